Source: an optimization exercise on an open RTL-to-GDS flow (aim: small area). Production flows keep margins and buffers that such runs may drop.
At most, simulation tests tie the RTL to the original design; equivalence was not proved.
Runs are listed by start time; runs that overlapped did not see each other's results, and the first one shown may already differ from the original design.
Some runs may be left out. An edit can pass the tests and still lose a function that they never use.
Function not checked in runs 1, 5, 9 and 10: the RTL went through the layout flow alone.
No activity file was given, so power comes from the tool's default toggle rates.

### flow/design.v
module ppp_rx (
    input             clk,
    input             rst,
    input             in_valid,
    input      [7:0]  in_data,
    output reg        pay_valid,
    output reg [7:0]  pay_data,
    output reg        rec_valid,
    output reg        rec_err,
    output reg [31:0] rec_w0,
    output reg [31:0] rec_w1,
    output reg [31:0] rec_w2,
    output reg [31:0] rec_w3
);
    localparam [11:0] MAX_INNER = 12'd3012;
    localparam [7:0] FLAG = 8'h7E;
    localparam [7:0] ESC  = 8'h7D;
    localparam [7:0] ERR_TOO_SHORT       = 8'h30;
    localparam [7:0] ERR_TRAILING_ESCAPE = 8'h31;
    localparam [7:0] ERR_OVERSIZE        = 8'h32;
    function [15:0] crc16_byte(input [15:0] crc_in, input [7:0] b);
        integer k;
        reg [15:0] c;
        begin
            c = crc_in ^ {8'h00, b};
            for (k = 0; k < 8; k = k + 1)
                c = c[0] ? ((c >> 1) ^ 16'h8408) : (c >> 1);
            crc16_byte = c;
        end
    endfunction
    reg        open_q;       
    reg        esc_q;        
    reg [11:0] raw_cnt;      
    reg [11:0] n_cnt;        
    reg [7:0]  h0, h1, h2, h3;   
    reg [7:0]  d0, d1;       
    reg [15:0] crc;          
    reg [11:0] pl_cnt;       
    reg [7:0]  ctl_code;
    reg [7:0]  ctl_ident;
    reg [15:0] ctl_len;
    wire is_flag = in_valid && (in_data == FLAG);
    wire is_body = in_valid && open_q && (in_data != FLAG);
    wire push    = is_body && (esc_q || (in_data != ESC));
    wire [7:0] u = esc_q ? (in_data ^ 8'h20) : in_data;
    wire       ac_hdr    = (h0 == 8'hFF) && (h1 == 8'h03);
    wire [7:0] proto_b0  = ac_hdr ? h2 : h0;
    wire [11:0] pstart   = (ac_hdr ? 12'd2 : 12'd0) + (proto_b0[0] ? 12'd1 : 12'd2);
    wire        evict    = push && (n_cnt >= 12'd2);
    wire [11:0] evict_ix = n_cnt - 12'd2;
    wire        emit     = evict && (evict_ix >= pstart);
    reg        r_err;
    reg [7:0]  r_code;
    reg [11:0] m;
    reg        r_ac;
    reg [11:0] r_k;
    reg [7:0]  r_pb0, r_pb1;
    reg [15:0] r_proto;
    reg        r_pc;
    reg        r_fcs_ok;
    reg [15:0] r_fcs_rx;
    reg [15:0] r_fcs_calc;
    reg        r_ctl_valid;
    reg        r_ovr, r_under;
    reg [15:0] r_end;
    reg [15:0] r_opt_len;
    always @(*) begin
        m          = n_cnt - 12'd2;
        r_err      = 1'b0;
        r_code     = 8'h00;
        r_ac       = (m >= 12'd2) && (h0 == 8'hFF) && (h1 == 8'h03);
        r_k        = r_ac ? 12'd2 : 12'd0;
        r_pb0      = r_ac ? h2 : h0;
        r_pb1      = r_ac ? h3 : h1;
        r_proto    = 16'h0000;
        r_pc       = 1'b0;
        r_fcs_rx   = {d1, d0};
        r_fcs_calc = ~crc;
        r_fcs_ok   = (r_fcs_rx == r_fcs_calc);
        r_ctl_valid = 1'b0;
        r_ovr      = 1'b0;
        r_under    = 1'b0;
        r_end      = 16'h0000;
        r_opt_len  = 16'h0000;
        if (raw_cnt > MAX_INNER) begin
            r_err  = 1'b1;
            r_code = ERR_OVERSIZE;
        end else if (esc_q) begin
            r_err  = 1'b1;
            r_code = ERR_TRAILING_ESCAPE;
        end else if (n_cnt < 12'd3) begin
            r_err  = 1'b1;
            r_code = ERR_TOO_SHORT;
        end else if (m < r_k + 12'd1) begin
            r_err  = 1'b1;
            r_code = ERR_TOO_SHORT;
        end else if (r_pb0[0]) begin
            r_proto = {8'h00, r_pb0};
            r_pc    = 1'b1;
        end else if (m < r_k + 12'd2) begin
            r_err  = 1'b1;
            r_code = ERR_TOO_SHORT;
        end else begin
            r_proto = {r_pb0, r_pb1};
        end
        if ((r_proto == 16'hC021 || r_proto == 16'h8021 ||
             r_proto == 16'h8057 || r_proto == 16'hC023) && pl_cnt >= 12'd4) begin
            r_ctl_valid = 1'b1;
            r_ovr       = ctl_len > {4'h0, pl_cnt};
            r_under     = ctl_len < 16'd4;
            r_end       = r_under ? 16'd4 : ctl_len;
            if (r_end > {4'h0, pl_cnt})
                r_end = {4'h0, pl_cnt};
            r_opt_len   = r_end - 16'd4;
        end
    end
    wire close = is_flag && open_q && (raw_cnt != 12'd0);
    always @(posedge clk) begin
        if (rst) begin
            open_q    <= 1'b0;
            esc_q     <= 1'b0;
            raw_cnt   <= 12'd0;
            n_cnt     <= 12'd0;
            pl_cnt    <= 12'd0;
            crc       <= 16'hFFFF;
            pay_valid <= 1'b0;
            rec_valid <= 1'b0;
        end else begin
            pay_valid <= 1'b0;
            rec_valid <= 1'b0;
            if (is_flag) begin
                open_q  <= 1'b1;
                esc_q   <= 1'b0;
                raw_cnt <= 12'd0;
                n_cnt   <= 12'd0;
                pl_cnt  <= 12'd0;
                crc     <= 16'hFFFF;
            end else if (is_body) begin
                if (raw_cnt <= MAX_INNER)
                    raw_cnt <= raw_cnt + 12'd1;
                if (push) begin
                    esc_q <= 1'b0;
                    case (n_cnt)
                        12'd0: h0 <= u;
                        12'd1: h1 <= u;
                        12'd2: h2 <= u;
                        12'd3: h3 <= u;
                        default: ;
                    endcase
                    d0 <= d1;
                    d1 <= u;
                    if (n_cnt != 12'hFFF)
                        n_cnt <= n_cnt + 12'd1;
                    if (evict)
                        crc <= crc16_byte(crc, d0);
                    if (emit) begin
                        pay_valid <= 1'b1;
                        pay_data  <= d0;
                        case (pl_cnt)
                            12'd0: ctl_code  <= d0;
                            12'd1: ctl_ident <= d0;
                            12'd2: ctl_len[15:8] <= d0;
                            12'd3: ctl_len[7:0]  <= d0;
                            default: ;
                        endcase
                        if (pl_cnt != 12'hFFF)
                            pl_cnt <= pl_cnt + 12'd1;
                    end
                end else begin
                    esc_q <= 1'b1;
                end
            end
            if (close) begin
                rec_valid <= 1'b1;
                rec_err   <= r_err;
                if (r_err) begin
                    rec_w0 <= {24'h000000, r_code};
                    rec_w1 <= 32'h0;
                    rec_w2 <= 32'h0;
                    rec_w3 <= 32'h0;
                end else begin
                    rec_w0 <= {10'h000, r_under, r_ovr, r_ctl_valid, r_pc, r_ac,
                               r_fcs_ok, r_proto};
                    rec_w1 <= {r_fcs_calc, r_fcs_rx};
                    rec_w2 <= r_ctl_valid ? {ctl_len, ctl_ident, ctl_code} : 32'h0;
                    rec_w3 <= {16'h0000, r_opt_len};
                end
            end
        end
    end
endmodule
### flow/run.sh
#!/bin/bash
# synth_recipe.tcl (not shown) runs the flow's synth.tcl, then flattens the netlist and writes it again
# the make line also repeats each setting of config.mk as NAME=value (left out here)
make -C /OpenROAD-flow-scripts/flow DESIGN_CONFIG=/design/flow/config.mk WORK_HOME=/design/flow/orfs CLKGATE_MAP_FILE= SYNTH_SCRIPT=/design/flow/synth_recipe.tcl finish
### flow/config.mk
export PLATFORM = sky130hd
export DESIGN_NAME = ppp_rx
export DESIGN_NICKNAME = ppp_rx
export VERILOG_FILES = /design/flow/design.v
export SDC_FILE = /design/flow/constraint.sdc
export NUM_CORES = 4
export LEC_CHECK = 0
export CAP_MARGIN = 20
export CORE_MARGIN = 2
export CORE_UTILIZATION = 40
export SLEW_MARGIN = 20
### flow/constraint.sdc
create_clock -name core_clock -period 5.5 [get_ports {clk}]
set_input_delay 1.1000 -clock core_clock [delete_from_list [all_inputs] [get_ports {clk}]]
set_output_delay 1.1000 -clock core_clock [all_outputs]
set_load 0.01 [all_outputs]
==> results of run 1 <==
[synth_stat cells (all sizes together), types with 24 or more instances]
master	number
nor2	87
nor2b	30
nand2	57
xor2	25
nand4	24
dfxtp	56
inv	30
xnor2	52
edfxtp	190
buf	34
ha	43
and2	44
clkbuf	27
[path summary, 6_finish.rpt]
| check | depth (start not counted) | end | slack [ps] | start |
|---|---|---|---|---|
| hold reg to reg | 0 | d0[3] | 500 | d1[3] |
| setup reg to reg | 19 | rec_w3[12] | 470 | n_cnt[2] |
| setup / recovery | 19 | rec_w3[12] | 470 | n_cnt[2] |
| hold / removal | 0 | d0[3] | 500 | d1[3] |
[registers in the layout (all words and copies together), names as in the netlist, 12 cells and up]
name	cells
rec_w1	32
rec_w2	32
rec_w0	21
crc	16
ctl_len	16
rec_w3	16
n_cnt	12
pl_cnt	12
raw_cnt	12
[per-stage QoR]
| stage | setup WS, ps | std cells | util (%) |
|---|---|---|---|
| 6_report | 467 | 1430 | 49.6 |
| 2_1_floorplan | 25.7 | 928 | - |
| 4_1_cts | 340 | 1430 | 49.6 |
| 3_5_place_dp | 374 | 1378 | 46.1 |
| 3_3_place_gp | 513 | 1378 | 46.1 |
| 5_1_grt | 90.3 | 1430 | 49.6 |
[cells in the final DEF, fill, tap and decap left out, types with 5 or more instances in the layout]
master | netlist | final
a21o_1 | 8 | 8
nor4_1 | 12 | 11
nand2_1 | 57 | 57
nor3_1 | 9 | 9
nand3_1 | 14 | 13
o21ai_0 | 17 | 17
and3_1 | 19 | 19
o21a_1 | 7 | 7
clkdlybuf4s50_1 | 0 | 122
o211a_1 | 5 | 5
a31oi_1 | 6 | 6
nand4_1 | 24 | 24
edfxtp_1 | 190 | 190
ha_1 | 43 | 43
or2_2 | 5 | 5
mux2i_1 | 11 | 11
dfxtp_1 | 56 | 55
or3_1 | 6 | 6
clkinv_2 | 0 | 6
conb_1 | 1 | 29
nor2_1 | 86 | 85
inv_1 | 29 | 29
xor2_1 | 25 | 25
and2_1 | 44 | 44
buf_4 | 27 | 8
a21oi_1 | 17 | 16
o211ai_1 | 15 | 15
nor2b_1 | 30 | 30
clkbuf_16 | 0 | 28
xnor2_1 | 52 | 52
[layer usage]
metal / track usage (%) / part of all wire (%)
met5: 0 / 0
met4: 4.38 / 2.1
met3: 2.17 / 4.5
met2: 27.7 / 47
met1: 23.0 / 46
[cell type report]
type	instances	area [um^2]	share of cell area, %
Multi-Input combinational cell	591	3960	29.0
Clock buffer	36	771	5.64
Tap cell	378	473	3.46
Clock inverter	16	178	1.30
Inverter	30	113	0.824
Timing Repair Buffer	133	1340	9.82
Sequential cell	246	6830	50.0
[logic make-up after synthesis]
family,count (synthesis),synth area share (%)
and+or+nand+nor,326,15.4
DFF,246,61.4
AOI/OAI and AO/OA,104,6.77
buffers and inverters,91,4.31
xor gates and xnor gates,77,6.07
adders and majority gates,43,4.84
muxes,12,1.19
other,1,0.0337
[repair_timing]
| item | in CTS | in global routing |
|---|---|---|
| setup buffers | 0 | 0 |
| gates resized for setup | 0 | 1 |
| endpoints found under the setup margin | 0 | 2 |
==> flow_metrics.py, run 1 <==
metrics = {
    "global_route": {
        "grt_overflow": 0,
        "antenna_found_initial": 0,
        "grt_pass1_vias": 6888,
        "grt_start_max_net_pins": 68,
        "track_usage_pct": 16.7,
        "grt_pass1_wl_um": 38000,
    },
    "clocking": {
        "htree_levels": 1,
        "clk_latency_ps": 550,
        "cts_tree": "built",
        "clock_path_buffers": 3,
        "cts_made_buffers": 28,
        "hold_buffers": 0,
        "clock-sinks": 246,
        "path_clk_slew_ps": 60,
        "root_buffer": "clkbuf_16",
    },
    "logic_synthesis": {
        "postSynthCellCount": 900,
        "ys_types": 65,
        "synth_seq_cells": 246,
        "synth_top_area_cell": "edfxtp_1",
        "yosysTopAreaCellShare_pct": 51.3,
        "async_flop_share_pct": 0,
        "synthFlopType": "edfxtp_1",
        "synth_edf_count": 190,
        "yosysSeqAreaShare_pct": 61.4,
        "synth_area_leaders": "edfxtp_1 (51%), dfxtp_1 (10%), ha_1 (4.8%), xnor2_1 (4.1%), nor2_1 (2.9%)",
        "avgSynthCellArea_um2": 12.4,
        "synth_area_um2": 11100,
        "ys_warn_count": 1,
    },
    "sta": {
        "final-hold-violation-count": 0,
        "timing.fmax_ghz": 0.199,
        "whs_ps": 499,
        "rsz0062_at_grt": "no",
        "slew_headroom_pct": 36.0,
        "finClkSkew_ps": 17.2,
        "setup_viol": 0,
        "tightest_slew_ps": 953,
        "fin_crit_sh_pct": 91.5,
        "finalMaxSlewViolations": 0,
        "min_period_ps": 5030,
        "fin_tns_setup_ps": 0,
    },
    "finish": {
        "nNetsFinal": 1084,
        "final_area_um2": 13700,
        "drive_above_1_share_pct": 7.89,
        "fillers": 2438,
        "antenna_cells": 0,
        "area_delta_synth_final_pct": 22.8,
    },
    "status": {
        "status": "timing/DRC/antenna clean",
    },
    "worst_setup_path": {
        "cp-start-kind": "register",
        "critPathMaxStageDelay_ps": 490,
        "crit_chain": "inv_1 -> ha_1 -> inv_1 -> or3_1 -> a211o_1 -> o31a_1 -> inv_2 -> buf_4 -> ha_1 -> nor2b_1 -> nor3_1 -> or2_2 -> a21oi_2 -> and3_1 -> a31o_1 -> or4_4 -> a2111oi_4 -> buf_12 -> nor3b_1",
        "worstSetupPathType": "register to register",
        "crit_fanout": 49,
        "cp_num_buf_inv": 5,
        "crit_required_ps": 5870,
        "cp-end-kind": "register",
        "crit_arrival_ps": 5400,
        "cp_slowest_cell": "or4_4",
        "cp_top_family": "simple AND/OR/NAND/NOR gates",
    },
    "placement": {
        "place_congestion": 0.850,
        "dp_hpwl_um": 17100,
        "port_buffers": 122,
        "postPlaceCellArea_um2": 12700,
    },
    "route": {
        "drc": 0,
        "wire_per_inst_um": 17.0,
        "vias_per_cell": 4.92,
        "detail-route-antenna-nets": 0,
        "first_pass_iters": 4,
        "route.vias.total": 7029,
        "drt_iter0_drc": 455,
        "routed_wl_um": 24300,
    },
    "floorplan": {
        "floorplan.die_area_um2": 29100,
        "die_w_um": 171,
        "rows": 61,
        "io_pins": 150,
        "dieHeight_um": 171,
        "initial_core_util_pct": 40.4,
        "core_area_um2": 27600,
    },
    "hold_path": {
        "worst_hold_path_type": "register to register",
    },
    "job": {
        "max_cap_viol_count": 0,
    },
}
Power of run 1 is not shown: the default activity estimate is doubtful for this run.
==> run 2, diff against run 1 <==
==> flow/design.v (replaced) <==
module ppp_rx (
    input             clk,
    input             rst,
    input             in_valid,
    input      [7:0]  in_data,
    output            pay_valid,
    output     [7:0]  pay_data,
    output            rec_valid,
    output            rec_err,
    output     [31:0] rec_w0,
    output     [31:0] rec_w1,
    output     [31:0] rec_w2,
    output     [31:0] rec_w3
);
    localparam [7:0]  FLAG = 8'h7E;
    localparam [7:0]  ESC  = 8'h7D;
    localparam [11:0] L_3012 = 12'h8B8;
    function [15:0] crc16_byte(input [15:0] crc_in, input [7:0] b);
        integer k;
        reg [15:0] c;
        begin
            c = crc_in ^ {8'h00, b};
            for (k = 0; k < 8; k = k + 1)
                c = c[0] ? ((c >> 1) ^ 16'h8408) : (c >> 1);
            crc16_byte = c;
        end
    endfunction
    reg        open_q;       
    reg        esc_q;        
    reg        pay_q;        
    reg [11:0] cnt;          
    reg [11:0] lfsr;         
    reg        over;         
    reg        acq;          
    reg        ctl;          
    reg        cx0, cx1;     
    reg [7:0]  b0, b1;       
    reg [7:0]  b2, b3;       
    reg [7:0]  d0, d1;       
    reg [15:0] crc;          
    wire is_flag = in_valid && (in_data == FLAG);
    wire is_body = in_valid && open_q && (in_data != FLAG);
    wire push    = is_body && (esc_q || (in_data != ESC));
    wire [7:0] u = {in_data[7:6], in_data[5] ^ esc_q, in_data[4:0]};
    wire [2:0] cl   = cnt[2:0];
    wire       c_lt4 = (cnt[11:2] == 10'd0);
    wire       c_eq1 = c_lt4 && (cl[1:0] == 2'd1);
    wire       c_eq2 = c_lt4 && (cl[1:0] == 2'd2);
    wire       c_eq3 = c_lt4 && (cl[1:0] == 2'd3);
    wire acq_now = (b0 == 8'hFF) && (d0 == 8'h03);
    wire first = !pay_q && (((cl == 3'd3) && b0[0] && !acq_now) ||
                            ((cl == 3'd4) && !b0[0]) ||
                            ((cl == 3'd5) && b0[0]) ||
                            (cl == 3'd6));
    wire evict = pay_q || cl[2] || cl[1];
    wire emit  = push && (pay_q || first);
    wire is_ctl = !b0[0] &&
                  (((b0 == 8'hC0) && ((b1 == 8'h21) || (b1 == 8'h23))) ||
                   ((b0 == 8'h80) && ((b1 == 8'h21) || (b1 == 8'h57))));
    wire nonempty = pay_q || (cl != 3'd0) || esc_q;
    wire short = !pay_q && ((cl < 3'd3) ||
                            ((cl == 3'd3) && !b0[0]) ||
                            ((cl == 3'd4) && b0[0]) ||
                            ((cl == 3'd5) && !b0[0]));
    wire err = over || esc_q || short;
    wire        r_ac  = acq && !(!pay_q && (cl == 3'd3));
    wire        r_pc  = !ctl && b0[0];
    wire        s57   = !cx0 && cx1;
    wire [15:0] p_ctl = {1'b1, cx0, 6'd0, 1'b0, s57, !s57, s57, 1'b0, s57, cx1, 1'b1};
    wire [15:0] r_proto = ctl ? p_ctl : (b0[0] ? {8'h00, b0} : {b0, b1});
    wire [15:0] r_fcs_rx   = {d1, d0};
    wire [15:0] r_fcs_calc = ~crc;
    wire        r_fcs_ok   = (r_fcs_rx == r_fcs_calc);
    wire [15:0] len    = {b0, b1};
    wire        cv     = ctl && !c_lt4 && !err;
    wire        r_under = (len < 16'd4);
    wire        r_ovr   = (len > {4'h0, cnt});
    wire [11:0] r_end   = r_ovr ? cnt : len[11:0];
    wire [11:0] r_opt   = r_end - 12'd4;
    assign rec_valid = !rst && is_flag && open_q && nonempty;
    assign rec_err   = err;
    assign rec_w0 = err ? {24'h0, 6'b001100, over, !over && esc_q}
                        : {10'h0, cv && r_under, cv && r_ovr, cv, r_pc, r_ac,
                           r_fcs_ok, r_proto};
    assign rec_w1 = err ? 32'h0 : {r_fcs_calc, r_fcs_rx};
    assign rec_w2 = cv ? {b0, b1, b3, b2} : 32'h0;
    assign rec_w3 = {20'h0, (cv && !r_under) ? r_opt : 12'h0};
    assign pay_valid = !rst && emit;
    assign pay_data  = d0;
    always @(posedge clk) begin
        if (rst)
            open_q <= 1'b0;
        else if (is_flag)
            open_q <= 1'b1;
        if (is_flag) begin
            esc_q <= 1'b0;
            pay_q <= 1'b0;
            cnt   <= 12'd0;
            lfsr  <= 12'd0;
            over  <= 1'b0;
            ctl   <= 1'b0;
            crc   <= 16'hFFFF;
        end else if (is_body) begin
            lfsr <= {lfsr[10:0], ~(lfsr[11] ^ lfsr[5] ^ lfsr[3] ^ lfsr[0])};
            if (lfsr == L_3012)
                over <= 1'b1;
            if (push) begin
                esc_q <= 1'b0;
                d0 <= d1;
                d1 <= u;
                cnt <= first ? 12'd1 : cnt + 12'd1;
                if (first)
                    pay_q <= 1'b1;
                if (evict)
                    crc <= crc16_byte(crc, d0);
                if (!pay_q) begin
                    if (cl == 3'd3)
                        acq <= acq_now;
                    if ((cl == 3'd2) || ((cl == 3'd4) && b0[0]))
                        b0 <= d0;
                    if ((cl == 3'd3) || (cl == 3'd5))
                        b1 <= d0;
                end else begin
                    if (c_eq2) begin
                        ctl <= is_ctl;
                        cx0 <= b0[6];
                        cx1 <= b1[1];
                        if (is_ctl)
                            b0 <= d0;
                    end
                    if (c_eq3 && ctl)
                        b1 <= d0;
                    if (c_eq1)
                        b3 <= d0;
                end
                if (first)
                    b2 <= d0;
            end else begin
                esc_q <= 1'b1;
            end
        end
    end
endmodule
==> run 2 against run 1 <==
Final area decreased by 47%; global-route usage rose by 4.1 points; sequential share of layout area is 17 points lower; still clean; die area is 48% lower; highest routed layer unchanged.
==> flow_metrics.py, run 2 <==
metrics = {
    "status": {
        "status": "timing/DRC/antenna clean",
    },
    "hold_path": {
        "worstHoldStart": "open_q",
        "hold_end": "open_q",
        "worst_hold_path_type": "register to register",
        "hold_depth": 2,
    },
    "route": {
        "detail-route-antenna-nets": 0,
        "drt_iter0_drc": 322,
        "first_pass_iters": 5,
        "routed_wl_um": 15700,
        "route.vias.total": 4693,
        "vias_per_cell": 5.20,
        "wire_per_inst_um": 17.4,
        "drc": 0,
    },
    "logic_synthesis": {
        "post-synth-top-count-cell": "nor2_1",
        "synth_area_um2": 5690,
        "synth_top_area_cell": "edfxtp_1",
        "ys_warn_count": 1,
        "yosysTopAreaCellShare_pct": 26.9,
        "async_flop_share_pct": 0,
        "yosysSeqAreaShare_pct": 42.8,
        "synth_edf_count": 51,
        "synthFlopType": "edfxtp_1",
        "avgSynthCellArea_um2": 9.43,
        "synth_common_cells": "nor2_1 (68), nand2_1 (55), and2_1 (53)",
        "postSynthCellCount": 603,
        "ys_types": 68,
        "synth_area_leaders": "edfxtp_1 (27%), dfxtp_1 (16%), xnor2_1 (5.9%), and2_1 (5.8%), nor2_1 (4.5%)",
        "synth_seq_cells": 96,
    },
    "finish": {
        "multi_input_area_um2": 2950,
        "mostFrequentLayoutCell": "clkdlybuf4s50_1",
        "nNetsFinal": 746,
        "stdcell_count": 902,
        "area_delta_synth_final_pct": 27.8,
        "utilization_pct": 52.4,
        "fillers": 1305,
        "seq_area_um2": 2430,
        "antenna_cells": 0,
        "drive_above_1_share_pct": 8.03,
        "largest_register_ffs": 16,
        "reg.largest.list": "crc x16, cnt x12, lfsr x12",
        "final_cell_mix": "clkdlybuf4s50_1 (118), nor2_1 (68), nand2_1 (55)",
        "final_area_um2": 7270,
        "largest-register": "crc",
    },
    "floorplan": {
        "dieHeight_um": 123,
        "rows": 43,
        "io_pins": 150,
        "core_area_um2": 13900,
        "floorplan.die_area_um2": 15200,
        "die_w_um": 123,
        "initial_core_util_pct": 41.0,
    },
    "worst_setup_path": {
        "r2r-end": "b1[5]",
        "crit_fanout": 8,
        "regToRegSetupSlack_ps": 2500,
        "reg2regPathDepth": 6,
        "r2r-start": "cnt[4]",
        "cp-start-kind": "register",
        "crit_required_ps": 4400,
        "cp-end-kind": "output port",
        "worstSetupPathType": "register to output port",
        "crit_arrival_ps": 4090,
    },
    "sta": {
        "setup_viol": 0,
        "min_period_ps": 5190,
        "rsz0062_at_grt": "no",
        "slew_headroom_pct": 36.2,
        "timing.fmax_ghz": 0.193,
        "tightest_slew_ps": 957,
        "finalMaxSlewViolations": 0,
        "final-hold-violation-count": 0,
        "fin_tns_setup_ps": 0,
        "fin_crit_sh_pct": 94.4,
        "finClkSkew_ps": 7.84,
    },
    "clocking": {
        "path_clk_slew_ps": 70,
        "clk_latency_ps": 350,
        "clock-sinks": 96,
        "root_buffer": "clkbuf_16",
        "clock_path_buffers": 2,
        "htree_levels": 3,
        "cts_tree": "built",
        "hold_buffers": 0,
        "cts_made_buffers": 9,
    },
    "global_route": {
        "grt_overflow": 0,
        "grt_pass1_vias": 4386,
        "antenna_found_initial": 0,
        "grt_pass1_wl_um": 24200,
        "track_usage_pct": 20.8,
        "grt_start_max_net_pins": 37,
    },
    "placement": {
        "port_buffers": 118,
        "place_congestion": 0.896,
        "dp.cells": 886,
        "postPlaceCellArea_um2": 6960,
        "dp_hpwl_um": 11500,
    },
    "power": {
        "p_leak_uw": 0.00275,
        "powerDensity_nw_per_um2": 231,
        "ir_drop_mv": 0.163,
    },
    "job": {
        "max_cap_viol_count": 0,
    },
}
[run 2: cell types whose count changed in the layout (fill, tap and decap cells not counted), sizes merged, moves of 14 or more]
| cell | delta |
|---|---|
| edfxtp | -139 |
| nor2b | -28 |
| clkbuf | -27 |
| ha | -25 |
| nor2 | -18 |
| nand4 | -14 |
| o211ai | -14 |
| xnor2 | -14 |
[run 2: kinds of logic after synthesis]
| family | count (synthesis) | synth area share, % |
|---|---|---|
| xor+xnor | 54 | 8.31 |
| mux | 12 | 2.20 |
| other cells | 1 | 0.0659 |
| flops | 96 | 42.8 |
| fa+ha+maj | 18 | 3.96 |
| simple gates | 257 | 24.1 |
| compound gates | 85 | 11.0 |
| buf+inv | 80 | 7.54 |
[run 2: final cells by class]
type | instances | share of cell area [%]
multi-input combinational | 457 | 40.6
tap | 180 | 3.10
timing repair buffer | 131 | 17.6
clock inverter | 7 | 1.08
clock buffer | 9 | 3.10
inverter | 22 | 1.14
sequential | 96 | 33.4
[run 2: through the flow]
stage	hold WS (ps)	setup WS (ps)	total power (uW)
3_3_place_gp	458	750	1050
4_1_cts	491	207	1690
3_5_place_dp	473	594	1060
5_1_grt	522	105	1750
6_report	488	309	1680
2_1_floorplan	446	1150	975
[run 2: report_power, final]
group / internal [uW] / switching, uW
clock network: 326 / 312
registers: 772 / 30.7
logic: 118 / 121
[run 2: worst max path at each step]
stage,from,to,slack [ps],cells after the start
2_1_floorplan,cnt[2],rec_w3[10],1150,15
3_3_place_gp,b1[7],rec_w3[10],750,13
3_5_place_dp,b1[7],rec_w3[10],590,13
4_1_cts,b1[7],rec_w3[10],210,13
5_1_grt,b1[7],rec_w3[10],110,13
6_report,b1[7],rec_w3[10],310,13
[run 2: metal layers]
layer,routed length (um),global-route usage [%]
met1,7270,29.1
met2,7080,32.1
met3,1130,5.07
met4,221,5.75
met5,0,0
[run 2: timing repair]
action	CTS	global route
endpoints found under the hold margin	0	0
setup buffers	0	0
resized for setup	0	1
endpoints found under the setup margin	0	1
[run 2: critical path, stage by stage (launching register included)]
cell	delay [ps]
edfxtp_1	520
ha_1	380
nand4_1	180
o21bai_1	340
nor4b_4	100
nor2_2	240
mux2i_2	270
ha_1	260
nand3b_1	140
nor4_1	240
xor2_1	200
nor2_1	70
a211oi_2	210
clkdlybuf4s50_1	570
==> run 3, diff against run 2 <==
--- a/flow/config.mk
+++ b/flow/config.mk
@@ -9,3 +9,3 @@
 export CORE_MARGIN = 2
-export CORE_UTILIZATION = 40
+export CORE_UTILIZATION = 70
 export SLEW_MARGIN = 20
==> run 3 against run 2 <==
Still clean; final cell count is 8.8% lower; combinational power up 5%; synthesized cell count unchanged; core utilization is 38 points higher; register-to-register slack better by 170 ps; critical path type unchanged.
==> flow_metrics.py, run 3 <==
metrics = {
    "global_route": {
        "grt_pass1_wl_um": 25800,
        "grt_overflow": 0,
        "grt_pass1_vias": 4981,
        "grt_start_max_net_pins": 38,
        "track_usage_pct": 38.1,
        "antenna_found_initial": 0,
    },
    "floorplan": {
        "dieHeight_um": 94.2,
        "io_pins": 150,
        "rows": 32,
        "die_w_um": 94.2,
        "core_area_um2": 7810,
        "initial_core_util_pct": 72.9,
        "floorplan.die_area_um2": 8860,
    },
    "finish": {
        "antenna_cells": 0,
        "largest_register_ffs": 16,
        "drive_above_1_share_pct": 7.49,
        "final_cell_mix": "clkdlybuf4s50_1 (118), nor2_1 (68), nand2_1 (55)",
        "area_delta_synth_final_pct": 24.0,
        "nNetsFinal": 745,
        "fillers": 349,
        "reg.largest.list": "crc x16, cnt x12, lfsr x12",
        "stdcell_count": 823,
        "largest-register": "crc",
        "mostFrequentLayoutCell": "clkdlybuf4s50_1",
    },
    "worst_setup_path": {
        "cp_slowest_cell": "edfxtp_1",
        "crit_arrival_ps": 4170,
        "cp-start-kind": "register",
        "cp-end-kind": "output port",
        "worstSetupPathType": "register to output port",
        "crit_required_ps": 4400,
        "regToRegSetupSlack_ps": 2670,
        "crit_fanout": 7,
        "critPathMaxStageDelay_ps": 570,
        "cp_num_buf_inv": 1,
        "crit_chain": "ha_1 -> nand4_1 -> nor4_1 -> a21o_1 -> nor2_2 -> mux2i_2 -> ha_1 -> nand3b_1 -> nor4_1 -> xor2_1 -> nor2_1 -> a211oi_2 -> clkdlybuf4s50_1",
        "cp_top_family": "simple AND/OR/NAND/NOR gates",
    },
    "route": {
        "drc": 0,
        "drt_iter0_drc": 511,
        "vias_per_cell": 6.31,
        "detail-route-antenna-nets": 0,
        "wire_per_inst_um": 20.3,
        "routed_wl_um": 16700,
        "first_pass_iters": 6,
        "route.vias.total": 5193,
    },
    "sta": {
        "rsz0062_at_grt": "no",
        "fin_crit_sh_pct": 95.8,
        "finClkSkew_ps": 14.0,
        "finalMaxSlewViolations": 0,
        "timing.fmax_ghz": 0.190,
        "fin_tns_setup_ps": 0,
        "setup_viol": 0,
        "layout_setup_ws_ps": 233,
        "slew_headroom_pct": 34.2,
        "tightest_slew_ps": 987,
        "min_period_ps": 5270,
        "final-hold-violation-count": 0,
    },
    "placement": {
        "place_congestion": 0.986,
        "port_buffers": 118,
        "dp.cells": 806,
        "place_ws_ps": 658,
        "dp_hpwl_um": 11200,
    },
    "job": {
        "max_cap_viol_count": 0,
    },
    "logic_synthesis": {
        "synth_edf_count": 51,
        "yosysSeqAreaShare_pct": 42.8,
        "yosysTopAreaCellShare_pct": 26.9,
        "async_flop_share_pct": 0,
        "postSynthCellCount": 603,
        "ys_warn_count": 1,
        "synth_area_um2": 5690,
        "post-synth-top-count-cell": "nor2_1",
        "synth_top_area_cell": "edfxtp_1",
        "synth_seq_cells": 96,
        "synth_area_leaders": "edfxtp_1 (27%), dfxtp_1 (16%), xnor2_1 (5.9%), and2_1 (5.8%), nor2_1 (4.5%)",
        "avgSynthCellArea_um2": 9.43,
        "synthFlopType": "edfxtp_1",
        "synth_common_cells": "nor2_1 (68), nand2_1 (55), and2_1 (53)",
        "ys_types": 68,
    },
    "clocking": {
        "cts_made_buffers": 9,
        "htree_levels": 3,
        "root_buffer": "clkbuf_8",
        "clock-sinks": 96,
        "clock_path_buffers": 2,
        "post_cts_resized": 0,
        "path_clk_slew_ps": 100,
        "clk_latency_ps": 370,
        "hold_buffers": 0,
        "cts_tree": "built",
    },
    "power": {
        "p_leak_uw": 0.00269,
        "p_total_uw": 1540,
        "powerDensity_nw_per_um2": 218,
        "ir_drop_mv": 0.186,
    },
    "hold_path": {
        "worst_hold_path_type": "register to register",
    },
    "status": {
        "status": "timing/DRC/antenna clean",
    },
}
==> run 3: final timing paths <==
check / start / end / depth (start not counted)
max: b0[2] / rec_w3[10] / 13
min: open_q / open_q / 2
max reg2reg: cnt[0] / b2[1] / 6
min reg2reg: open_q / open_q / 2
==> run 3: kinds of logic after synthesis <==
family | synth area share [%]
buffers and inverters | 7.54
DFF | 42.8
and+or+nand+nor | 24.1
adders and majority gates | 3.96
other | 0.0659
xor gates and xnor gates | 8.31
AOI/OAI and AO/OA | 11.0
muxes | 2.20
==> run 3: cell type report <==
cell class / count / area, um^2 / share of cell area [%]
clock buffers: 9 / 124 / 1.76
clock inverters: 7 / 77.6 / 1.10
inverters: 22 / 82.6 / 1.17
multi-input cells: 457 / 2940 / 41.7
flip-flops and latches: 96 / 2430 / 34.5
well taps: 102 / 128 / 1.81
repair buffers: 130 / 1270 / 18.0
==> run 3: routing by layer <==
layer | part of all wire (%) | vias to the layer above | global-route usage, %
met2 | 49 | 413 | 65.2
met1 | 37 | 2451 | 46.1
met5 | 0 | - | 0
li1 | - | 2260 | -
met3 | 10 | 69 | 7.46
met4 | 3.9 | 0 | 17.5
==> run 3: worst min-delay path, cell delays in order, from the launching register on <==
cell and delay, ps:
dfxtp_1 340, nor2_1 100, nor2_1 40
==> run 3: stage by stage <==
step	hold slack [ps]	instance area [um^2]	utilization (%)
finish	517	7060	90.4
global route	533	7060	90.4
CTS	512	7050	90.3
detailed placement	485	6850	87.7
global placement	462	6850	87.7
floorplan	446	5800	-
==> run 3: timing repair <==
item,CTS,global route
endpoints found under the setup margin,0,1
endpoints found under the hold margin,0,0
setup buffers,0,1
==> run 3: power by group <==
part / internal (uW) / total (uW) / leakage, uW / switching [uW]
combinational: 119 / 252 / 0.00177 / 133
clock: 215 / 480 / 0.0000958 / 265
sequential: 772 / 807 / 0.000828 / 34.4
total: 1110 / 1540 / 0.00269 / 432
==> run 4, diff against run 3 <==
--- a/flow/config.mk
+++ b/flow/config.mk
@@ -9,3 +9,4 @@
 export CORE_MARGIN = 2
-export CORE_UTILIZATION = 70
+export CORE_UTILIZATION = 60
+export CTS_BUF_LIST = sky130_fd_sc_hd__clkbuf_8
 export SLEW_MARGIN = 20
==> run 4 against run 3 <==
Maximum frequency grew 0.33%; register-to-register slack gained 50 ps; synthesized area is the same; power shrank 1.8%; global-route usage shrank 9.3 points; count of clock-buffer cells in the layout is the same.
==> flow_metrics.py, run 4 <==
metrics = {
    "clocking": {
        "root_buffer": "clkbuf_8",
        "hold_buffers": 0,
        "clock_path_buffers": 2,
        "cts_made_buffers": 9,
        "cts_tree": "built",
        "clk_latency_ps": 360,
        "clock-sinks": 96,
        "htree_levels": 3,
        "path_clk_slew_ps": 100,
    },
    "route": {
        "drt_iter0_drc": 216,
        "first_pass_iters": 5,
        "vias_per_cell": 5.62,
        "wl_met1_um": 6360,
        "route.vias.total": 4780,
        "detail-route-antenna-nets": 0,
        "wl_met3_um": 1220,
        "drc": 0,
        "top_layer_used": "met4",
        "routed-wl-met2_um": 6940,
        "wire_per_inst_um": 17.4,
        "routed_wl_um": 14800,
    },
    "finish": {
        "nNetsFinal": 746,
        "area_delta_synth_final_pct": 24.9,
        "mostFrequentLayoutCell": "clkdlybuf4s50_1",
        "reg.largest.list": "crc x16, cnt x12, lfsr x12",
        "largest_register_ffs": 16,
        "antenna_cells": 0,
        "final_cell_mix": "clkdlybuf4s50_1 (118), nor2_1 (68), nand2_1 (55)",
        "largest-register": "crc",
        "drive_above_1_share_pct": 7.89,
    },
    "sta": {
        "fin_tns_setup_ps": 0,
        "slew_headroom_pct": 35.8,
        "fin_crit_sh_pct": 95.4,
        "rsz0062_at_grt": "no",
        "min_period_ps": 5250,
        "layout_setup_ws_ps": 250,
        "tightest_slew_ps": 963,
        "setup_viol": 0,
        "timing.fmax_ghz": 0.190,
        "whs_ps": 496,
        "finalMaxSlewViolations": 0,
        "finClkSkew_ps": 20.1,
        "final-hold-violation-count": 0,
    },
    "logic_synthesis": {
        "yosysSeqAreaShare_pct": 42.8,
        "synth_area_leaders": "edfxtp_1 (27%), dfxtp_1 (16%), xnor2_1 (5.9%), and2_1 (5.8%), nor2_1 (4.5%)",
        "synthFlopType": "edfxtp_1",
        "synth_common_cells": "nor2_1 (68), nand2_1 (55), and2_1 (53)",
        "post-synth-top-count-cell": "nor2_1",
        "synth_area_um2": 5690,
        "postSynthCellCount": 603,
        "ys_types": 68,
        "async_flop_share_pct": 0,
        "avgSynthCellArea_um2": 9.43,
        "ys_warn_count": 1,
        "yosysTopAreaCellShare_pct": 26.9,
        "synth_seq_cells": 96,
        "synth_top_area_cell": "edfxtp_1",
        "synth_edf_count": 51,
    },
    "placement": {
        "port_buffers": 118,
        "place_congestion": 0.905,
        "dp_hpwl_um": 10700,
        "place_ws_ps": 632,
    },
    "worst_setup_path": {
        "cp_num_buf_inv": 1,
        "worstSetupPathType": "register to output port",
        "cp-end-kind": "output port",
        "crit_top_cell": "ha_1",
        "regToRegSetupSlack_ps": 2720,
        "cp-start-kind": "register",
        "crit_arrival_ps": 4150,
        "crit_chain": "ha_1 -> a211o_1 -> a211oi_4 -> nor4b_4 -> nor2_2 -> mux2i_2 -> ha_1 -> nand3b_1 -> nor4_1 -> xor2_1 -> nor2_1 -> a211oi_2 -> clkdlybuf4s50_1",
        "crit_required_ps": 4400,
        "cp_slowest_cell": "clkdlybuf4s50_1",
        "critPathMaxStageDelay_ps": 560,
        "cp_top_family": "simple AND/OR/NAND/NOR gates",
        "crit_fanout": 7,
    },
    "floorplan": {
        "die_w_um": 101,
        "initial_core_util_pct": 61.6,
        "rows": 35,
        "floorplan.die_area_um2": 10300,
        "dieHeight_um": 101,
        "core_area_um2": 9240,
        "io_pins": 150,
    },
    "job": {
        "max_cap_viol_count": 0,
    },
    "hold_path": {
        "worst_hold_path_type": "register to register",
    },
    "global_route": {
        "grt_pass1_vias": 4518,
        "antenna_found_initial": 0,
        "track_usage_pct": 28.8,
        "grt_pass1_wl_um": 23000,
        "grt_start_max_net_pins": 38,
        "grt_overflow": 0,
    },
    "power": {
        "ir_drop_mv": 0.143,
        "p_leak_uw": 0.00270,
        "powerDensity_nw_per_um2": 213,
    },
    "status": {
        "status": "timing/DRC/antenna clean",
    },
}
==> run 4: cell counts after synthesis <==
Identical to the previous run, type by type.
==> run 4: power breakdown <==
part | total [uW] | internal [uW] | switching [uW]
registers | 804 | 772 | 31.4
clock network | 468 | 214 | 254
logic | 240 | 119 | 121
==> run 4: path summary, 6_finish.rpt <==
check,start,endpoint,cells after the start
min,open_q,open_q,2
min reg2reg,open_q,open_q,2
max reg2reg,cnt[0],b2[5],6
max,b0[1],rec_w3[10],13
==> run 4: kinds of logic (layout without fill, tap and decap cells) <==
| kind of cell | after synthesis | count (layout) | share of synthesized area [%] |
|---|---|---|---|
| buffers and inverters | 80 | 169 | 7.54 |
| AOI/OAI and AO/OA | 85 | 85 | 11.0 |
| muxes | 12 | 12 | 2.20 |
| adders and majority gates | 18 | 18 | 3.96 |
| other | 1 | 31 | 0.0659 |
| and+or+nand+nor | 257 | 257 | 24.1 |
| xor gates and xnor gates | 54 | 54 | 8.31 |
| DFF | 96 | 96 | 42.8 |
==> run 4: metrics by stage <==
| stage | power [uW] | utilization, % | area, um^2 | instances |
|---|---|---|---|---|
| floorplan | 975 | - | 5800 | 633 |
| global placement | 1050 | 74.6 | 6890 | 834 |
| detailed placement | 1060 | 74.6 | 6890 | 834 |
| CTS | 1520 | 76.8 | 7090 | 850 |
| global route | 1570 | 76.9 | 7100 | 851 |
| finish | 1510 | 76.9 | 7100 | 851 |
==> run 4: layout make-up <==
cell class,count,area (um^2)
Multi-Input combinational cell,457,2950
Fill cell,687,2140
Inverter,22,82.6
Sequential cell,96,2430
Clock inverter,7,75.1
Timing Repair Buffer,131,1280
Clock buffer,9,124
Tap cell,129,161
==> run 4: layer usage <==
metal / vias to the layer above / GRT usage [%]
met5: - / 0
met4: 0 / 8.63
met3: 32 / 7.52
met2: 262 / 46.0
met1: 2218 / 38.8
li1: 2268 / -
==> run 4: worst min-delay path, delay by kind of cell, from the launching register on <==
family | cells | cell delay [ps]
flops | 1 | 350
simple gates | 2 | 120
==> run 4: timing repair <==
item / 4_1_cts / 5_1_grt
resized for setup: 0 / 1
setup buffers: 0 / 1
setup endpoints to repair: 0 / 1
==> run 5, diff against run 4 <==
--- a/flow/design.v
+++ b/flow/design.v
@@ -18,9 +18,7 @@
     function [15:0] crc16_byte(input [15:0] crc_in, input [7:0] b);
-        integer k;
-        reg [15:0] c;
+        reg [7:0] x;
         begin
-            c = crc_in ^ {8'h00, b};
-            for (k = 0; k < 8; k = k + 1)
-                c = c[0] ? ((c >> 1) ^ 16'h8408) : (c >> 1);
-            crc16_byte = c;
+            x = crc_in[7:0] ^ b;
+            x = x ^ {x[3:0], 4'h0};
+            crc16_byte = {8'h00, crc_in[15:8]} ^ {x, 8'h00} ^ {5'h00, x, 3'h0} ^ {12'h000, x[7:4]};
         end
@@ -75,6 +73,6 @@
     wire        cv     = ctl && !c_lt4 && !err;
+    wire        len_eq  = (len[15:12] == 4'h0) && (len[11:0] == cnt);
     wire        r_under = (len < 16'd4);
-    wire        r_ovr   = (len > {4'h0, cnt});
-    wire [11:0] r_end   = r_ovr ? cnt : len[11:0];
-    wire [11:0] r_opt   = r_end - 12'd4;
+    wire        r_ovr   = !len_eq;
+    wire [11:0] r_opt   = {cnt[11:2] - 10'd1, cnt[1:0]};
     assign rec_valid = !rst && is_flag && open_q && nonempty;
@@ -82,3 +80,3 @@
     assign rec_w0 = err ? {24'h0, 6'b001100, over, !over && esc_q}
-                        : {10'h0, cv && r_under, cv && r_ovr, cv, r_pc, r_ac,
+                        : {10'h0, cv && r_under, cv && !r_under && r_ovr, cv, r_pc, r_ac,
                            r_fcs_ok, r_proto};
@@ -110,3 +108,4 @@
                 d1 <= u;
-                cnt <= first ? 12'd1 : cnt + 12'd1;
+                if (!(pay_q && !c_lt4 && len_eq))
+                    cnt <= first ? 12'd1 : cnt + 12'd1;
                 if (first)
==> flow/flow/run.sh (new file) <==
#!/bin/bash
# The standard layout (standard.sh: the standard flow's synthesis and ORFS steps, unchanged
# scripts) with two arguments changed:
#  - port buffers are the smallest buffer (buf_1) instead of the default choice;
#  - clock tree synthesis inserts no dummy loads.
set -euo pipefail
export BUFFER_PORTS_ARGS="-buffer_cell sky130_fd_sc_hd__buf_1"
export CTS_ARGS="-sink_clustering_enable -repair_clock_nets -dont_use_dummy_load"
bash standard.sh > standard_flow.log 2>&1
==> flow/standard.sh (new file) <==
#!/bin/bash
# synth_recipe.tcl (not shown) runs the flow's synth.tcl, then flattens the netlist and writes it again
# the make line also repeats each setting of config.mk as NAME=value (left out here)
make -C /OpenROAD-flow-scripts/flow DESIGN_CONFIG=/design/flow/config.mk WORK_HOME=/design/flow/orfs CLKGATE_MAP_FILE= SYNTH_SCRIPT=/design/flow/synth_recipe.tcl "${@:-finish}"
--- a/flow/config.mk
+++ b/flow/config.mk
@@ -10,3 +10,2 @@
 export CORE_UTILIZATION = 60
-export CTS_BUF_LIST = sky130_fd_sc_hd__clkbuf_8
 export SLEW_MARGIN = 20
removed: flow/run.sh
==> run 5 against run 4 <==
Still clean on timing, DRC and antenna; register-to-register slack worse by 110 ps; power down 11%; routed wire length down 8.5%; sequential share of layout area up 5.9 points; first-iteration DRC count up 32%; sequential power about the same; synthesized area down 2.3%; clock skew up 22 ps; critical endpoint is now rec_w3[6]; largest power group unchanged.
==> flow_metrics.py, run 5 <==
metrics = {
    "logic_synthesis": {
        "synth_xor_area_share_pct": 8.51,
        "ys_types": 62,
        "synth_comb_area_leader": "simple AND/OR/NAND/NOR gates",
        "yosysSeqAreaShare_pct": 43.8,
        "synthMuxAreaShare_pct": 3.83,
        "synth_area_leaders": "edfxtp_1 (28%), dfxtp_1 (16%), xnor2_1 (4.7%), buf_4 (4.2%), and3_1 (4.2%)",
        "synthFlopType": "edfxtp_1",
        "async_flop_share_pct": 0,
        "synthAdderAreaFrac_pct": 1.80,
        "synth_edf_count": 51,
        "yosysTopAreaCellShare_pct": 27.6,
        "synth_common_cells": "nor2_1 (60), edfxtp_1 (51), dfxtp_1 (45)",
        "synth_compound_area_share_pct": 12.1,
        "synth_top_area_cell": "edfxtp_1",
        "post-synth-top-count-cell": "nor2_1",
        "avgSynthCellArea_um2": 9.66,
        "synth_seq_cells": 96,
        "postSynthCellCount": 575,
        "ys_warn_count": 1,
        "synth_area_um2": 5560,
        "yosys.area_share.simple_pct": 21.5,
    },
    "sta": {
        "finClkSkew_ps": 42.2,
        "whs_ps": 496,
        "tightest_slew_ps": 796,
        "timing.fmax_ghz": 0.208,
        "final-hold-violation-count": 0,
        "layout_setup_ws_ps": 698,
        "slew_headroom_pct": 46.9,
        "rsz0062_at_grt": "no",
        "setup_viol": 0,
        "min_period_ps": 4800,
        "finalMaxSlewViolations": 0,
        "fin_tns_setup_ps": 0,
        "fin_crit_sh_pct": 87.3,
    },
    "worst_setup_path": {
        "reg2regPathDepth": 5,
        "regToRegSetupSlack_ps": 2610,
        "cp-start-kind": "register",
        "worstSetupPathType": "register to output port",
        "cp_slowest_cell": "dfxtp_1",
        "crit_required_ps": 4400,
        "crit_fanout": 49,
        "cp-end-kind": "output port",
        "cp_num_buf_inv": 3,
        "r2r-end": "b0[3]",
        "r2r-start": "cnt[4]",
        "crit_chain": "inv_1 -> ha_1 -> a21oi_1 -> o221a_2 -> o211a_1 -> buf_4 -> nand3_1 -> a21oi_1 -> buf_1",
        "crit_arrival_ps": 3700,
        "crit_top_cell": "a21oi_1",
        "cp_top_family": "compound AO/OA/AOI/OAI gates",
        "critPathMaxStageDelay_ps": 690,
    },
    "global_route": {
        "use_met3_pct": 3.97,
        "busiest_layer": "met2",
        "use_met1_pct": 37.7,
        "grt_start_max_net_pins": 50,
        "grt_pass1_vias": 4055,
        "grt_overflow": 0,
        "antenna_found_initial": 0,
        "track_usage_pct": 26.2,
        "use_met2_pct": 41.3,
        "grt_pass1_wl_um": 20700,
    },
    "clocking": {
        "hold_buffers": 0,
        "root_buffer": "clkbuf_8",
        "postCtsSetupRepairBufs": 0,
        "htree_levels": 3,
        "post_cts_resized": 0,
        "clock-sinks": 96,
        "clock_path_buffers": 2,
        "cts_tree": "built",
        "path_clk_slew_ps": 80,
        "cts_made_buffers": 9,
        "clk_latency_ps": 360,
    },
    "finish": {
        "reg.largest.list": "crc x16, cnt x12, lfsr x12",
        "nNetsFinal": 690,
        "mostFrequentLayoutCell": "buf_1",
        "final_cell_mix": "buf_1 (118), nor2_1 (60), edfxtp_1 (51)",
        "antenna_cells": 0,
        "largest_register_ffs": 16,
        "drive_above_1_share_pct": 6.58,
        "area_delta_synth_final_pct": 9.03,
        "largest-register": "crc",
    },
    "placement": {
        "place_ws_ps": 1120,
        "dp_hpwl_um": 9360,
        "port_buffers": 118,
        "place_congestion": 0.883,
    },
    "status": {
        "status": "timing/DRC/antenna clean",
    },
    "power": {
        "comb_power_share_pct": 13.1,
        "pwr-share-clk_pct": 27.0,
        "p_sw_uw": 352,
        "p_sw_share_pct": 26.3,
        "seq_power_share_pct": 59.9,
        "powerDensity_nw_per_um2": 221,
        "ir_drop_mv": 0.179,
        "p_leak_uw": 0.00231,
        "intPower_uw": 989,
    },
    "floorplan": {
        "io_pins": 150,
        "initial_core_util_pct": 61.0,
        "dieHeight_um": 100,
        "rows": 35,
        "core_area_um2": 9110,
        "floorplan.die_area_um2": 10000,
        "die_w_um": 100,
    },
    "job": {
        "max_cap_viol_count": 0,
    },
    "route": {
        "detail-route-antenna-nets": 0,
        "drt_iter0_drc": 285,
        "drc": 0,
        "first_pass_iters": 5,
        "vias_per_cell": 5.90,
        "route.vias.total": 4600,
        "wire_per_inst_um": 17.4,
        "routed_wl_um": 13600,
    },
    "hold_path": {
        "worst_hold_path_type": "register to register",
        "worstHoldStart": "d1[7]",
        "hold_end": "d0[7]",
        "hold_depth": 0,
    },
}
[run 5: layout make-up]
class	count	area (um^2)
Inverter	15	56.3
Sequential cell	96	2430
Fill cell	789	3050
Tap cell	111	139
Clock buffer	9	124
Multi-Input combinational cell	423	2800
Timing Repair Buffer	126	510
[run 5: layer usage]
metal	part of all wire [%]	wire length, um
met5	0	0
met4	1.1	153
met2	47	6340
met1	44	5960
met3	8.2	1110
[run 5: worst register-to-register path, delay by kind of cell (launching register included)]
family / cells / cell delay, ps
AO/OA/AOI/OAI: 1 / 650
flip-flops: 1 / 470
AND/OR/NAND/NOR: 4 / 1370
[run 5: logic make-up after synthesis]
logic type	Yosys count
compound gates	89
xor+xnor	54
fa+ha+maj	8
buf+inv	86
flops	96
mux	21
other cells	1
simple gates	220
[run 5: worst max path at each step]
stage,end,cells after the start,startpoint
detailed placement,rec_w3[6],9,cnt[2]
finish,rec_w3[6],9,cnt[2]
global placement,rec_w3[6],9,cnt[2]
floorplan,pay_valid,6,in_data[1]
CTS,rec_w3[6],9,cnt[2]
global route,rec_w3[6],9,cnt[2]
[run 5: power groups by stage]
stage	clock, uW	sequential, uW	combinational [uW]
floorplan	0	807	159
global placement	0	819	170
global route	391	807	196
detailed placement	0	820	172
finish	362	804	176
CTS	365	804	174
[run 5: through the flow]
| step | instance area (um^2) | std cells | utilization, % | power (uW) |
|---|---|---|---|---|
| detailed placement | 5910 | 770 | 64.9 | 992 |
| floorplan | 5670 | 605 | - | 966 |
| global placement | 5910 | 770 | 64.9 | 989 |
| CTS | 6040 | 779 | 66.3 | 1340 |
| finish | 6060 | 780 | 66.5 | 1340 |
| global route | 6060 | 780 | 66.5 | 1390 |
==> run 6, diff against run 5 <==
--- a/flow/design.v
+++ b/flow/design.v
@@ -16,3 +16,3 @@
     localparam [7:0]  ESC  = 8'h7D;
-    localparam [11:0] L_3012 = 12'h8B8;
+    localparam [11:0] L_3012 = 12'h60E;
     function [15:0] crc16_byte(input [15:0] crc_in, input [7:0] b);
@@ -67,3 +67,3 @@
     wire [15:0] p_ctl = {1'b1, cx0, 6'd0, 1'b0, s57, !s57, s57, 1'b0, s57, cx1, 1'b1};
-    wire [15:0] r_proto = ctl ? p_ctl : (b0[0] ? {8'h00, b0} : {b0, b1});
+    wire [15:0] r_proto = ctl ? p_ctl : {b0[0] ? 8'h00 : b0, b1};
     wire [15:0] r_fcs_rx   = {d1, d0};
@@ -101,3 +101,3 @@
         end else if (is_body) begin
-            lfsr <= {lfsr[10:0], ~(lfsr[11] ^ lfsr[5] ^ lfsr[3] ^ lfsr[0])};
+            lfsr <= {lfsr[10:0], ~(lfsr[11] ^ lfsr[0])};
             if (lfsr == L_3012)
@@ -117,5 +117,7 @@
                         acq <= acq_now;
-                    if ((cl == 3'd2) || ((cl == 3'd4) && b0[0]))
+                    if ((cl == 3'd2) || ((cl == 3'd4) && b0[0])) begin
                         b0 <= d0;
-                    if ((cl == 3'd3) || (cl == 3'd5))
+                        b1 <= d0;
+                    end
+                    if (((cl == 3'd3) || (cl == 3'd5)) && !b0[0])
                         b1 <= d0;
==> run 6 against run 5 <==
Via count fell by 2.0%; sequential cell count did not move; sequential share of layout area rose by 0.59 points; clock power barely moved; core utilization rose by 1.3 points; setup slack improved by 150 ps; die area fell by 1.1%; register-to-register slack improved by 70 ps; sequential power fell by 0.9%; clock skew barely moved; combinational power rose by 76%; final area fell by 1.4%; critical endpoint is now rec_w0[17].
==> flow_metrics.py, run 6 <==
metrics = {
    "finish": {
        "utilization_pct": 67.8,
        "area_delta_synth_final_pct": 8.70,
        "antenna_cells": 0,
        "final_area_um2": 5970,
        "fillers": 743,
        "final_cell_mix": "buf_1 (118), nor2_1 (62), edfxtp_1 (51)",
        "largest_register_ffs": 16,
        "mostFrequentLayoutCell": "buf_1",
        "largest-register": "crc",
        "nNetsFinal": 686,
        "drive_above_1_share_pct": 4.96,
        "reg.largest.list": "crc x16, cnt x12, lfsr x12",
    },
    "clocking": {
        "htree_levels": 3,
        "path_clk_slew_ps": 90,
        "clk_latency_ps": 370,
        "root_buffer": "clkbuf_8",
        "postCtsSetupRepairBufs": 0,
        "hold_buffers": 0,
        "cts_tree": "built",
        "cts_made_buffers": 9,
        "clock-sinks": 96,
        "post_cts_resized": 0,
        "clock_path_buffers": 2,
    },
    "hold_path": {
        "worst_hold_path_type": "register to register",
    },
    "sta": {
        "rsz0062_at_grt": "no",
        "fin_tns_setup_ps": 0,
        "tightest_slew_ps": 1120,
        "layout_setup_ws_ps": 847,
        "fin_crit_sh_pct": 84.6,
        "finalMaxSlewViolations": 0,
        "setup_viol": 0,
        "min_period_ps": 4650,
        "timing.fmax_ghz": 0.215,
        "slew_headroom_pct": 24.8,
        "finClkSkew_ps": 42.4,
        "final-hold-violation-count": 0,
    },
    "global_route": {
        "grt_pass1_vias": 4084,
        "antenna_found_initial": 0,
        "grt_start_max_net_pins": 49,
        "grt_pass1_wl_um": 21400,
        "grt_overflow": 0,
        "track_usage_pct": 27.3,
    },
    "worst_setup_path": {
        "crit_arrival_ps": 3550,
        "critPathMaxStageDelay_ps": 660,
        "cp-end-kind": "output port",
        "crit_fanout": 22,
        "crit_chain": "inv_1 -> ha_1 -> a21oi_1 -> o211ai_1 -> a211oi_4 -> clkinv_1 -> buf_4 -> a211oi_1 -> buf_1",
        "cp_slowest_cell": "dfxtp_1",
        "worstSetupPathType": "register to output port",
        "crit_required_ps": 4400,
        "cp-start-kind": "register",
    },
    "placement": {
        "place_ws_ps": 1340,
        "dp_hpwl_um": 9570,
        "port_buffers": 118,
        "place_congestion": 0.883,
        "postPlaceCellArea_um2": 5850,
    },
    "power": {
        "p_total_uw": 1470,
        "powerDensity_nw_per_um2": 246,
        "p_leak_uw": 0.00228,
        "ir_drop_mv": 0.189,
    },
    "logic_synthesis": {
        "synth_top_area_cell": "edfxtp_1",
        "yosysSeqAreaShare_pct": 44.3,
        "avgSynthCellArea_um2": 9.59,
        "ys_types": 56,
        "synth_common_cells": "nor2_1 (62), edfxtp_1 (51), dfxtp_1 (45)",
        "synth_area_leaders": "edfxtp_1 (28%), dfxtp_1 (16%), and3_1 (4.7%), xnor2_1 (4.6%), buf_4 (4.5%)",
        "synth_seq_cells": 96,
        "async_flop_share_pct": 0,
        "synth_area_um2": 5490,
        "postSynthCellCount": 573,
        "ys_warn_count": 1,
        "synth_edf_count": 51,
        "post-synth-top-count-cell": "nor2_1",
        "yosysTopAreaCellShare_pct": 27.9,
        "synthFlopType": "edfxtp_1",
    },
    "floorplan": {
        "floorplan.die_area_um2": 9940,
        "core_area_um2": 8810,
        "rows": 34,
        "io_pins": 150,
        "initial_core_util_pct": 62.4,
        "die_w_um": 99.7,
        "dieHeight_um": 99.7,
    },
    "route": {
        "route.vias.total": 4507,
        "routed_wl_um": 13400,
        "first_pass_iters": 5,
        "detail-route-antenna-nets": 0,
        "wire_per_inst_um": 17.4,
        "drt_iter0_drc": 347,
        "vias_per_cell": 5.83,
        "drc": 0,
    },
    "status": {
        "status": "timing/DRC/antenna clean",
    },
    "job": {
        "max_cap_viol_count": 0,
    },
}
-- run 6: worst max-delay path, delay by kind of cell, from the launching register on --
kind,cells,cell delay (ps)
DFF,1,660
AOI/OAI and AO/OA,4,1200
adders and majority gates,1,290
buffers and inverters,4,1050
-- run 6: path summary, 6_finish.rpt --
check	endpoint	slack, ps	cells after the start	start
setup / recovery	rec_w0[17]	850	9	cnt[2]
hold / removal	open_q	500	2	open_q
setup reg to reg	b2[6]	2680	4	d0[2]
hold reg to reg	open_q	500	2	open_q
-- run 6: cell type report --
type | instances | area (um^2) | share of cell area, %
timing repair buffer | 125 | 495 | 8.30
clock buffer | 9 | 124 | 2.07
multi-input combinational | 419 | 2720 | 45.6
tap | 108 | 135 | 2.26
inverter | 16 | 60.1 | 1.01
sequential | 96 | 2430 | 40.7
-- run 6: cells by family after synthesis --
kind of cell	after synthesis	synth area share, %
multiplexers	20	3.69
buffers and inverters	88	8.82
AND/OR/NAND/NOR	224	21.6
other	1	0.0683
flip-flops	96	44.3
AO/OA/AOI/OAI	84	11.5
XOR/XNOR	52	8.29
adder cells (fa/ha/maj)	8	1.82
-- run 6: power by group --
group          total (uW)  switching (uW)  internal [uW]
logic                 310             199            111
registers             797            29.3            768
clock network         364             217            147
-- run 6: metrics by stage --
step	hold WS, ps	std cells
detailed placement	480	764
CTS	496	773
floorplan	446	603
global route	530	773
global placement	461	764
finish	496	773
-- run 6: per-layer routing --
metal	wire [um]	track usage [%]
met5	0	0
met4	196	7.69
met3	1030	5.13
met2	6190	43.0
met1	6010	38.8
==> run 7, diff against run 6 <==
--- a/flow/flow/run.sh
+++ b/flow/flow/run.sh
@@ -7,3 +7,3 @@
 export BUFFER_PORTS_ARGS="-buffer_cell sky130_fd_sc_hd__buf_1"
-export CTS_ARGS="-sink_clustering_enable -repair_clock_nets -dont_use_dummy_load"
+export CTS_ARGS="-sink_clustering_enable -repair_clock_nets -dont_use_dummy_load -buf_list sky130_fd_sc_hd__clkbuf_8"
 bash standard.sh > standard_flow.log 2>&1
--- a/flow/config.mk
+++ b/flow/config.mk
@@ -7,5 +7,5 @@
 export LEC_CHECK = 0
-export CAP_MARGIN = 20
+export CAP_MARGIN = 10
 export CORE_MARGIN = 2
-export CORE_UTILIZATION = 60
-export SLEW_MARGIN = 20
+export CORE_UTILIZATION = 70
+export SLEW_MARGIN = 10
==> run 7 against run 6 <==
Final area down 0.25%; power down 0.47%; count of clock-buffer cells in the layout unchanged; maximum frequency down 2.1%; clock power down 2%; sequential power about the same; synthesized area unchanged; global-route usage up 3.9 points; non-clock buffer count down 1; largest power group unchanged; worst hold slack worse by 8.5 ps; critical endpoint is now rec_w3[6]; combinational power about the same.
==> flow_metrics.py, run 7 <==
metrics = {
    "global_route": {
        "grt_start_max_net_pins": 58,
        "antenna_found_initial": 0,
        "grt_overflow": 0,
        "track_usage_pct": 31.2,
        "grt_pass1_vias": 4128,
        "grt_pass1_wl_um": 20800,
    },
    "finish": {
        "reg.largest.list": "crc x16, cnt x12, lfsr x12",
        "area_delta_synth_final_pct": 8.43,
        "largest-register": "crc",
        "largest_register_ffs": 16,
        "drive_above_1_share_pct": 4.82,
        "final_cell_mix": "buf_1 (118), nor2_1 (62), edfxtp_1 (51)",
        "multi_input_area_um2": 2720,
        "final_area_um2": 5960,
        "nNetsFinal": 685,
        "seq_area_um2": 2430,
        "fillers": 517,
        "antenna_cells": 0,
        "mostFrequentLayoutCell": "buf_1",
    },
    "floorplan": {
        "initial_core_util_pct": 71.8,
        "core_area_um2": 7650,
        "rows": 32,
        "die_w_um": 92.6,
        "io_pins": 150,
        "floorplan.die_area_um2": 8570,
        "dieHeight_um": 92.6,
    },
    "route": {
        "routed_wl_um": 13400,
        "drc": 0,
        "route.vias.total": 4624,
        "detail-route-antenna-nets": 0,
        "wire_per_inst_um": 17.5,
        "first_pass_iters": 5,
        "drt_iter0_drc": 369,
        "vias_per_cell": 6.04,
    },
    "logic_synthesis": {
        "synth_edf_count": 51,
        "synth_comb_area_leader": "simple AND/OR/NAND/NOR gates",
        "synthFlopType": "edfxtp_1",
        "ys_types": 56,
        "synthMuxAreaShare_pct": 3.69,
        "post-synth-top-count-cell": "nor2_1",
        "synth_top_area_cell": "edfxtp_1",
        "async_flop_share_pct": 0,
        "synth_xor_area_share_pct": 8.29,
        "synth_area_um2": 5490,
        "avgSynthCellArea_um2": 9.59,
        "synthAdderAreaFrac_pct": 1.82,
        "yosys.area_share.simple_pct": 21.6,
        "synth_common_cells": "nor2_1 (62), edfxtp_1 (51), dfxtp_1 (45)",
        "yosysTopAreaCellShare_pct": 27.9,
        "ys_warn_count": 1,
        "synth_compound_area_share_pct": 11.5,
        "yosysSeqAreaShare_pct": 44.3,
        "synth_seq_cells": 96,
        "synth_area_leaders": "edfxtp_1 (28%), dfxtp_1 (16%), and3_1 (4.7%), xnor2_1 (4.6%), buf_4 (4.5%)",
        "postSynthCellCount": 573,
    },
    "clocking": {
        "cts_made_buffers": 9,
        "cts_tree": "built",
        "clk_latency_ps": 370,
        "htree_levels": 3,
        "clock-sinks": 96,
        "hold_buffers": 0,
        "root_buffer": "clkbuf_8",
        "path_clk_slew_ps": 80,
        "postCtsSetupRepairBufs": 0,
        "post_cts_resized": 0,
        "clock_path_buffers": 2,
    },
    "sta": {
        "timing.fmax_ghz": 0.210,
        "rsz0062_at_grt": "no",
        "fin_tns_setup_ps": 0,
        "finalMaxSlewViolations": 0,
        "min_period_ps": 4750,
        "fin_crit_sh_pct": 86.4,
        "final-hold-violation-count": 0,
        "finClkSkew_ps": 47.7,
        "slew_headroom_pct": 23.2,
        "whs_ps": 488,
        "setup_viol": 0,
        "tightest_slew_ps": 1150,
    },
    "worst_setup_path": {
        "cp-end-kind": "output port",
        "crit_required_ps": 4400,
        "cp-start-kind": "register",
        "crit_arrival_ps": 3650,
        "crit_fanout": 57,
        "worstSetupPathType": "register to output port",
    },
    "placement": {
        "dp_hpwl_um": 9320,
        "postPlaceCellArea_um2": 5830,
        "place_congestion": 0.899,
        "port_buffers": 118,
    },
    "power": {
        "p_leak_uw": 0.00228,
        "powerDensity_nw_per_um2": 246,
        "ir_drop_mv": 0.200,
        "p_total_uw": 1460,
    },
    "hold_path": {
        "worst_hold_path_type": "register to register",
    },
    "job": {
        "max_cap_viol_count": 0,
    },
    "status": {
        "status": "timing/DRC/antenna clean",
    },
}
[run 7: cell counts after synthesis]
No cell type changed its count.
[run 7: through the flow]
stage | instances | setup slack, ps | utilization [%]
3_3_place_gp | 757 | 1400 | 76.3
5_1_grt | 766 | 471 | 77.9
3_5_place_dp | 757 | 1230 | 76.3
4_1_cts | 766 | 828 | 77.9
2_1_floorplan | 603 | 1980 | -
6_report | 766 | 746 | 77.9
[run 7: layout make-up]
type,count,area share (%)
inverter,16,1.01
multi-input combinational,419,45.7
timing repair buffer,124,8.19
sequential,96,40.8
clock buffer,9,2.08
tap,102,2.14
[run 7: logic make-up after synthesis]
kind of cell,Yosys count
AOI/OAI and AO/OA,84
xor gates and xnor gates,52
adders and majority gates,8
buffers and inverters,88
DFF,96
muxes,20
other,1
and+or+nand+nor,224
[run 7: worst paths after layout]
| kind | from | end | slack, ps | cells after the start |
|---|---|---|---|---|
| worst max-delay path | cnt[2] | rec_w3[6] | 750 | 9 |
| worst min-delay path | open_q | open_q | 490 | 2 |
| worst max register to register | d0[2] | b2[0] | 2620 | 4 |
| worst min register to register | open_q | open_q | 490 | 2 |
[run 7: metal layers]
metal  global-route usage, %  up-vias  part of all wire (%)
li1                        -     2153                     -
met1                    41.6     2143                    41
met2                    51.3      290                    47
met3                    5.21       38                   9.3
met4                    12.2        0                   2.5
met5                       0        -                     0
[run 7: where the power goes]
group	leakage, uW	internal (uW)	switching [uW]
registers	0.000827	768	29.5
logic	0.00139	110	199
clock network	0.0000647	147	211
[run 7: critical path, cell delays in order, from the launching register on]
cell and delay [ps]:
dfxtp_1 640, inv_1 250, ha_1 280, a21oi_1 210, o211ai_1 200, a211oi_4 310, buf_4 400, nand3_1 500
a21oi_1 310, buf_1 180
==> run 8, diff against run 7 <==
--- a/flow/flow/run.sh
+++ b/flow/flow/run.sh
@@ -7,3 +7,3 @@
 export BUFFER_PORTS_ARGS="-buffer_cell sky130_fd_sc_hd__buf_1"
-export CTS_ARGS="-sink_clustering_enable -repair_clock_nets -dont_use_dummy_load -buf_list sky130_fd_sc_hd__clkbuf_8"
+export CTS_ARGS="-sink_clustering_enable -repair_clock_nets -dont_use_dummy_load -buf_list sky130_fd_sc_hd__clkbuf_8 -sink_clustering_size 32 -sink_clustering_max_diameter 300"
 bash standard.sh > standard_flow.log 2>&1
==> run 8 against run 7 <==
Via count did not move; clock skew stayed put; critical path type unchanged; critical endpoint unchanged; first-iteration DRC count did not move; die area is the same; worst hold slack is the same; core utilization did not move; final cell count stayed put; sequential power about the same; final area unchanged; power stayed put.
==> flow_metrics.py, run 8 <==
metrics = {
    "status": {
        "status": "timing/DRC/antenna clean",
    },
    "worst_setup_path": {
        "regToRegSetupSlack_ps": 2620,
        "cp-start-kind": "register",
        "crit_chain": "inv_1 -> ha_1 -> a21oi_1 -> o211ai_1 -> a211oi_4 -> buf_4 -> nand3_1 -> a21oi_1 -> buf_1",
        "cp_num_buf_inv": 3,
        "cp_slowest_cell": "dfxtp_1",
        "reg2regPathDepth": 4,
        "cp_top_family": "compound AO/OA/AOI/OAI gates",
        "cp-end-kind": "output port",
        "crit_fanout": 57,
        "crit_arrival_ps": 3650,
        "crit_top_cell": "a21oi_1",
        "r2r-start": "d0[2]",
        "worstSetupPathType": "register to output port",
        "r2r-end": "b2[0]",
        "crit_required_ps": 4400,
        "critPathMaxStageDelay_ps": 640,
    },
    "clocking": {
        "hold_buffers": 0,
        "postCtsSetupRepairBufs": 0,
        "path_clk_slew_ps": 80,
        "htree_levels": 3,
        "clock-sinks": 96,
        "cts_made_buffers": 9,
        "root_buffer": "clkbuf_8",
        "clock_path_buffers": 2,
        "cts_tree": "built",
        "post_cts_resized": 0,
        "clk_latency_ps": 370,
    },
    "sta": {
        "finClkSkew_ps": 47.7,
        "tightest_slew_ps": 1150,
        "finalMaxSlewViolations": 0,
        "fin_tns_setup_ps": 0,
        "min_period_ps": 4750,
        "final-hold-violation-count": 0,
        "whs_ps": 488,
        "fin_crit_sh_pct": 86.4,
        "setup_viol": 0,
        "timing.fmax_ghz": 0.210,
        "rsz0062_at_grt": "no",
        "slew_headroom_pct": 23.2,
    },
    "hold_path": {
        "hold_depth": 2,
        "worst_hold_path_type": "register to register",
        "worstHoldStart": "open_q",
        "hold_end": "open_q",
    },
    "logic_synthesis": {
        "yosysSeqAreaShare_pct": 44.3,
        "synth_common_cells": "nor2_1 (62), edfxtp_1 (51), dfxtp_1 (45)",
        "yosys.area_share.simple_pct": 21.6,
        "synthAdderAreaFrac_pct": 1.82,
        "synth_area_um2": 5490,
        "synth_xor_area_share_pct": 8.29,
        "synthMuxAreaShare_pct": 3.69,
        "yosysTopAreaCellShare_pct": 27.9,
        "post-synth-top-count-cell": "nor2_1",
        "synth_comb_area_leader": "simple AND/OR/NAND/NOR gates",
        "synth_edf_count": 51,
        "synth_top_area_cell": "edfxtp_1",
        "avgSynthCellArea_um2": 9.59,
        "ys_warn_count": 1,
        "synth_area_leaders": "edfxtp_1 (28%), dfxtp_1 (16%), and3_1 (4.7%), xnor2_1 (4.6%), buf_4 (4.5%)",
        "synthFlopType": "edfxtp_1",
        "synth_seq_cells": 96,
        "postSynthCellCount": 573,
        "async_flop_share_pct": 0,
        "synth_compound_area_share_pct": 11.5,
        "ys_types": 56,
    },
    "floorplan": {
        "io_pins": 150,
        "floorplan.die_area_um2": 8570,
        "dieHeight_um": 92.6,
        "core_area_um2": 7650,
        "initial_core_util_pct": 71.8,
        "die_w_um": 92.6,
        "rows": 32,
    },
    "finish": {
        "drive_above_1_share_pct": 4.82,
        "mostFrequentLayoutCell": "buf_1",
        "antenna_cells": 0,
        "largest_register_ffs": 16,
        "largest-register": "crc",
        "reg.largest.list": "crc x16, cnt x12, lfsr x12",
        "area_delta_synth_final_pct": 8.43,
        "utilization_pct": 77.9,
        "nNetsFinal": 685,
        "final_cell_mix": "buf_1 (118), nor2_1 (62), edfxtp_1 (51)",
    },
    "power": {
        "powerDensity_nw_per_um2": 246,
        "p_leak_uw": 0.00228,
        "ir_drop_mv": 0.200,
    },
    "route": {
        "routed_wl_um": 13400,
        "drc": 0,
        "routed-wl-met2_um": 6330,
        "first_pass_iters": 5,
        "wl_met1_um": 5510,
        "wl_met3_um": 1250,
        "wire_per_inst_um": 17.5,
        "vias_per_cell": 6.04,
        "route.vias.total": 4624,
        "drt_iter0_drc": 369,
        "detail-route-antenna-nets": 0,
        "top_layer_used": "met4",
    },
    "global_route": {
        "grt_overflow": 0,
        "grt_pass1_vias": 4128,
        "grt_start_max_net_pins": 58,
        "track_usage_pct": 31.2,
        "antenna_found_initial": 0,
        "grt_pass1_wl_um": 20800,
    },
    "job": {
        "max_cap_viol_count": 0,
    },
    "placement": {
        "dp_hpwl_um": 9320,
        "port_buffers": 118,
        "place_congestion": 0.899,
    },
}
run 8: cell counts in the layout (fill, tap and decap cells not counted):
No cell type changed its count.
run 8: layout make-up:
type | instances | area (um^2)
clock buffer | 9 | 124
multi-input combinational | 419 | 2720
fill | 517 | 1690
inverter | 16 | 60.1
timing repair buffer | 124 | 488
tap | 102 | 128
sequential | 96 | 2430
run 8: layer usage:
layer / vias to the layer above / track usage [%]
met2: 290 / 51.3
met5: - / 0
met4: 0 / 12.2
met3: 38 / 5.21
met1: 2143 / 41.6
li1: 2153 / -
run 8: logic make-up (layout without fill, tap and decap cells):
family,Yosys count,after routing
AND/OR/NAND/NOR,224,224
flip-flops,96,96
buffers and inverters,88,149
AO/OA/AOI/OAI,84,84
XOR/XNOR,52,52
multiplexers,20,20
adder cells (fa/ha/maj),8,8
other,1,31
run 8: metrics by stage:
stage | cells | cell area (um^2) | total power, uW | setup slack, ps
after CTS | 766 | 5960 | 1460 | 828
after global routing | 766 | 5960 | 1530 | 471
after floorplan | 603 | 5610 | 1050 | 1980
after global placement | 757 | 5830 | 1110 | 1400
after detailed placement | 757 | 5830 | 1120 | 1230
final | 766 | 5960 | 1460 | 746
run 8: where the power goes:
group | total, uW | switching, uW | internal [uW]
Clock | 358 | 211 | 147
Sequential | 797 | 29.5 | 768
Combinational | 309 | 199 | 110
Total | 1460 | 439 | 1020
run 8: how the worst max path moves through the flow:
stage	startpoint	to	slack (ps)	cells past startpoint
final	cnt[2]	rec_w3[6]	750	9
after global routing	cnt[2]	rec_w3[6]	470	9
after CTS	cnt[2]	rec_w3[6]	830	9
after detailed placement	cnt[2]	rec_w3[6]	1230	9
after global placement	cnt[2]	rec_w3[6]	1400	9
after floorplan	in_data[7]	rec_valid	1980	4
run 8: worst min-delay path: stages (launching register included):
cell	delay [ps]
dfxtp_1	340
nor2_1	50
nor2_1	70
==> run 9, diff against run 8 <==
--- a/flow/design.v
+++ b/flow/design.v
@@ -16,3 +16,3 @@
     localparam [7:0]  ESC  = 8'h7D;
-    localparam [11:0] L_3012 = 12'h60E;
+    localparam [11:0] L_3013 = 12'hC1D;
     function [15:0] crc16_byte(input [15:0] crc_in, input [7:0] b);
@@ -30,3 +30,2 @@
     reg [11:0] lfsr;         
-    reg        over;         
     reg        acq;          
@@ -38,2 +37,3 @@
     reg [15:0] crc;          
+    wire over    = (lfsr == L_3013);    
     wire is_flag = in_valid && (in_data == FLAG);
@@ -97,3 +97,2 @@
             lfsr  <= 12'd0;
-            over  <= 1'b0;
             ctl   <= 1'b0;
@@ -101,5 +100,4 @@
         end else if (is_body) begin
-            lfsr <= {lfsr[10:0], ~(lfsr[11] ^ lfsr[0])};
-            if (lfsr == L_3012)
-                over <= 1'b1;
+            if (!over)
+                lfsr <= {lfsr[10:0], ~(lfsr[11] ^ lfsr[0])};
             if (push) begin
--- a/flow/flow/run.sh
+++ b/flow/flow/run.sh
@@ -7,3 +7,3 @@
 export BUFFER_PORTS_ARGS="-buffer_cell sky130_fd_sc_hd__buf_1"
-export CTS_ARGS="-sink_clustering_enable -repair_clock_nets -dont_use_dummy_load -buf_list sky130_fd_sc_hd__clkbuf_8 -sink_clustering_size 32 -sink_clustering_max_diameter 300"
+export CTS_ARGS="-sink_clustering_enable -repair_clock_nets -dont_use_dummy_load -buf_list sky130_fd_sc_hd__clkbuf_16"
 bash standard.sh > standard_flow.log 2>&1
==> run 9 against run 8 <==
Global-route usage decreased by 0.075 points; sequential share of layout area fell by 0.91 points; clock power grew 45%; worst hold slack better by 18 ps; sequential power down 0.6%; synthesized area is 0.30% lower; count of clock-buffer cells in the layout is the same; register-to-register slack worse by 20 ps; final cell count did not move; core utilization increased by 1.1 points; first-iteration DRC count grew 22%; synthesized cell count decreased by 0.87%.
==> flow_metrics.py, run 9 <==
metrics = {
    "sta": {
        "setup_viol": 0,
        "min_period_ps": 4560,
        "fin_tns_setup_ps": 0,
        "tightest_slew_ps": 1180,
        "slew_headroom_pct": 20.6,
        "rsz0062_at_grt": "no",
        "fin_crit_sh_pct": 82.9,
        "finClkSkew_ps": 27.8,
        "layout_setup_ws_ps": 940,
        "finalMaxSlewViolations": 0,
        "timing.fmax_ghz": 0.219,
        "final-hold-violation-count": 0,
    },
    "floorplan": {
        "floorplan.die_area_um2": 8550,
        "io_pins": 150,
        "initial_core_util_pct": 71.6,
        "dieHeight_um": 92.5,
        "core_area_um2": 7650,
        "die_w_um": 92.5,
        "rows": 32,
    },
    "worst_setup_path": {
        "crit_arrival_ps": 3460,
        "crit_required_ps": 4400,
        "critPathMaxStageDelay_ps": 710,
        "reg2regPathDepth": 7,
        "cp_slowest_cell": "dfxtp_1",
        "crit_top_cell": "a21oi_1",
        "cp-start-kind": "register",
        "crit_chain": "inv_1 -> ha_1 -> a21oi_1 -> o211ai_1 -> a21oi_1 -> nor2b_1 -> buf_4 -> inv_2 -> a211oi_1 -> buf_1",
        "crit_fanout": 26,
        "regToRegSetupSlack_ps": 2600,
        "cp_top_family": "buffers and inverters",
        "cp_num_buf_inv": 4,
        "startpoint": "cnt[2]",
        "r2r-end": "cnt[2]",
        "worstSetupPathType": "register to output port",
        "r2r-start": "esc_q",
        "crit_path_end": "rec_w0[17]",
        "cp.depth": 10,
        "cp-end-kind": "output port",
    },
    "logic_synthesis": {
        "ys_warn_count": 1,
        "async_flop_share_pct": 0,
        "synthFlopType": "edfxtp_1",
        "postSynthCellCount": 568,
        "post-synth-top-count-cell": "nor2_1",
        "synth_edf_count": 51,
        "synth_seq_cells": 95,
        "yosysTopAreaCellShare_pct": 28.0,
        "yosysSeqAreaShare_pct": 44.0,
        "synth_common_cells": "nor2_1 (66), edfxtp_1 (51), and2_1 (47)",
        "synth_area_leaders": "edfxtp_1 (28%), dfxtp_1 (16%), xnor2_1 (5.4%), and2_1 (5.4%), buf_4 (5.2%)",
        "ys_types": 57,
        "avgSynthCellArea_um2": 9.64,
        "synth_top_area_cell": "edfxtp_1",
        "synth_area_um2": 5480,
    },
    "finish": {
        "largest_register_ffs": 16,
        "reg.largest.list": "crc x16, cnt x12, lfsr x12",
        "nNetsFinal": 685,
        "fillers": 523,
        "final_area_um2": 6040,
        "drive_above_1_share_pct": 4.67,
        "antenna_cells": 0,
        "final_cell_mix": "buf_1 (118), nor2_1 (66), edfxtp_1 (51)",
        "largest-register": "crc",
        "mostFrequentLayoutCell": "buf_1",
        "area_delta_synth_final_pct": 10.3,
        "stdcell_count": 766,
    },
    "clocking": {
        "cts_made_buffers": 9,
        "hold_buffers": 0,
        "path_clk_slew_ps": 60,
        "post_cts_resized": 0,
        "clock_path_buffers": 2,
        "cts_tree": "built",
        "clock-sinks": 95,
        "clk_latency_ps": 340,
        "postCtsSetupRepairBufs": 0,
        "root_buffer": "clkbuf_16",
        "htree_levels": 3,
    },
    "placement": {
        "dp_hpwl_um": 9150,
        "postPlaceCellArea_um2": 5810,
        "place_ws_ps": 1510,
        "port_buffers": 118,
        "place_congestion": 0.979,
        "dp.cells": 756,
    },
    "job": {
        "max_cap_viol_count": 0,
    },
    "global_route": {
        "grt_pass1_wl_um": 20800,
        "antenna_found_initial": 0,
        "grt_start_max_net_pins": 34,
        "track_usage_pct": 31.1,
        "grt_overflow": 0,
        "grt_pass1_vias": 4139,
    },
    "route": {
        "drt_iter0_drc": 450,
        "detail-route-antenna-nets": 0,
        "vias_per_cell": 6.01,
        "first_pass_iters": 9,
        "route.vias.total": 4605,
        "drc": 0,
        "wire_per_inst_um": 17.5,
        "routed_wl_um": 13400,
    },
    "power": {
        "ir_drop_mv": 0.206,
        "powerDensity_nw_per_um2": 256,
        "p_leak_uw": 0.00218,
    },
    "status": {
        "status": "timing/DRC/antenna clean",
    },
    "hold_path": {
        "worst_hold_path_type": "register to register",
        "worstHoldStart": "d1[4]",
    },
}
run 9: power by group:
part / internal (uW) / switching (uW)
sequential: 760 / 32.2
clock: 288 / 232
combinational: 89.0 / 147
total: 1140 / 411
run 9: worst min path at each step:
stage / endpoint / cells after the start
floorplan: d0[0] / 0
global placement: open_q / 2
detailed placement: d0[4] / 0
CTS: d0[4] / 0
global route: d0[2] / 0
finish: d0[4] / 0
run 9: stage by stage:
stage	utilization, %	hold slack [ps]	total power, uW
2_1_floorplan	-	463	996
3_3_place_gp	76.0	482	1030
4_1_cts	78.9	498	1540
3_5_place_dp	76.0	486	1040
6_report	79.0	505	1550
5_1_grt	79.0	510	1600
run 9: routing by layer:
metal	track usage, %	share of wire (%)	up-vias
met5	0	0	-
met4	13.1	2.1	0
met3	6.10	9.6	38
met2	48.9	47	308
met1	42.5	41	2141
li1	-	-	2118
run 9: layout make-up:
cell class | instances | area [um^2] | area share (%)
Timing Repair Buffer | 124 | 485 | 8.04
Multi-Input combinational cell | 423 | 2740 | 45.4
Sequential cell | 95 | 2410 | 39.9
Tap cell | 102 | 128 | 2.11
Inverter | 13 | 48.8 | 0.808
Clock buffer | 9 | 225 | 3.73
run 9: cells by family (layout without fill, tap and decap cells):
family          after synthesis  count (layout)  synth area share (%)
mux                          28              28                  5.19
simple gates                228             228                  21.8
xor+xnor                     53              53                  8.48
compound gates               75              75                  10.0
buf+inv                      80             146                  8.57
fa+ha+maj                     8               8                  1.83
other cells                   1              31                0.0685
flops                        95              95                  44.0
==> run 10, diff against run 9 <==
--- a/flow/flow/run.sh
+++ b/flow/flow/run.sh
@@ -7,3 +7,4 @@
 export BUFFER_PORTS_ARGS="-buffer_cell sky130_fd_sc_hd__buf_1"
-export CTS_ARGS="-sink_clustering_enable -repair_clock_nets -dont_use_dummy_load -buf_list sky130_fd_sc_hd__clkbuf_16"
+export CTS_ARGS="-sink_clustering_enable -repair_clock_nets -dont_use_dummy_load -buf_list sky130_fd_sc_hd__clkbuf_8"
+export SKIP_REPAIR_TIE_FANOUT=1
 bash standard.sh > standard_flow.log 2>&1
==> run 10 against run 9 <==
Still clean on timing, DRC and antenna; first-iteration DRC count rose by 18%; non-clock buffer count up 1; global-route usage is 0.056 points higher; largest cell class unchanged; via count is 4.6% lower; critical path depth down 1; clock skew rose by 8.5 ps; critical endpoint is now rec_w3[6]; combinational power barely moved; synthesized area is the same; setup slack improved by 140 ps; register-to-register slack improved by 60 ps; sequential cell count unchanged.
==> flow_metrics.py, run 10 <==
metrics = {
    "status": {
        "status": "timing/DRC/antenna clean",
    },
    "logic_synthesis": {
        "synth_edf_count": 51,
        "synthAdderAreaFrac_pct": 1.83,
        "synth_top_area_cell": "edfxtp_1",
        "synth_xor_area_share_pct": 8.48,
        "ys_types": 57,
        "synth_comb_area_leader": "simple AND/OR/NAND/NOR gates",
        "ys_warn_count": 1,
        "avgSynthCellArea_um2": 9.64,
        "synth_seq_cells": 95,
        "synth_area_leaders": "edfxtp_1 (28%), dfxtp_1 (16%), xnor2_1 (5.4%), and2_1 (5.4%), buf_4 (5.2%)",
        "synthFlopType": "edfxtp_1",
        "yosys.area_share.simple_pct": 21.8,
        "synth_area_um2": 5480,
        "post-synth-top-count-cell": "nor2_1",
        "yosysTopAreaCellShare_pct": 28.0,
        "async_flop_share_pct": 0,
        "synthMuxAreaShare_pct": 5.19,
        "postSynthCellCount": 568,
        "yosysSeqAreaShare_pct": 44.0,
        "synth_compound_area_share_pct": 10.0,
        "synth_common_cells": "nor2_1 (66), edfxtp_1 (51), and2_1 (47)",
    },
    "clocking": {
        "root_buffer": "clkbuf_8",
        "cts_tree": "built",
        "hold_buffers": 0,
        "htree_levels": 3,
        "clock_path_buffers": 2,
        "cts_made_buffers": 9,
        "path_clk_slew_ps": 70,
        "post_cts_resized": 0,
        "clk_latency_ps": 360,
        "postCtsSetupRepairBufs": 0,
        "clock-sinks": 95,
    },
    "floorplan": {
        "die_w_um": 92.5,
        "initial_core_util_pct": 71.6,
        "floorplan.die_area_um2": 8550,
        "core_area_um2": 7650,
        "dieHeight_um": 92.5,
        "io_pins": 150,
        "rows": 32,
    },
    "route": {
        "route.vias.total": 4394,
        "drt_iter0_drc": 531,
        "wire_per_inst_um": 17.6,
        "first_pass_iters": 5,
        "vias_per_cell": 5.96,
        "drc": 0,
        "routed_wl_um": 13000,
        "detail-route-antenna-nets": 0,
    },
    "worst_setup_path": {
        "crit_fanout": 33,
        "regToRegSetupSlack_ps": 2660,
        "crit_chain": "inv_1 -> ha_1 -> a21oi_1 -> o211ai_1 -> a2111oi_4 -> buf_4 -> nand2_1 -> a21oi_1 -> buf_1",
        "cp-end-kind": "output port",
        "crit_arrival_ps": 3320,
        "r2r-start": "b0[6]",
        "worstSetupPathType": "register to output port",
        "r2r-end": "b0[3]",
        "critPathMaxStageDelay_ps": 690,
        "crit_required_ps": 4400,
        "reg2regPathDepth": 5,
        "cp_slowest_cell": "dfxtp_1",
        "crit_top_cell": "a21oi_1",
        "cp_num_buf_inv": 3,
        "cp_top_family": "compound AO/OA/AOI/OAI gates",
        "cp-start-kind": "register",
    },
    "sta": {
        "slew_headroom_pct": 23.9,
        "timing.fmax_ghz": 0.226,
        "layout_setup_ws_ps": 1080,
        "min_period_ps": 4420,
        "finalMaxSlewViolations": 0,
        "fin_crit_sh_pct": 80.3,
        "finClkSkew_ps": 36.3,
        "rsz0062_at_grt": "no",
        "fin_tns_setup_ps": 0,
        "final-hold-violation-count": 0,
        "setup_viol": 0,
        "tightest_slew_ps": 1130,
    },
    "finish": {
        "nNetsFinal": 656,
        "area_delta_synth_final_pct": 6.53,
        "largest-register": "crc",
        "antenna_cells": 0,
        "final_cell_mix": "buf_1 (118), nor2_1 (66), edfxtp_1 (51)",
        "final_area_um2": 5830,
        "drive_above_1_share_pct": 5.04,
        "largest_register_ffs": 16,
        "utilization_pct": 76.3,
        "reg.largest.list": "crc x16, cnt x12, lfsr x12",
        "mostFrequentLayoutCell": "buf_1",
    },
    "hold_path": {
        "worstHoldStart": "d1[6]",
        "hold_depth": 0,
        "hold_end": "d0[6]",
        "worst_hold_path_type": "register to register",
    },
    "placement": {
        "place_ws_ps": 1480,
        "port_buffers": 118,
        "dp_hpwl_um": 9330,
        "postPlaceCellArea_um2": 5710,
        "place_congestion": 0.946,
    },
    "power": {
        "p_leak_uw": 0.00204,
        "ir_drop_mv": 0.171,
        "powerDensity_nw_per_um2": 237,
    },
    "global_route": {
        "grt_overflow": 0,
        "grt_pass1_wl_um": 20900,
        "grt_start_max_net_pins": 34,
        "track_usage_pct": 31.2,
        "grt_pass1_vias": 4073,
        "antenna_found_initial": 0,
    },
    "job": {
        "max_cap_viol_count": 0,
    },
}
[run 10: cell families (layout without fill, tap and decap cells)]
group                    Yosys count  in the layout
other                              1              1
flip-flops                        95             95
adder cells (fa/ha/maj)            8              8
XOR/XNOR                          53             53
AND/OR/NAND/NOR                  228            228
multiplexers                      28             28
AO/OA/AOI/OAI                     75             75
buffers and inverters             80            147
[run 10: worst max-delay path by stage]
stage,startpoint,endpoint,slack (ps),depth (start not counted)
6_report,cnt[2],rec_w3[6],1080,9
5_1_grt,cnt[2],rec_w3[6],770,9
4_1_cts,cnt[2],rec_w3[6],1110,9
3_5_place_dp,in_data[0],pay_valid,1480,7
3_3_place_gp,in_data[0],pay_valid,1570,7
2_1_floorplan,in_data[7],rec_valid,2110,5
[run 10: layer usage]
layer  part of all wire [%]  vias up  global-route usage [%]
met3                    8.4       17                    7.40
li1                       -     2090                       -
met2                     47      216                    49.3
met4                    1.5        0                    8.46
met1                     43     2071                    43.5
met5                      0        -                       0
[run 10: area by class of cell]
| cell class | count | area [um^2] |
|---|---|---|
| Tap cell | 102 | 128 |
| Sequential cell | 95 | 2410 |
| Clock buffer | 9 | 124 |
| Timing Repair Buffer | 125 | 493 |
| Multi-Input combinational cell | 393 | 2630 |
| Inverter | 13 | 48.8 |
| Fill cell | 580 | 1810 |
[run 10: per-stage QoR]
| step | hold WS, ps | instances | power, uW |
|---|---|---|---|
| after floorplan | 463 | 568 | 996 |
| after global placement | 484 | 727 | 1030 |
| after detailed placement | 485 | 727 | 1040 |
| after CTS | 505 | 736 | 1390 |
| after global routing | 519 | 737 | 1440 |
| final | 508 | 737 | 1380 |
[run 10: power breakdown]
part | internal (uW) | total (uW) | switching (uW)
sequential | 759 | 791 | 31.6
clock | 147 | 355 | 208
combinational | 89.2 | 234 | 145
total | 996 | 1380 | 384
==> run 11, diff against run 10 <==
--- a/flow/design.v
+++ b/flow/design.v
@@ -33,4 +33,5 @@
     reg        cx0, cx1;     
-    reg [7:0]  b0, b1;       
-    reg [7:0]  b2, b3;       
+    reg [7:0]  bn0, bn1;     
+    reg [7:0]  bn2, bn3;     
+    wire [7:0] b0 = ~bn0, b1 = ~bn1, b2 = ~bn2, b3 = ~bn3;
     reg [7:0]  d0, d1;       
@@ -116,7 +117,7 @@
                     if ((cl == 3'd2) || ((cl == 3'd4) && b0[0])) begin
-                        b0 <= d0;
-                        b1 <= d0;
+                        bn0 <= ~d0;
+                        bn1 <= ~d0;
                     end
                     if (((cl == 3'd3) || (cl == 3'd5)) && !b0[0])
-                        b1 <= d0;
+                        bn1 <= ~d0;
                 end else begin
@@ -127,11 +128,11 @@
                         if (is_ctl)
-                            b0 <= d0;
+                            bn0 <= ~d0;
                     end
                     if (c_eq3 && ctl)
-                        b1 <= d0;
+                        bn1 <= ~d0;
                     if (c_eq1)
-                        b3 <= d0;
+                        bn3 <= ~d0;
                 end
                 if (first)
-                    b2 <= d0;
+                    bn2 <= ~d0;
             end else begin
--- a/flow/flow/run.sh
+++ b/flow/flow/run.sh
@@ -2,5 +2,6 @@
 # The standard layout (standard.sh: the standard flow's synthesis and ORFS steps, unchanged
-# scripts) with two arguments changed:
+# scripts) with these changes:
 #  - port buffers are the smallest buffer (buf_1) instead of the default choice;
-#  - clock tree synthesis inserts no dummy loads.
+#  - clock tree synthesis inserts no dummy loads and uses clkbuf_8;
+#  - the constant outputs share one tie cell (no tie fan-out repair).
 set -euo pipefail
==> run 11 against run 10 <==
First-iteration DRC count decreased by 33%; sequential power about the same; routed wire length decreased by 1.6%; critical endpoint is now rec_w0[17]; final cell count increased by 2.2%; count of clock-buffer cells in the layout unchanged; setup slack got worse by 300 ps; combinational power decreased by 4%; die area decreased by 1.4%; core utilization decreased by 0.67 points; register-to-register slack got worse by 20 ps; clock skew about the same; critical path depth decreased by 1.
==> flow_metrics.py, run 11 <==
metrics = {
    "route": {
        "first_pass_iters": 5,
        "drt_iter0_drc": 358,
        "detail-route-antenna-nets": 0,
        "vias_per_cell": 5.93,
        "wire_per_inst_um": 17.0,
        "route.vias.total": 4466,
        "drc": 0,
        "routed_wl_um": 12800,
    },
    "global_route": {
        "track_usage_pct": 30.6,
        "antenna_found_initial": 0,
        "grt_pass1_vias": 4132,
        "grt_pass1_wl_um": 20400,
        "grt_start_max_net_pins": 35,
        "grt_overflow": 0,
    },
    "finish": {
        "utilization_pct": 75.6,
        "nNetsFinal": 672,
        "reg.largest.list": "crc x16, cnt x12, lfsr x12",
        "area_delta_synth_final_pct": 6.66,
        "drive_above_1_share_pct": 3.69,
        "multi_input_area_um2": 2500,
        "fillers": 552,
        "largest-register": "crc",
        "mostFrequentLayoutCell": "buf_1",
        "largest_register_ffs": 16,
        "antenna_cells": 0,
        "final_cell_mix": "buf_1 (118), nor2_1 (107), edfxtp_1 (51)",
        "seq_area_um2": 2410,
    },
    "clocking": {
        "cts_made_buffers": 9,
        "cts_tree": "built",
        "path_clk_slew_ps": 80,
        "htree_levels": 3,
        "hold_buffers": 0,
        "clk_latency_ps": 370,
        "postCtsSetupRepairBufs": 0,
        "clock_path_buffers": 2,
        "root_buffer": "clkbuf_8",
        "post_cts_resized": 0,
        "clock-sinks": 95,
    },
    "logic_synthesis": {
        "post-synth-top-count-cell": "nor2_1",
        "async_flop_share_pct": 0,
        "yosysSeqAreaShare_pct": 44.7,
        "synth_area_um2": 5390,
        "synth_edf_count": 51,
        "yosysTopAreaCellShare_pct": 28.4,
        "postSynthCellCount": 585,
        "ys_types": 54,
        "synth_seq_cells": 95,
        "ys_warn_count": 1,
        "synth_area_leaders": "edfxtp_1 (28%), dfxtp_1 (16%), nor2_1 (7.4%), xnor2_1 (5.5%), buf_4 (4.3%)",
        "synth_common_cells": "nor2_1 (107), edfxtp_1 (51), dfxtp_1 (44)",
        "synthFlopType": "edfxtp_1",
        "synth_top_area_cell": "edfxtp_1",
        "avgSynthCellArea_um2": 9.22,
    },
    "sta": {
        "finalMaxSlewViolations": 0,
        "tightest_slew_ps": 1100,
        "setup_viol": 0,
        "min_period_ps": 4710,
        "slew_headroom_pct": 26.2,
        "fin_tns_setup_ps": 0,
        "final-hold-violation-count": 0,
        "finClkSkew_ps": 36.4,
        "whs_ps": 489,
        "fin_crit_sh_pct": 85.7,
        "timing.fmax_ghz": 0.212,
        "rsz0062_at_grt": "no",
    },
    "worst_setup_path": {
        "cp_top_family": "compound AO/OA/AOI/OAI gates",
        "crit_required_ps": 4400,
        "crit_fanout": 31,
        "critPathMaxStageDelay_ps": 660,
        "cp-end-kind": "output port",
        "crit_arrival_ps": 3610,
        "cp_num_buf_inv": 3,
        "r2r-end": "bn0[6]",
        "r2r-start": "cnt[2]",
        "crit_chain": "inv_1 -> ha_1 -> a21oi_1 -> o211a_1 -> o211a_1 -> inv_1 -> a211oi_1 -> buf_1",
        "cp.depth": 8,
        "cp-start-kind": "register",
        "worstSetupPathType": "register to output port",
        "regToRegSetupSlack_ps": 2640,
        "startpoint": "cnt[2]",
        "reg2regPathDepth": 7,
        "cp_slowest_cell": "dfxtp_1",
        "crit_path_end": "rec_w0[17]",
    },
    "power": {
        "p_sw_uw": 382,
        "powerDensity_nw_per_um2": 239,
        "p_sw_share_pct": 27.8,
        "seq_power_share_pct": 57.5,
        "p_leak_uw": 0.00207,
        "pwr-share-clk_pct": 26.3,
        "comb_power_share_pct": 16.3,
        "ir_drop_mv": 0.243,
        "intPower_uw": 994,
    },
    "placement": {
        "dp_hpwl_um": 9320,
        "port_buffers": 118,
        "place_congestion": 0.915,
    },
    "floorplan": {
        "dieHeight_um": 91.8,
        "floorplan.die_area_um2": 8420,
        "io_pins": 150,
        "rows": 32,
        "die_w_um": 91.8,
        "initial_core_util_pct": 70.9,
        "core_area_um2": 7610,
    },
    "hold_path": {
        "worst_hold_path_type": "register to register",
    },
    "job": {
        "max_cap_viol_count": 0,
    },
    "status": {
        "status": "timing/DRC/antenna clean",
    },
}
## run 11: final cells by class
cell class	count	area share [%]
repair buffers	125	8.57
flip-flops and latches	95	41.9
multi-input cells	396	43.4
inverters	26	1.70
well taps	102	2.22
clock buffers	9	2.15
## run 11: tightest hold or removal path: stages (launching register included)
cell	delay, ps
dfxtp_1	330
nand2_1	50
o21ai_0	60
## run 11: stage by stage
step                std cells  cell area (um^2)  total power, uW  setup slack [ps]
floorplan                 585              5390              987              1970
global placement          743              5620             1020              1370
detailed placement        743              5620             1030              1280
CTS                       752              5750             1370               905
global route              753              5750             1430               555
finish                    753              5750             1380               786
## run 11: routing by layer
metal	GRT usage [%]	vias up	share of wire (%)	wire length (um)
met3	5.83	24	8.6	1100
met5	0	-	0	0
met4	12.3	0	2.0	257
met2	47.1	231	46	5840
met1	42.9	2080	44	5590
li1	-	2131	-	-
## run 11: power by group through the flow
stage / registers [uW] / clock network, uW / logic, uW
finish: 791 / 361 / 224
detailed placement: 806 / 0 / 221
CTS: 790 / 361 / 222
global placement: 805 / 0 / 217
floorplan: 793 / 0 / 193
global route: 794 / 388 / 247
## run 11: kinds of logic (layout without fill, tap and decap cells)
| kind of cell | count (synthesis) | in the layout | share of synthesized area, % |
|---|---|---|---|
| AND/OR/NAND/NOR | 231 | 231 | 20.3 |
| flip-flops | 95 | 95 | 44.7 |
| multiplexers | 25 | 25 | 4.69 |
| AO/OA/AOI/OAI | 78 | 78 | 10.5 |
| XOR/XNOR | 53 | 53 | 8.61 |
| buffers and inverters | 94 | 160 | 9.26 |
| adder cells (fa/ha/maj) | 8 | 8 | 1.86 |
| other | 1 | 1 | 0.0695 |
## run 11: how the worst min path moves through the flow
| stage | startpoint | endpoint | slack, ps | cells after the start |
|---|---|---|---|---|
| 2_1_floorplan | lfsr[8] | lfsr[8] | 440 | 2 |
| 3_3_place_gp | lfsr[7] | lfsr[8] | 470 | 2 |
| 3_5_place_dp | lfsr[7] | lfsr[8] | 480 | 2 |
| 4_1_cts | lfsr[7] | lfsr[8] | 490 | 2 |
| 5_1_grt | lfsr[8] | lfsr[8] | 520 | 2 |
| 6_report | lfsr[7] | lfsr[8] | 490 | 2 |
==> run 12, diff against run 11 <==
--- a/flow/flow/run.sh
+++ b/flow/flow/run.sh
@@ -8,3 +8,3 @@
 export BUFFER_PORTS_ARGS="-buffer_cell sky130_fd_sc_hd__buf_1"
-export CTS_ARGS="-sink_clustering_enable -repair_clock_nets -dont_use_dummy_load -buf_list sky130_fd_sc_hd__clkbuf_8"
+export CTS_ARGS="-sink_clustering_enable -repair_clock_nets -dont_use_dummy_load -buf_list {sky130_fd_sc_hd__clkbuf_4 sky130_fd_sc_hd__clkbuf_8}"
 export SKIP_REPAIR_TIE_FANOUT=1
==> run 12 against run 11 <==
Largest power group unchanged; sequential share of layout area unchanged; clock power about the same; clock skew unchanged; highest routed layer unchanged.
==> flow_metrics.py, run 12 <==
metrics = {
    "sta": {
        "setup_viol": 0,
        "final-hold-violation-count": 0,
        "finClkSkew_ps": 36.4,
        "rsz0062_at_grt": "no",
        "fin_tns_setup_ps": 0,
        "slew_headroom_pct": 26.2,
        "timing.fmax_ghz": 0.212,
        "min_period_ps": 4710,
        "fin_crit_sh_pct": 85.7,
        "tightest_slew_ps": 1100,
        "finalMaxSlewViolations": 0,
    },
    "worst_setup_path": {
        "crit_chain": "inv_1 -> ha_1 -> a21oi_1 -> o211a_1 -> o211a_1 -> inv_1 -> a211oi_1 -> buf_1",
        "crit_required_ps": 4400,
        "worstSetupPathType": "register to output port",
        "crit_arrival_ps": 3610,
        "cp_slowest_cell": "dfxtp_1",
        "cp-start-kind": "register",
        "crit_fanout": 31,
        "critPathMaxStageDelay_ps": 660,
        "cp-end-kind": "output port",
    },
    "logic_synthesis": {
        "synthAdderAreaFrac_pct": 1.86,
        "ys_warn_count": 1,
        "synth_top_area_cell": "edfxtp_1",
        "synth_area_leaders": "edfxtp_1 (28%), dfxtp_1 (16%), nor2_1 (7.4%), xnor2_1 (5.5%), buf_4 (4.3%)",
        "yosysSeqAreaShare_pct": 44.7,
        "synth_edf_count": 51,
        "synth_xor_area_share_pct": 8.61,
        "synthMuxAreaShare_pct": 4.69,
        "post-synth-top-count-cell": "nor2_1",
        "synth_seq_cells": 95,
        "postSynthCellCount": 585,
        "avgSynthCellArea_um2": 9.22,
        "ys_types": 54,
        "async_flop_share_pct": 0,
        "synth_common_cells": "nor2_1 (107), edfxtp_1 (51), dfxtp_1 (44)",
        "synthFlopType": "edfxtp_1",
        "synth_area_um2": 5390,
        "synth_compound_area_share_pct": 10.5,
        "yosys.area_share.simple_pct": 20.3,
        "synth_comb_area_leader": "simple AND/OR/NAND/NOR gates",
        "yosysTopAreaCellShare_pct": 28.4,
    },
    "power": {
        "ir_drop_mv": 0.243,
        "p_sw_uw": 382,
        "p_leak_uw": 0.00207,
        "p_sw_share_pct": 27.8,
        "comb_power_share_pct": 16.3,
        "pwr-share-clk_pct": 26.3,
        "intPower_uw": 994,
        "p_total_uw": 1380,
        "seq_power_share_pct": 57.5,
        "powerDensity_nw_per_um2": 239,
    },
    "finish": {
        "final_cell_mix": "buf_1 (118), nor2_1 (107), edfxtp_1 (51)",
        "nNetsFinal": 672,
        "largest-register": "crc",
        "largest_register_ffs": 16,
        "utilization_pct": 75.6,
        "area_delta_synth_final_pct": 6.66,
        "reg.largest.list": "crc x16, cnt x12, lfsr x12",
        "drive_above_1_share_pct": 3.69,
        "mostFrequentLayoutCell": "buf_1",
        "antenna_cells": 0,
    },
    "global_route": {
        "grt_start_max_net_pins": 35,
        "grt_pass1_wl_um": 20400,
        "track_usage_pct": 30.6,
        "grt_pass1_vias": 4132,
        "grt_overflow": 0,
        "antenna_found_initial": 0,
    },
    "placement": {
        "port_buffers": 118,
        "place_congestion": 0.915,
        "dp_hpwl_um": 9320,
    },
    "clocking": {
        "cts_tree": "built",
        "cts_made_buffers": 9,
        "clk_latency_ps": 370,
        "clock_path_buffers": 2,
        "hold_buffers": 0,
        "clock-sinks": 95,
        "path_clk_slew_ps": 80,
        "post_cts_resized": 0,
        "postCtsSetupRepairBufs": 0,
        "root_buffer": "clkbuf_8",
        "htree_levels": 3,
    },
    "route": {
        "route.vias.total": 4466,
        "vias_per_cell": 5.93,
        "wire_per_inst_um": 17.0,
        "detail-route-antenna-nets": 0,
        "drc": 0,
        "first_pass_iters": 5,
        "drt_iter0_drc": 358,
        "routed_wl_um": 12800,
    },
    "floorplan": {
        "rows": 32,
        "core_area_um2": 7610,
        "floorplan.die_area_um2": 8420,
        "die_w_um": 91.8,
        "dieHeight_um": 91.8,
        "initial_core_util_pct": 70.9,
        "io_pins": 150,
    },
    "status": {
        "status": "timing/DRC/antenna clean",
    },
    "hold_path": {
        "worst_hold_path_type": "register to register",
    },
    "job": {
        "max_cap_viol_count": 0,
    },
}
run 12: cell counts in the layout (fill, tap and decap cells not counted):
No cell type changed its count.
run 12: kinds of logic (layout without fill, tap and decap cells):
family | Yosys count | after routing
AO/OA/AOI/OAI | 78 | 78
XOR/XNOR | 53 | 53
adder cells (fa/ha/maj) | 8 | 8
buffers and inverters | 94 | 160
flip-flops | 95 | 95
multiplexers | 25 | 25
other | 1 | 1
AND/OR/NAND/NOR | 231 | 231
run 12: worst paths after layout:
path         slack (ps)          to  startpoint  cells after the start
min                 490     lfsr[8]     lfsr[7]                      2
max reg2reg        2640      bn0[6]      cnt[2]                      7
min reg2reg         490     lfsr[8]     lfsr[7]                      2
max                 790  rec_w0[17]      cnt[2]                      8
run 12: power by group through the flow:
stage | sequential, uW | clock, uW | combinational (uW)
after floorplan | 793 | 0 | 193
after global placement | 805 | 0 | 217
after detailed placement | 806 | 0 | 221
after CTS | 790 | 361 | 222
after global routing | 794 | 388 | 247
final | 791 | 361 | 224
run 12: cell type report:
| type | instances | area, um^2 |
|---|---|---|
| multi-input cells | 396 | 2500 |
| clock buffers | 9 | 124 |
| fillers | 552 | 1850 |
| inverters | 26 | 97.6 |
| flip-flops and latches | 95 | 2410 |
| well taps | 102 | 128 |
| repair buffers | 125 | 493 |
run 12: worst max-delay path, delay by kind of cell, from the launching register on:
family                     cells  cell delay [ps]
AOI/OAI and AO/OA              4             1290
adders and majority gates      1              290
buffers and inverters          3             1020
DFF                            1              660
run 12: stage by stage:
step / hold WS (ps) / setup WS (ps) / instances / area [um^2]
after floorplan: 445 / 1970 / 585 / 5390
after global placement: 469 / 1370 / 743 / 5620
after detailed placement: 477 / 1280 / 743 / 5620
after CTS: 490 / 905 / 752 / 5750
after global routing: 515 / 555 / 753 / 5750
final: 489 / 786 / 753 / 5750
run 12: per-layer routing:
metal / global-route usage (%) / up-vias / wire length (um)
li1: - / 2131 / -
met2: 47.1 / 231 / 5840
met3: 5.83 / 24 / 1100
met1: 42.9 / 2080 / 5590
met4: 12.3 / 0 / 257
met5: 0 / - / 0
==> run 13, diff against run 12 <==
==> flow/flow/run.sh (replaced) <==
#!/bin/bash
# The standard layout (standard.sh: the standard flow's synthesis script and the ORFS
# steps, unchanged scripts) with these changes:
#  - synthesis maps the logic with an area-oriented ABC script
#    (flow/abc_area.script) in place of ORFS's speed script; the flip-flops
#    and everything else in synthesis are unchanged;
#  - port buffers are the smallest buffer (buf_1) instead of the default choice;
#  - clock tree synthesis inserts no dummy loads and uses clkbuf_8;
#  - the constant outputs share one tie cell (no tie fan-out repair).
set -euo pipefail
work=$PWD
{
  printf 'proc abc {args} { set i [lsearch -exact $args -script]; if {$i >= 0} { lset args [expr {$i + 1}] %s }; yosys abc {*}$args }\n' "$work/flow/abc_area.script"
  cat synth_recipe.tcl
} > my_synth.tcl
sed "s#SYNTH_SCRIPT=[^ ]*#SYNTH_SCRIPT=$work/my_synth.tcl#" standard.sh > my_standard.sh
grep -q "SYNTH_SCRIPT=$work/my_synth.tcl" my_standard.sh
export BUFFER_PORTS_ARGS="-buffer_cell sky130_fd_sc_hd__buf_1"
export CTS_ARGS="-sink_clustering_enable -repair_clock_nets -dont_use_dummy_load -buf_list sky130_fd_sc_hd__clkbuf_8"
export SKIP_REPAIR_TIE_FANOUT=1
bash my_standard.sh > standard_flow.log 2>&1
==> flow/flow/abc_area.script (new file) <==
strash
dc2
dch
amap
topo
==> run 13 against run 12 <==
Register-to-register slack worse by 1200 ps; via count is 2.4% higher; count of clock-buffer cells in the layout stayed put; setup slack worse by 400 ps; die area is 10% lower; sequential cell count stayed put; combinational power is 36% higher; synthesized area is 11% lower; critical path type unchanged; critical endpoint is now rec_w3[7].
==> flow_metrics.py, run 13 <==
metrics = {
    "route": {
        "routed_wl_um": 12900,
        "wire_per_inst_um": 17.7,
        "vias_per_cell": 6.29,
        "detail-route-antenna-nets": 0,
        "drc": 0,
        "route.vias.total": 4575,
        "drt_iter0_drc": 295,
        "first_pass_iters": 6,
    },
    "clocking": {
        "clock_path_buffers": 2,
        "clk_latency_ps": 360,
        "clock-sinks": 95,
        "root_buffer": "clkbuf_8",
        "hold_buffers": 0,
        "cts_tree": "built",
        "post_cts_resized": 0,
        "htree_levels": 3,
        "cts_made_buffers": 9,
        "postCtsSetupRepairBufs": 0,
        "path_clk_slew_ps": 80,
    },
    "logic_synthesis": {
        "synth_compound_area_share_pct": 18.2,
        "synth_top_area_cell": "edfxtp_1",
        "avgSynthCellArea_um2": 8.89,
        "yosysSeqAreaShare_pct": 50.0,
        "synth_area_um2": 4830,
        "yosys.area_share.simple_pct": 18.7,
        "postSynthCellCount": 543,
        "ys_warn_count": 1,
        "synth_seq_cells": 95,
        "synth_comb_area_leader": "simple AND/OR/NAND/NOR gates",
        "synthAdderAreaFrac_pct": 2.07,
        "synth_common_cells": "nor2_1 (121), clkinv_1 (78), edfxtp_1 (51)",
        "ys_types": 34,
        "synth_area_leaders": "edfxtp_1 (32%), dfxtp_1 (18%), nor2_1 (9.4%), clkinv_1 (6.1%), buf_4 (4.8%)",
        "async_flop_share_pct": 0,
        "yosysTopAreaCellShare_pct": 31.7,
        "synthFlopType": "edfxtp_1",
        "synth_edf_count": 51,
        "post-synth-top-count-cell": "nor2_1",
        "synth_xor_area_share_pct": 0,
        "synthMuxAreaShare_pct": 0,
    },
    "power": {
        "powerDensity_nw_per_um2": 277,
        "ir_drop_mv": 0.215,
        "p_leak_uw": 0.00176,
    },
    "global_route": {
        "grt_pass1_wl_um": 19900,
        "grt_overflow": 0,
        "grt_start_max_net_pins": 35,
        "grt_pass1_vias": 4144,
        "track_usage_pct": 34.0,
        "antenna_found_initial": 0,
    },
    "sta": {
        "final-hold-violation-count": 0,
        "finalMaxSlewViolations": 0,
        "slew_headroom_pct": 41.9,
        "min_period_ps": 5120,
        "finClkSkew_ps": 26.3,
        "tightest_slew_ps": 864,
        "rsz0062_at_grt": "no",
        "timing.fmax_ghz": 0.195,
        "fin_tns_setup_ps": 0,
        "fin_crit_sh_pct": 93.0,
        "setup_viol": 0,
    },
    "floorplan": {
        "core_area_um2": 6720,
        "io_pins": 150,
        "rows": 30,
        "floorplan.die_area_um2": 7580,
        "dieHeight_um": 87.0,
        "die_w_um": 87.0,
        "initial_core_util_pct": 71.8,
    },
    "finish": {
        "mostFrequentLayoutCell": "nor2_1",
        "area_delta_synth_final_pct": 10.5,
        "largest_register_ffs": 16,
        "final_cell_mix": "nor2_1 (121), buf_1 (118), clkinv_1 (78)",
        "drive_above_1_share_pct": 3.09,
        "multi_input_area_um2": 1900,
        "antenna_cells": 0,
        "fillers": 490,
        "reg.largest.list": "crc x16, cnt x12, lfsr x12",
        "utilization_pct": 79.4,
        "largest-register": "crc",
        "seq_area_um2": 2410,
        "nNetsFinal": 668,
    },
    "placement": {
        "place_congestion": 0.875,
        "dp_hpwl_um": 9530,
        "port_buffers": 118,
    },
    "job": {
        "max_cap_viol_count": 0,
    },
    "worst_setup_path": {
        "crit_fanout": 34,
        "regToRegSetupSlack_ps": 1460,
        "worstSetupPathType": "register to output port",
        "crit_arrival_ps": 4020,
        "cp-end-kind": "output port",
        "cp-start-kind": "register",
        "crit_required_ps": 4400,
    },
    "status": {
        "status": "timing/DRC/antenna clean",
    },
    "hold_path": {
        "worst_hold_path_type": "register to register",
    },
}
-- run 13: cell count changes after synthesis, sizes merged, moves of 19 or more --
cell,before,now
o22ai,1,27
clkbuf,22,0
inv,26,0
xor2,19,0
mux2i,23,0
xnor2,34,0
o211ai,27,0
clkinv,0,78
-- run 13: metrics by stage --
stage	area (um^2)	setup WS (ps)	power, uW	hold slack [ps]	cells
after floorplan	4830	358	1050	428	543
after detailed placement	5200	849	1130	463	718
final	5340	383	1480	478	727
after global routing	5340	58.3	1540	506	727
after global placement	5200	979	1120	445	718
after CTS	5330	468	1470	478	727
-- run 13: cells by family (layout without fill, tap and decap cells) --
logic type	count (synthesis)	in the layout
fa+ha+maj	8	8
other cells	1	1
simple gates	205	205
buf+inv	109	213
compound gates	125	125
flops	95	95
-- run 13: where the power goes --
part / leakage (uW) / switching (uW) / internal (uW)
combinational: 0.000870 / 203 / 102
clock: 0.0000647 / 210 / 147
sequential: 0.000827 / 38.3 / 777
-- run 13: final cells by class --
class / instances / share of cell area, %
Sequential cell: 95 / 45.2
Multi-Input combinational cell: 339 / 35.7
Timing Repair Buffer: 126 / 9.43
Inverter: 78 / 5.49
Clock buffer: 9 / 2.32
Tap cell: 80 / 1.88
-- run 13: worst max-delay path, stage by stage (launching register included) --
cell      delay (ps)
dfxtp_1          430
clkinv_1         350
ha_1             340
nor2_1           140
nor2_1            50
a211oi_1         170
o21ai_0          130
nor2_1           390
nand2_1          130
nor2_1           200
clkinv_1          80
buf_4            230
or2_0            500
a221oi_1         340
buf_1            180
-- run 13: worst paths after layout --
check | from | end | depth (start not counted)
worst max-delay path | cnt[2] | rec_w3[7] | 14
worst min-delay path | open_q | open_q | 2
worst max register to register | cnt[2] | cnt[11] | 18
worst min register to register | open_q | open_q | 2
-- run 13: routing by layer --
metal	GRT usage, %	vias to the layer above	routed length, um
li1	-	2139	-
met1	42.9	2088	5060
met2	56.6	302	6290
met3	6.82	46	1100
met4	15.2	0	402
met5	0	-	0
==> run 14, diff against run 13 <==
--- a/flow/config.mk
+++ b/flow/config.mk
@@ -7,5 +7,5 @@
 export LEC_CHECK = 0
-export CAP_MARGIN = 10
+export CAP_MARGIN = 0
 export CORE_MARGIN = 2
-export CORE_UTILIZATION = 70
-export SLEW_MARGIN = 10
+export CORE_UTILIZATION = 80
+export SLEW_MARGIN = 0
==> run 14 against run 13 <==
Critical path type unchanged; via count grew 7.8%; register-to-register slack lost 20 ps; combinational power grew 4%; first-iteration DRC count grew to 2.7 times the previous value; setup slack gained 140 ps.
==> flow_metrics.py, run 14 <==
metrics = {
    "status": {
        "status": "timing/DRC/antenna clean",
    },
    "logic_synthesis": {
        "synth_edf_count": 51,
        "synth_top_area_cell": "edfxtp_1",
        "synth_area_leaders": "edfxtp_1 (32%), dfxtp_1 (18%), nor2_1 (9.4%), clkinv_1 (6.1%), buf_4 (4.8%)",
        "synthFlopType": "edfxtp_1",
        "synth_area_um2": 4830,
        "synth_seq_cells": 95,
        "ys_types": 34,
        "synth_common_cells": "nor2_1 (121), clkinv_1 (78), edfxtp_1 (51)",
        "postSynthCellCount": 543,
        "avgSynthCellArea_um2": 8.89,
        "async_flop_share_pct": 0,
        "yosysSeqAreaShare_pct": 50.0,
        "post-synth-top-count-cell": "nor2_1",
        "yosysTopAreaCellShare_pct": 31.7,
        "ys_warn_count": 1,
    },
    "global_route": {
        "antenna_found_initial": 0,
        "track_usage_pct": 43.6,
        "grt_pass1_vias": 4467,
        "grt_pass1_wl_um": 21900,
        "grt_overflow": 0,
        "grt_start_max_net_pins": 39,
    },
    "route": {
        "vias_per_cell": 6.84,
        "drc": 0,
        "detail-route-antenna-nets": 0,
        "route.vias.total": 4934,
        "routed_wl_um": 14200,
        "first_pass_iters": 10,
        "wire_per_inst_um": 19.7,
        "drt_iter0_drc": 789,
    },
    "floorplan": {
        "rows": 28,
        "die_w_um": 81.7,
        "io_pins": 150,
        "core_area_um2": 5890,
        "dieHeight_um": 81.7,
        "initial_core_util_pct": 82.0,
        "floorplan.die_area_um2": 6670,
    },
    "finish": {
        "nNetsFinal": 667,
        "antenna_cells": 0,
        "reg.largest.list": "crc x16, cnt x12, lfsr x12",
        "final_cell_mix": "nor2_1 (120), buf_1 (118), clkinv_1 (78)",
        "stdcell_count": 721,
        "mostFrequentLayoutCell": "nor2_1",
        "largest_register_ffs": 16,
        "largest-register": "crc",
        "drive_above_1_share_pct": 2.79,
        "area_delta_synth_final_pct": 10.1,
        "fillers": 274,
    },
    "hold_path": {
        "worst_hold_path_type": "register to register",
    },
    "sta": {
        "tightest_slew_ps": 1230,
        "rsz0062_at_grt": "no",
        "final-hold-violation-count": 0,
        "timing.fmax_ghz": 0.201,
        "slew_headroom_pct": 17.3,
        "fin_crit_sh_pct": 90.5,
        "fin_tns_setup_ps": 0,
        "setup_viol": 0,
        "finalMaxSlewViolations": 0,
        "min_period_ps": 4980,
        "finClkSkew_ps": 20.8,
    },
    "power": {
        "powerDensity_nw_per_um2": 281,
        "ir_drop_mv": 0.226,
        "p_leak_uw": 0.00175,
    },
    "worst_setup_path": {
        "crit_fanout": 13,
        "crit_required_ps": 4400,
        "cp-start-kind": "register",
        "crit_arrival_ps": 3880,
        "cp-end-kind": "output port",
        "worstSetupPathType": "register to output port",
    },
    "clocking": {
        "cts_made_buffers": 9,
        "htree_levels": 3,
        "clock_path_buffers": 2,
        "clk_latency_ps": 360,
        "clock-sinks": 95,
        "hold_buffers": 0,
        "root_buffer": "clkbuf_8",
        "path_clk_slew_ps": 90,
        "cts_tree": "built",
    },
    "job": {
        "max_cap_viol_count": 0,
    },
    "placement": {
        "dp_hpwl_um": 9950,
        "port_buffers": 118,
        "dp.cells": 712,
        "place_congestion": 0.977,
    },
}
[run 14: cell counts after synthesis]
Identical to the previous run, type by type.
[run 14: stage by stage]
| step | utilization [%] | cell area (um^2) | total power, uW | worst slack, ps | hold WS (ps) |
|---|---|---|---|---|---|
| 2_1_floorplan | - | 4830 | 1050 | 358 | 428 |
| 3_3_place_gp | 88.2 | 5190 | 1110 | 1330 | 447 |
| 3_5_place_dp | 88.2 | 5190 | 1140 | 928 | 458 |
| 4_1_cts | 90.3 | 5310 | 1470 | 522 | 470 |
| 5_1_grt | 90.3 | 5320 | 1550 | 131 | 496 |
| 6_report | 90.3 | 5320 | 1490 | 521 | 475 |
[run 14: logic make-up (layout without fill, tap and decap cells)]
family	after synthesis	in the layout	share of synthesized area [%]
AOI/OAI and AO/OA	125	125	18.2
adders and majority gates	8	8	2.07
buffers and inverters	109	212	10.9
DFF	95	95	50.0
other	1	1	0.0777
and+or+nand+nor	205	205	18.7
[run 14: what timing repair did]
action                                 4_1_cts  5_1_grt
setup buffers                                0        0
setup endpoints to repair                    0        2
resized for setup                            0        1
endpoints found under the hold margin        0        0
[run 14: power breakdown]
part / leakage, uW / internal, uW / switching [uW]
clock network: 0.0000647 / 147 / 212
logic: 0.000863 / 103 / 214
registers: 0.000827 / 777 / 41.4
total: 0.00175 / 1030 / 468
[run 14: critical path, stage by stage, from the launching register on]
cell and delay [ps]:
dfxtp_1 460, clkinv_1 360, ha_1 350, nor2_1 180
nor2_1 70, a211oi_1 150, o21ai_0 160, nor2_2 350
nand2_1 180, nor2_1 190, clkinv_1 100, or2_0 470
a221oi_1 310, buf_1 180
[run 14: final timing paths]
kind | startpoint | endpoint | slack, ps | cells past startpoint
max | cnt[2] | rec_w3[7] | 520 | 13
min | lfsr[2] | lfsr[2] | 470 | 2
max reg2reg | cnt[2] | cnt[11] | 1440 | 18
min reg2reg | lfsr[2] | lfsr[2] | 470 | 2
[run 14: cell type report]
| cell class | instances | area (um^2) | share of cell area (%) |
|---|---|---|---|
| Sequential cell | 95 | 2410 | 45.4 |
| Clock buffer | 9 | 124 | 2.33 |
| Tap cell | 75 | 93.8 | 1.77 |
| Multi-Input combinational cell | 339 | 1900 | 35.7 |
| Inverter | 78 | 293 | 5.51 |
| Timing Repair Buffer | 125 | 495 | 9.32 |
[run 14: per-layer routing]
metal | routed length (um) | GRT usage, %
met3 | 2080 | 14.1
met2 | 6500 | 68.3
met1 | 4840 | 53.1
met4 | 775 | 25.5
met5 | 0 | 0
==> run 15, diff against run 14 <==
--- a/flow/config.mk
+++ b/flow/config.mk
@@ -7,5 +7,6 @@
 export LEC_CHECK = 0
-export CAP_MARGIN = 0
+export CAP_MARGIN = 10
 export CORE_MARGIN = 2
-export CORE_UTILIZATION = 80
-export SLEW_MARGIN = 0
+export CORE_UTILIZATION = 70
+export GPL_TIMING_DRIVEN = 0
+export SLEW_MARGIN = 10
==> run 15 against run 14 <==
Still clean; maximum frequency fell by 2.8%; combinational power barely moved; first-iteration DRC count down 45%; core utilization decreased by 7.8 points; final cell count up 4.4%; count of clock-buffer cells in the layout is the same.
==> flow_metrics.py, run 15 <==
metrics = {
    "worst_setup_path": {
        "critPathMaxStageDelay_ps": 520,
        "regToRegSetupSlack_ps": 1330,
        "cp_slowest_cell": "or2_1",
        "cp_top_family": "simple AND/OR/NAND/NOR gates",
        "r2r-start": "cnt[2]",
        "crit_chain": "clkinv_1 -> ha_1 -> nor2_1 -> nor2_1 -> a211oi_1 -> o21ai_0 -> nor2_2 -> nand2_1 -> nor2_1 -> clkinv_2 -> or2_1 -> a221oi_1 -> buf_1",
        "reg2regPathDepth": 18,
        "r2r-end": "cnt[11]",
        "crit_arrival_ps": 4020,
        "cp-end-kind": "output port",
        "cp_num_buf_inv": 3,
        "worstSetupPathType": "register to output port",
        "crit_top_cell": "nor2_1",
        "cp-start-kind": "register",
        "cp.depth": 13,
        "crit_required_ps": 4400,
        "crit_fanout": 34,
    },
    "route": {
        "wire_per_inst_um": 17.6,
        "detail-route-antenna-nets": 0,
        "routed_wl_um": 13200,
        "drt_iter0_drc": 435,
        "first_pass_iters": 6,
        "drc": 0,
        "route.vias.total": 4693,
        "vias_per_cell": 6.23,
    },
    "logic_synthesis": {
        "ys_types": 34,
        "ys_warn_count": 1,
        "synthFlopType": "edfxtp_1",
        "postSynthCellCount": 543,
        "synth_area_leaders": "edfxtp_1 (32%), dfxtp_1 (18%), nor2_1 (9.4%), clkinv_1 (6.1%), buf_4 (4.8%)",
        "async_flop_share_pct": 0,
        "synth_seq_cells": 95,
        "yosysTopAreaCellShare_pct": 31.7,
        "synth_common_cells": "nor2_1 (121), clkinv_1 (78), edfxtp_1 (51)",
        "synth_area_um2": 4830,
        "synth_edf_count": 51,
        "yosysSeqAreaShare_pct": 50.0,
        "avgSynthCellArea_um2": 8.89,
        "synth_top_area_cell": "edfxtp_1",
        "post-synth-top-count-cell": "nor2_1",
    },
    "global_route": {
        "grt_overflow": 0,
        "antenna_found_initial": 0,
        "grt_start_max_net_pins": 39,
        "track_usage_pct": 33.4,
        "grt_pass1_wl_um": 19800,
        "grt_pass1_vias": 4105,
    },
    "placement": {
        "place_ws_ps": 178,
        "dp.cells": 744,
        "place_congestion": 0.919,
        "port_buffers": 118,
        "dp_hpwl_um": 9710,
    },
    "hold_path": {
        "hold_end": "lfsr[2]",
        "worstHoldStart": "lfsr[2]",
        "hold_depth": 2,
        "worst_hold_path_type": "register to register",
    },
    "finish": {
        "final_cell_mix": "nor2_1 (120), buf_1 (118), clkinv_1 (77)",
        "fillers": 446,
        "nNetsFinal": 694,
        "utilization_pct": 82.6,
        "seq_area_um2": 2410,
        "reg.largest.list": "crc x16, cnt x12, lfsr x12",
        "largest-register": "crc",
        "drive_above_1_share_pct": 7.43,
        "multi_input_area_um2": 1920,
        "mostFrequentLayoutCell": "nor2_1",
        "area_delta_synth_final_pct": 14.9,
        "stdcell_count": 753,
        "antenna_cells": 0,
        "largest_register_ffs": 16,
    },
    "clocking": {
        "hold_buffers": 0,
        "clock-sinks": 95,
        "postCtsSetupRepairBufs": 0,
        "path_clk_slew_ps": 80,
        "htree_levels": 3,
        "root_buffer": "clkbuf_8",
        "cts_made_buffers": 9,
        "cts_tree": "built",
        "clock_path_buffers": 2,
        "clk_latency_ps": 350,
    },
    "sta": {
        "finClkSkew_ps": 20.7,
        "finalMaxSlewViolations": 0,
        "final-hold-violation-count": 0,
        "whs_ps": 476,
        "layout_setup_ws_ps": 376,
        "fin_crit_sh_pct": 93.2,
        "tightest_slew_ps": 1030,
        "slew_headroom_pct": 31.1,
        "min_period_ps": 5120,
        "timing.fmax_ghz": 0.195,
        "setup_viol": 0,
        "rsz0062_at_grt": "no",
    },
    "floorplan": {
        "initial_core_util_pct": 71.8,
        "die_w_um": 87.0,
        "dieHeight_um": 87.0,
        "io_pins": 150,
        "floorplan.die_area_um2": 7580,
        "rows": 30,
        "core_area_um2": 6720,
    },
    "job": {
        "max_cap_viol_count": 0,
    },
    "status": {
        "status": "timing/DRC/antenna clean",
    },
    "power": {
        "powerDensity_nw_per_um2": 269,
        "ir_drop_mv": 0.229,
        "p_leak_uw": 0.00191,
    },
}
==> run 15: cell types whose count changed in the layout (fill, tap and decap cells not counted), sizes merged <==
cell  change
buf      +27
==> run 15: kinds of logic (layout without fill, tap and decap cells) <==
group,after synthesis,after routing,share of synthesized area [%]
AO/OA/AOI/OAI,125,125,18.2
other,1,1,0.0777
adder cells (fa/ha/maj),8,8,2.07
AND/OR/NAND/NOR,205,205,18.7
flip-flops,95,95,50.0
buffers and inverters,109,239,10.9
==> run 15: cell type report <==
class,count,share of cell area [%]
clock buffers,9,2.23
plain buffers,31,4.20
well taps,80,1.80
multi-input cells,339,34.6
flip-flops and latches,95,43.5
repair buffers,121,8.39
inverters,78,5.30
==> run 15: worst max path at each step <==
| stage | start | end | slack [ps] |
|---|---|---|---|
| floorplan | in_data[7] | cnt[11] | 360 |
| global placement | in_data[5] | cnt[11] | -1150 |
| detailed placement | cnt[2] | rec_w3[5] | 180 |
| CTS | cnt[1] | rec_w3[5] | 190 |
| global route | cnt[1] | rec_w3[5] | 110 |
| finish | cnt[2] | rec_w3[5] | 380 |
==> run 15: tightest hold or removal path, delay by kind of cell (launching register included) <==
family / cells / cell delay, ps
flops: 1 / 310
buf+inv: 1 / 60
compound gates: 1 / 60
==> run 15: stage by stage <==
stage / total power (uW) / TNS, ps / cell area, um^2
5_1_grt: 1550 / 0 / 5550
6_report: 1490 / 0 / 5550
4_1_cts: 1480 / 0 / 5530
3_5_place_dp: 1140 / 0 / 5400
2_1_floorplan: 1050 / 0 / 4830
3_3_place_gp: 1130 / -22540 / 5370
==> run 15: power by group <==
| part | internal, uW | leakage (uW) | switching [uW] | total [uW] |
|---|---|---|---|---|
| logic | 115 | 0.00102 | 205 | 320 |
| registers | 777 | 0.000827 | 39.1 | 817 |
| clock network | 147 | 0.0000647 | 206 | 353 |
==> run 15: metal layers <==
layer / GRT usage, % / wire length, um / part of all wire [%]
met1: 42.2 / 5070 / 38
met2: 57.7 / 6690 / 51
met3: 4.45 / 1070 / 8.1
met4: 14.2 / 399 / 3.0
met5: 0 / 0 / 0
==> run 15: repair_timing <==
action / 4_1_cts / 5_1_grt
resized for setup: 1 / 2
pin swaps: 0 / 0
endpoints found under the setup margin: 13 / 12
==> run 16, diff against run 15 <==
==> flow/flow/abc_area.script (replaced) <==
strash
dc2
dc2
dch -f
amap
topo
--- a/flow/config.mk
+++ b/flow/config.mk
@@ -7,6 +7,5 @@
 export LEC_CHECK = 0
-export CAP_MARGIN = 10
+export CAP_MARGIN = 0
 export CORE_MARGIN = 2
-export CORE_UTILIZATION = 70
-export GPL_TIMING_DRIVEN = 0
-export SLEW_MARGIN = 10
+export CORE_UTILIZATION = 80
+export SLEW_MARGIN = 0
==> run 16 against run 15 <==
Via count rose by 8.1%; register-to-register slack lost 130 ps; sequential cell count unchanged; die area down 12%; synthesized cell count fell by 0.37%; first-iteration DRC count is 120% higher; global-route usage rose by 15 points; sequential share of layout area rose by 2.1 points; count of clock-buffer cells in the layout did not move; final cell count down 4.5%.
==> flow_metrics.py, run 16 <==
metrics = {
    "placement": {
        "port_buffers": 118,
        "place_congestion": 0.990,
        "dp_hpwl_um": 10300,
        "place_ws_ps": 945,
        "dp.cells": 710,
    },
    "logic_synthesis": {
        "postSynthCellCount": 541,
        "avgSynthCellArea_um2": 8.88,
        "async_flop_share_pct": 0,
        "yosysSeqAreaShare_pct": 50.2,
        "synth_edf_count": 51,
        "synth_area_leaders": "edfxtp_1 (32%), dfxtp_1 (18%), nor2_1 (9.9%), clkinv_1 (6.0%), buf_4 (4.8%)",
        "synthFlopType": "edfxtp_1",
        "synth_common_cells": "nor2_1 (127), clkinv_1 (77), edfxtp_1 (51)",
        "yosysTopAreaCellShare_pct": 31.9,
        "synth_area_um2": 4800,
        "synth_top_area_cell": "edfxtp_1",
        "ys_types": 38,
        "ys_warn_count": 1,
        "synth_seq_cells": 95,
        "post-synth-top-count-cell": "nor2_1",
    },
    "clocking": {
        "clock_path_buffers": 2,
        "clk_latency_ps": 370,
        "cts_tree": "built",
        "cts_made_buffers": 9,
        "hold_buffers": 0,
        "root_buffer": "clkbuf_8",
        "clock-sinks": 95,
        "path_clk_slew_ps": 80,
        "postCtsSetupRepairBufs": 0,
        "htree_levels": 3,
    },
    "global_route": {
        "grt_pass1_wl_um": 23600,
        "grt_start_max_net_pins": 34,
        "grt_pass1_vias": 4589,
        "antenna_found_initial": 0,
        "grt_overflow": 0,
        "track_usage_pct": 48.4,
    },
    "power": {
        "ir_drop_mv": 0.233,
        "powerDensity_nw_per_um2": 280,
        "p_leak_uw": 0.00175,
    },
    "worst_setup_path": {
        "crit_chain": "clkinv_1 -> ha_1 -> nor2b_1 -> nor2_1 -> nor2_1 -> a211oi_1 -> o21ai_0 -> nor2_1 -> clkinv_1 -> buf_4 -> nor2_1 -> buf_1",
        "cp_slowest_cell": "clkinv_1",
        "crit_arrival_ps": 3990,
        "worstSetupPathType": "register to output port",
        "critPathMaxStageDelay_ps": 620,
        "crit_required_ps": 4400,
        "cp_num_buf_inv": 4,
        "cp-start-kind": "register",
        "crit_fanout": 23,
        "cp-end-kind": "output port",
        "cp_top_family": "buffers and inverters",
        "crit_top_cell": "nor2_1",
    },
    "sta": {
        "finalMaxSlewViolations": 0,
        "fin_crit_sh_pct": 92.5,
        "setup_viol": 0,
        "layout_setup_ws_ps": 410,
        "min_period_ps": 5090,
        "fin_tns_setup_ps": 0,
        "timing.fmax_ghz": 0.196,
        "rsz0062_at_grt": "no",
        "finClkSkew_ps": 20.1,
        "final-hold-violation-count": 0,
        "whs_ps": 462,
        "slew_headroom_pct": 7.99,
        "tightest_slew_ps": 1370,
    },
    "finish": {
        "stdcell_count": 719,
        "fillers": 247,
        "mostFrequentLayoutCell": "nor2_1",
        "reg.largest.list": "crc x16, cnt x12, lfsr x12",
        "largest-register": "crc",
        "antenna_cells": 0,
        "nNetsFinal": 665,
        "largest_register_ffs": 16,
        "final_cell_mix": "nor2_1 (127), buf_1 (118), clkinv_1 (76)",
        "drive_above_1_share_pct": 2.64,
        "utilization_pct": 90.4,
        "area_delta_synth_final_pct": 10.1,
        "seq_area_um2": 2410,
        "multi_input_area_um2": 1870,
    },
    "route": {
        "route.vias.total": 5071,
        "drc": 0,
        "detail-route-antenna-nets": 0,
        "routed_wl_um": 15400,
        "first_pass_iters": 12,
        "vias_per_cell": 7.05,
        "wire_per_inst_um": 21.5,
        "drt_iter0_drc": 963,
    },
    "floorplan": {
        "die_w_um": 81.5,
        "core_area_um2": 5850,
        "rows": 28,
        "initial_core_util_pct": 82.1,
        "dieHeight_um": 81.5,
        "io_pins": 150,
        "floorplan.die_area_um2": 6640,
    },
    "status": {
        "status": "timing/DRC/antenna clean",
    },
    "hold_path": {
        "worst_hold_path_type": "register to register",
    },
    "job": {
        "max_cap_viol_count": 0,
    },
}
==> run 16: worst min-delay path: stages, from the launching register on <==
cell	delay [ps]
dfxtp_1	320
clkinv_1	50
a21oi_1	50
==> run 16: stage by stage <==
step / power [uW] / instance area, um^2
6_report: 1480 / 5290
5_1_grt: 1510 / 5290
4_1_cts: 1450 / 5290
3_5_place_dp: 1090 / 5160
3_3_place_gp: 1070 / 5160
2_1_floorplan: 1010 / 4800
==> run 16: cell type report <==
cell class / instances / area share (%)
inverters: 77 / 5.54
repair buffers: 125 / 9.37
clock buffers: 9 / 2.34
well taps: 75 / 1.77
flip-flops and latches: 95 / 45.6
multi-input cells: 338 / 35.4
==> run 16: final timing paths <==
path	start	endpoint	slack [ps]	depth (start not counted)
setup / recovery	cnt[1]	rec_w1[8]	410	12
hold / removal	open_q	open_q	460	2
setup reg to reg	cnt[2]	cnt[11]	1200	15
hold reg to reg	open_q	open_q	460	2
==> run 16: cell families (layout without fill, tap and decap cells) <==
kind of cell / after synthesis / in the layout / synth area share (%)
AND/OR/NAND/NOR: 205 / 205 / 18.8
AO/OA/AOI/OAI: 124 / 124 / 18.0
buffers and inverters: 108 / 211 / 10.9
flip-flops: 95 / 95 / 50.2
adder cells (fa/ha/maj): 8 / 8 / 2.08
other: 1 / 1 / 0.0781
==> run 16: where the power goes <==
group	switching, uW	total, uW	internal [uW]
combinational	209	301	91.8
sequential	36.0	802	766
clock	229	376	147
==> run 16: what timing repair did <==
item,CTS,global route
gates resized for setup,0,1
hold endpoints to repair,0,0
endpoints found under the setup margin,0,7
==> run 16: routing by layer <==
metal	global-route usage (%)	up-vias	share of wire (%)
met2	74.8	563	46
met3	16.8	168	14
met5	0	-	0
met4	31.0	0	7.8
met1	57.8	2212	32
li1	-	2128	-

re-timing with driven ports:
No port has a modelled driver above. Below, the same layouts with a new extraction and two added sets of constraints.
Step 1: set_driving_cell puts a clkbuf_16 on clk and a buf_2 on each other input, an assumption about the parent block.
Step 2, shift: input delay + t, output delay - t, t = (earliest + latest rising clock arrival at the registers) / 2. This alone moves slack from input paths to output paths.
a / b / c = no drivers / after step 1 / after step 2; a / b = the first two.
| run | t, ns | setup slack, ns | slew at the worst register clock pin (ns) |
|---|---|---|---|
| run 1 | 0.589 | 0.467 / 0.467 / 0.467 | 0.06 / 0.06 |
| run 2 | 0.386 | 0.309 / 0.270 / 0.656 | 0.08 / 0.08 |
| run 3 | 0.397 | 0.233 / 0.199 / 0.596 | 0.10 / 0.10 |
| run 4 | 0.388 | 0.250 / 0.217 / 0.605 | 0.11 / 0.11 |
| run 5 | 0.375 | 0.698 / 0.666 / 1.041 | 0.11 / 0.11 |
| run 6 | 0.385 | 0.847 / 0.813 / 1.198 | 0.12 / 0.12 |
| run 7 | 0.371 | 0.746 / 0.716 / 1.087 | 0.10 / 0.10 |
| run 8 | 0.371 | 0.746 / 0.716 / 1.087 | 0.10 / 0.10 |
| run 9 | 0.365 | 0.940 / 0.905 / 1.270 | 0.07 / 0.07 |
| run 10 | 0.367 | 1.082 / 1.052 / 1.387 | 0.11 / 0.11 |
| run 11 | 0.379 | 0.786 / 0.754 / 1.132 | 0.10 / 0.10 |
| run 12 | 0.379 | 0.786 / 0.754 / 1.132 | 0.10 / 0.10 |
| run 13 | 0.382 | 0.383 / 0.352 / 0.734 | 0.10 / 0.10 |
| run 14 | 0.378 | 0.521 / 0.490 / 0.868 | 0.09 / 0.09 |
| run 15 | 0.371 | 0.376 / 0.344 / 0.484 | 0.09 / 0.09 |
| run 16 | 0.387 | 0.410 / 0.382 / 0.769 | 0.10 / 0.10 |
After both steps every run listed still meets setup and hold.
